Context: an optimization exercise on an open-source flow, tuned for small area and a short achievable clock period. The choices shown serve that exercise and are no tape-out recipe.
At most, simulation tests tie the RTL to the original design; equivalence was not proved.
The runs stand in the order in which they began. Some may have run side by side, so a run need not build on the results above it, and the first need not be the original design.
Some runs may be left out. An edit can pass the tests and still lose a function that they never use.
The RTL of runs 1, 2 and 5 was laid out without a check of its function.
Power and IR drop assume default switching activity.

==> config.mk <==
export PLATFORM = sky130hd
export DESIGN_NAME = ibm2ieee
export DESIGN_NICKNAME = ibm2ieee
export VERILOG_FILES = /design/flow/design.v
export SDC_FILE = /design/flow/constraint.sdc
export NUM_CORES = 4
export LEC_CHECK = 0
export CAP_MARGIN = 20
export CORE_MARGIN = 2
export CORE_UTILIZATION = 40
export SLEW_MARGIN = 20
==> constraint.sdc <==
create_clock -name core_clock -period 18.0 [get_ports {clk}]
set_input_delay 3.6000 -clock core_clock [delete_from_list [all_inputs] [get_ports {clk}]]
set_output_delay 3.6000 -clock core_clock [all_outputs]
set_load 0.01 [all_outputs]
==> design.v <==
module ibm2ieee_lzc64 (
    input  wire [63:0] x,
    output wire [5:0]  n
);
    wire [31:0] v1;
    wire [31:0] c1;
    genvar i;
    generate
        for (i = 0; i < 32; i = i + 1) begin : g1
            assign v1[i] = x[2*i+1] | x[2*i];
            assign c1[i] = ~x[2*i+1];
        end
    endgenerate
    wire [15:0] v2;
    wire [31:0] c2;   
    generate
        for (i = 0; i < 16; i = i + 1) begin : g2
            assign v2[i] = v1[2*i+1] | v1[2*i];
            assign c2[2*i+1:2*i] = v1[2*i+1] ? {1'b0, c1[2*i+1]} : {1'b1, c1[2*i]};
        end
    endgenerate
    wire [7:0]  v3;
    wire [23:0] c3;   
    generate
        for (i = 0; i < 8; i = i + 1) begin : g3
            assign v3[i] = v2[2*i+1] | v2[2*i];
            assign c3[3*i+2:3*i] = v2[2*i+1] ? {1'b0, c2[4*i+3:4*i+2]} : {1'b1, c2[4*i+1:4*i]};
        end
    endgenerate
    wire [3:0]  v4;
    wire [15:0] c4;   
    generate
        for (i = 0; i < 4; i = i + 1) begin : g4
            assign v4[i] = v3[2*i+1] | v3[2*i];
            assign c4[4*i+3:4*i] = v3[2*i+1] ? {1'b0, c3[6*i+5:6*i+3]} : {1'b1, c3[6*i+2:6*i]};
        end
    endgenerate
    wire [1:0]  v5;
    wire [9:0]  c5;   
    generate
        for (i = 0; i < 2; i = i + 1) begin : g5
            assign v5[i] = v4[2*i+1] | v4[2*i];
            assign c5[5*i+4:5*i] = v4[2*i+1] ? {1'b0, c4[8*i+7:8*i+4]} : {1'b1, c4[8*i+3:8*i]};
        end
    endgenerate
    assign n = v5[1] ? {1'b0, c5[9:5]} : {1'b1, c5[4:0]};
endmodule
module ibm2ieee_front (
    input  wire [1:0]  op,
    input  wire [63:0] src,
    output wire [55:0] f,        
    output wire [5:0]  rot,      
    output wire        s,
    output wire        dest64,
    output wire        fzero,    
    output wire        ovf,      
    output wire        subn,     
    output wire [2:0]  wsel,     
    output wire [10:0] bexp      
);
    assign dest64 = op[0];
    assign s = op[1] ? src[63] : src[31];
    wire [6:0] E = op[1] ? src[62:56] : src[30:24];
    assign f = op[1] ? src[55:0] : {src[23:0], 32'b0};
    wire [5:0] L;
    ibm2ieee_lzc64 u_lzc (.x({f, 8'hff}), .n(L));
    wire [13:0] ztop;
    genvar k;
    generate
        for (k = 0; k < 14; k = k + 1) begin : gz
            assign ztop[k] = ~|f[55:54-4*k];
        end
    endgenerate
    wire fnz = |f;
    wire e_le26 = (E <= 7'd26);
    wire e_le32 = (E <= 7'd32);
    wire e_le46 = (E <= 7'd46);
    wire [6:0] em33 = E - 7'd33;           
    wire zsel = ztop[em33[3:0]];
    wire sub_any = e_le32 | (e_le46 & zsel);
    assign subn = ~dest64 & sub_any;
    wire [5:0] e4 = {E[3:0], 2'b00};
    wire [5:0] rsub = e_le32 ? (e4 + 6'd53) : (e4 + 6'd61);    
    assign rot = subn ? rsub : L;
    assign wsel = (~dest64 & e_le32 & ~e_le26) ? (3'd1 - E[2:0]) : 3'd0;
    wire signed [10:0] t = $signed({2'b0, E, 2'b00}) - $signed({5'b0, L});
    assign bexp = dest64 ? (t + 11'sd766) : (t - 11'sd130);
    assign ovf = ~dest64 & (t >= 11'sd385);
    assign fzero = ~fnz | (~dest64 & e_le26);
endmodule
module ibm2ieee_rot (
    input  wire [55:0] x,
    input  wire [5:0]  r,
    output wire [55:0] y
);
    wire [55:0] a5 = r[5] ? {x[23:0], x[55:24]} : x;
    wire [55:0] a4 = r[4] ? {a5[39:0], a5[55:40]} : a5;
    wire [55:0] a3 = r[3] ? {a4[47:0], a4[55:48]} : a4;
    wire [55:0] a2 = r[2] ? {a3[51:0], a3[55:52]} : a3;
    wire [55:0] a1 = r[1] ? {a2[53:0], a2[55:54]} : a2;
    assign      y  = r[0] ? {a1[54:0], a1[55]} : a1;
endmodule
module ibm2ieee_back (
    input  wire [55:0] w,        
    input  wire        s,
    input  wire        dest64,
    input  wire        fzero,
    input  wire        ovf,
    input  wire        subn,
    input  wire [2:0]  wsel,
    input  wire [10:0] bexp,
    output wire [63:0] result
);
    reg [22:0] wmask;
    always @* begin
        case (wsel)
            3'd1:    wmask = 23'h700000;    
            3'd2:    wmask = 23'h7f0000;    
            3'd3:    wmask = 23'h7ff000;    
            3'd4:    wmask = 23'h7fff00;    
            3'd5:    wmask = 23'h7ffff0;    
            3'd6:    wmask = 23'h7fffff;    
            default: wmask = 23'h000000;
        endcase
    end
    wire [22:0] wh = w[55:33] & ~wmask;
    wire        wst = |(w[55:33] & wmask);
    wire st32 = (|w[30:0]) | wst;
    wire up32 = w[31] & (w[32] | st32);
    wire up64 = w[2] & (w[3] | w[1] | w[0]);
    wire up = dest64 ? up64 : up32;
    wire [52:0] m = dest64 ? w[55:3] : {wh, w[32], 29'h1fffffff};
    wire [53:0] inc = {1'b0, m} + {53'b0, up};
    wire c = inc[53];
    wire [10:0] bc = bexp + {10'b0, c};
    wire [63:0] r64 = {s, fzero ? 11'b0 : bc, inc[51:0]};
    wire [7:0]  e32 = fzero ? 8'h00 : ovf ? 8'hff : subn ? {7'b0, inc[52]} : bc[7:0];
    wire [22:0] m32 = (fzero | ovf) ? 23'b0 : inc[51:29];
    wire [63:0] r32 = {32'b0, s, e32, m32};
    assign result = dest64 ? r64 : r32;
endmodule
module ibm2ieee (
    input  wire        clk,
    input  wire        rst,
    input  wire        in_valid,
    input  wire [1:0]  op,
    input  wire [63:0] src,
    output reg         out_valid,
    output reg  [63:0] result
);
    wire [55:0] f;
    wire [5:0]  rot;
    wire        s, dest64, fzero, ovf, subn;
    wire [2:0]  wsel;
    wire [10:0] bexp;
    wire [55:0] w;
    wire [63:0] result_d;
    ibm2ieee_front u_front (.op(op), .src(src), .f(f), .rot(rot), .s(s),
                            .dest64(dest64), .fzero(fzero), .ovf(ovf),
                            .subn(subn), .wsel(wsel), .bexp(bexp));
    ibm2ieee_rot   u_rot   (.x(f), .r(rot), .y(w));
    ibm2ieee_back  u_back  (.w(w), .s(s), .dest64(dest64), .fzero(fzero),
                            .ovf(ovf), .subn(subn), .wsel(wsel), .bexp(bexp),
                            .result(result_d));
    always @(posedge clk) begin
        if (rst) out_valid <= 1'b0;
        else     out_valid <= in_valid;
        result <= result_d;
    end
endmodule
==> run.sh <==
#!/bin/bash
# synth_recipe.tcl (not shown) runs the flow's synth.tcl, then flattens the netlist and writes it again
# the make line also repeats each setting of config.mk as NAME=value (left out here)
make -C /OpenROAD-flow-scripts/flow DESIGN_CONFIG=/design/flow/config.mk WORK_HOME=/design/flow/orfs CLKGATE_MAP_FILE= SYNTH_SCRIPT=/design/flow/synth_recipe.tcl finish
==> results of run 1 <==
==> state kept, by name, summed over array words and instances (netlist names) <==
| register | cells |
|---|---|
| result | 64 |
| out_valid | 1 |
==> routing by layer <==
layer,wire length [um],GRT usage [%],part of all wire [%]
met3,7004,5.722,11
met4,3315,15.94,5.2
met5,0,0,0
met2,27260,55.73,43
met1,25700,48.89,41
==> worst max path at each step <==
stage / startpoint / cells after the start / endpoint / slack (ns)
final: op[1] / 31 / result[29]$_DFF_P_ / 4.25
after CTS: op[1] / 31 / result[29]$_DFF_P_ / 4.48
after global routing: op[1] / 30 / result[29]$_DFF_P_ / 3.70
after global placement: op[1] / 30 / result[29]$_DFF_P_ / 4.44
after detailed placement: op[1] / 31 / result[29]$_DFF_P_ / 4.19
after floorplan: op[1] / 46 / result[29]$_DFF_P_ / 5.10
==> worst max-delay path: cells and delay by family <==
family	cells	cell delay, ns
multiplexers	5	1.94
adder cells (fa/ha/maj)	2	0.62
AND/OR/NAND/NOR	9	2.09
AO/OA/AOI/OAI	12	3.99
XOR/XNOR	1	0.22
buffers and inverters	2	1.40
==> cell usage after synthesis, types with 12 or more instances <==
| cell | count |
|---|---|
| and3_1 | 13 |
| o22ai_1 | 39 |
| a211oi_1 | 32 |
| a21oi_1 | 155 |
| dfxtp_1 | 65 |
| and2_1 | 29 |
| inv_1 | 27 |
| nand2_1 | 218 |
| o211ai_1 | 45 |
| a31oi_1 | 23 |
| buf_1 | 15 |
| nand4_1 | 17 |
| o21ai_0 | 111 |
| a22oi_1 | 15 |
| o221ai_1 | 13 |
| buf_2 | 46 |
| o31ai_1 | 17 |
| a22o_1 | 20 |
| nand2b_1 | 16 |
| mux2i_1 | 86 |
| nor4_1 | 26 |
| a32oi_1 | 12 |
| xnor2_1 | 48 |
| clkbuf_1 | 73 |
| a211o_1 | 15 |
| o21a_1 | 16 |
| ha_1 | 20 |
| nor2_1 | 192 |
| buf_4 | 15 |
| nand3_1 | 73 |
| mux2_2 | 41 |
| a221oi_1 | 19 |
| nor3_1 | 54 |
| xor2_1 | 29 |
==> per-stage QoR <==
stage | worst slack [ns] | total power [W] | hold WS, ns | std cells
2_1_floorplan | 5.099 | 0.0006729 | 3.672 | 1916
3_3_place_gp | 4.443 | 0.0009470 | 4.156 | 2359
3_5_place_dp | 4.195 | 0.0009465 | 4.157 | 2360
4_1_cts | 4.478 | 0.001121 | 3.823 | 2376
5_1_grt | 3.703 | 0.001203 | 3.838 | 2376
6_report | 4.254 | 0.001146 | 3.831 | 2376
==> logic make-up (layout without fill, tap and decap cells) <==
logic type / after synthesis / count (layout) / share of synthesized area [%]
mux: 137 / 137 / 11.42
buf+inv: 191 / 209 / 6.908
compound gates: 698 / 698 / 37.55
fa+ha+maj: 21 / 21 / 2.061
xor+xnor: 77 / 77 / 5.143
simple gates: 727 / 727 / 26.99
flops: 65 / 65 / 9.923
==> layout make-up <==
type,instances,area (um^2)
Tap cell,442,553.0
Clock buffer,12,256.5
Multi-Input combinational cell,1660,10970
Clock inverter,4,51.30
Timing Repair Buffer,161,1534
Sequential cell,65,1301
Fill cell,3364,17580
Inverter,32,120.1
==> where the power goes <==
part           switching, W  internal, W
logic              0.000503     0.000285
clock network     0.0000571     0.000114
registers        0.00000815     0.000179
==> layout by cell type, fill, tap and decap left out, drive strengths merged, types with 13 or more instances in the layout <==
cell,Yosys,layout
and2,29,29
xnor2,48,48
a21oi,158,158
o221ai,13,13
a31oi,23,23
a22oi,17,17
mux2i,93,93
o31ai,17,17
a211o,15,15
nand2b,16,16
nand3,74,74
mux2,43,43
o21ai,123,123
o21a,16,16
nand2,218,218
buf,86,30
o22ai,40,40
inv,29,29
or2,13,13
a211oi,34,34
dfxtp,65,65
and3,13,13
ha,20,20
nor4,26,26
o211ai,45,45
nor2,194,194
nand4,17,17
nor3,63,63
a22o,20,20
clkdlybuf4s50,0,131
xor2,29,29
a221oi,20,20
nor3b,14,14
==> impl_metrics.csv, run 1 <==
group,metric,value,unit
routing,first_iter_violations,2738,
logic_synthesis,netlist_area,13110,um^2
worst_setup_path,critPathMaxFanout,74,
sta,slew-limit-headroom,21.44,%
final_layout,utilization,45.68,%
worst_hold_path,hold_depth,2,
logic_synthesis,synth_nets,2006,
logic_synthesis,ys_warn_count,2,
place,gp_routability_congestion,1.052,
pwr,p_leak,5.249,nW
sta,fin_crit,13.75,ns
place,dpl_cell_area,14480,um^2
floorplanning,initial_utilization,40.51,%
routing,routed_wl,63270,um
floorplanning,die_area,34250,um^2
logic_synthesis,synthFlopType,"dfxtp_1",
worst_hold_path,worstHoldStart,"rst",
global_routing,grt_use_total,35.92,%
clock_network,cts_buffer_depth,2,
worst_hold_path,hp-class,"primary input to flip-flop",
sta,grt_setup_unrepaired,"false",
worst_setup_path,cp.required,18.19,ns
sta,finalSetupViolCount,0,
clock_network,numCtsBuffers,9,
routing,vias_per_cell,6.925,
place,io_buffers,133,
sta,timing.setup.tns,0,ns
floorplanning,die_y,185.1,um
logic_synthesis,synthArstFlopShare,0,%
place,post-dp-hpwl,49000,um
routing,drc_errors,0,
routing,first_pass_iters,8,
routing,routedWlPerCell,26.63,um
logic_synthesis,avgSynthCellArea,6.844,um^2
clock_network,postCtsSetupRepairBufs,0,
logic_synthesis,syn_inst,1916,
global_routing,grt_max_degree,91,
global_routing,antenna_found_initial,0,
worst_setup_path,path_common_cell,"mux2i_1",
worst_setup_path,cp.arrival,13.93,ns
worst_setup_path,critPathKind,"primary input to flip-flop",
floorplanning,die_w,185.1,um
sta,maxSlewViolCount,0,
global_routing,grt_pass1_vias,14518,
global_routing,grt_pass1_wl,93650,um
final_layout,final_layout_size_suffix_gt1_share,8.738,%
logic_synthesis,yosysTopAreaCell,"dfxtp_1",
logic_synthesis,ys_seq_area_share,9.923,%
clock_network,clock_sinks,65,
logic_synthesis,yosysTopAreaCellShare,9.923,%
run_status,status,"timing/DRC/antenna clean",
worst_setup_path,start_kind,"primary input",
clock_network,htreeDepth,3,
sta,min_period_over_period,76.37,%
floorplanning,fp.coreArea,32370,um^2
worst_setup_path,slowest_stage,"a22oi_2",
logic_synthesis,synth_area_leaders,"dfxtp_1 9.9%, mux2i_1 6.6%, nand2_1 6.2%",
worst_setup_path,end_kind,"flip-flop",
floorplanning,ios,134,
clock_network,clkSlewWorstSetupHoldPaths,0.05,ns
final_layout,num_antenna_cells,0,
worst_hold_path,holdPathEnd,"out_valid$_SDFF_PP0_",
final_layout,fin_nets,2019,
logic_synthesis,synth-edff-count,0,
worst_setup_path,slowest_delay,0.94,ns
clock_network,clockRootBuffer,"clkbuf_16",
final_layout,syn_to_final_growth,12.77,%
clock_network,cts_tree,"built",
floorplanning,num_rows,66,
clock_network,hold_buffers,0,
pwr,power_density,77.52,nW/um^2
sta,worst-slew-pin-transition,1.166,ns
sta,hold_viol,0,
sta,fmax,72.75,MHz
logic_synthesis,ys_seq_elements,65,
pwr,peakVddDrop,0.00005483,V
final_layout,final_cell_area,14790,um^2
clock_network,cts_resized,0,
run,cap_violations,0,
routing,ant_nets,0,
logic_synthesis,yosysUniqueCellTypes,108,
routing,via_count,16453,
global_routing,grt_overflow,0,
==> run 2: changes to the inputs <==
==> design.v (replaced) <==
module ibm2ieee_lzc64 (
    input  wire [63:0] x,
    output wire [5:0]  n
);
    wire [31:0] v1;
    wire [31:0] c1;
    genvar i;
    generate
        for (i = 0; i < 32; i = i + 1) begin : g1
            assign v1[i] = x[2*i+1] | x[2*i];
            assign c1[i] = ~x[2*i+1];
        end
    endgenerate
    wire [15:0] v2;
    wire [31:0] c2;   
    generate
        for (i = 0; i < 16; i = i + 1) begin : g2
            assign v2[i] = v1[2*i+1] | v1[2*i];
            assign c2[2*i+1:2*i] = v1[2*i+1] ? {1'b0, c1[2*i+1]} : {1'b1, c1[2*i]};
        end
    endgenerate
    wire [7:0]  v3;
    wire [23:0] c3;   
    generate
        for (i = 0; i < 8; i = i + 1) begin : g3
            assign v3[i] = v2[2*i+1] | v2[2*i];
            assign c3[3*i+2:3*i] = v2[2*i+1] ? {1'b0, c2[4*i+3:4*i+2]} : {1'b1, c2[4*i+1:4*i]};
        end
    endgenerate
    wire [3:0]  v4;
    wire [15:0] c4;   
    generate
        for (i = 0; i < 4; i = i + 1) begin : g4
            assign v4[i] = v3[2*i+1] | v3[2*i];
            assign c4[4*i+3:4*i] = v3[2*i+1] ? {1'b0, c3[6*i+5:6*i+3]} : {1'b1, c3[6*i+2:6*i]};
        end
    endgenerate
    wire [1:0]  v5;
    wire [9:0]  c5;   
    generate
        for (i = 0; i < 2; i = i + 1) begin : g5
            assign v5[i] = v4[2*i+1] | v4[2*i];
            assign c5[5*i+4:5*i] = v4[2*i+1] ? {1'b0, c4[8*i+7:8*i+4]} : {1'b1, c4[8*i+3:8*i]};
        end
    endgenerate
    assign n = v5[1] ? {1'b0, c5[9:5]} : {1'b1, c5[4:0]};
endmodule
module ibm2ieee_front (
    input  wire [1:0]  op,
    input  wire [63:0] src,
    output wire [55:0] x,        
    output wire [5:0]  sh,       
    output wire        s,
    output wire        dest64,
    output wire        fzero,    
    output wire        ovf,      
    output wire        subn,     
    output wire        st0,      
    output wire [10:0] bexp      
);
    wire op1 = op[1];
    assign dest64 = op[0];
    assign s = op1 ? src[63] : src[31];
    wire [6:0] E = op1 ? src[62:56] : src[30:24];
    wire [55:0] xl = {src[55:24] & {32{op1}}, src[23:0]};
    wire e_le26 = (E <= 7'd26);
    wire e_le32 = (E <= 7'd32);
    wire e_le46 = (E <= 7'd46);
    wire rs = op1 & ~dest64 & e_le32;
    assign x  = rs ? {32'b0, src[55:32]} : xl;
    assign st0 = rs & (|src[31:0]);
    wire [5:0] L;
    ibm2ieee_lzc64 u_lzc (.x({xl, 8'hff}), .n(L));
    wire [13:0] ztop;
    genvar k;
    generate
        for (k = 0; k < 14; k = k + 1) begin : gz
            assign ztop[k] = ~|xl[55:54-4*k];
        end
    endgenerate
    wire [4:0] idx = {1'b0, E[3:0] - 4'd1} + {1'b0, ~op1, 3'b000};   
    wire zsel = (idx < 5'd14) & ztop[idx[3:0]];
    wire sub_any = e_le32 | (e_le46 & zsel);
    assign subn = ~dest64 & sub_any;
    wire [5:0] e4 = {E[3:0], 2'b00};
    wire [5:0] rsub = e4 + ((op1 & ~e_le32) ? 6'd61 : 6'd29);
    assign sh = subn ? rsub : L;
    wire signed [10:0] t = $signed({2'b0, E, 2'b00}) - $signed({5'b0, L}) + (op1 ? 11'sd0 : 11'sd32);
    assign bexp = dest64 ? (t + 11'sd766) : (t - 11'sd130);
    assign ovf = ~dest64 & (t >= 11'sd385);
    assign fzero = ~(|xl) | (~dest64 & e_le26);
endmodule
module ibm2ieee_shl (
    input  wire [55:0] x,
    input  wire [5:0]  r,
    output wire [55:0] y
);
    wire [55:0] a5 = r[5] ? {x[23:0], 32'b0}  : x;
    wire [55:0] a4 = r[4] ? {a5[39:0], 16'b0} : a5;
    wire [55:0] a3 = r[3] ? {a4[47:0], 8'b0}  : a4;
    wire [55:0] a2 = r[2] ? {a3[51:0], 4'b0}  : a3;
    wire [55:0] a1 = r[1] ? {a2[53:0], 2'b0}  : a2;
    assign      y  = r[0] ? {a1[54:0], 1'b0}  : a1;
endmodule
module ibm2ieee_back (
    input  wire [55:0] w,        
    input  wire        s,
    input  wire        dest64,
    input  wire        fzero,
    input  wire        ovf,
    input  wire        subn,
    input  wire        st0,
    input  wire [10:0] bexp,
    output wire [63:0] result
);
    wire st32 = (|w[30:0]) | st0;
    wire up32 = w[31] & (w[32] | st32);
    wire up64 = w[2] & (w[3] | w[1] | w[0]);
    wire up = dest64 ? up64 : up32;
    wire [52:0] m = dest64 ? w[55:3] : {w[55:32], 29'h1fffffff};
    wire [53:0] inc = {1'b0, m} + {53'b0, up};
    wire c = inc[53];
    wire [10:0] bc = bexp + {10'b0, c};
    wire [63:0] r64 = {s, fzero ? 11'b0 : bc, inc[51:0]};
    wire [7:0]  e32 = fzero ? 8'h00 : ovf ? 8'hff : subn ? {7'b0, inc[52]} : bc[7:0];
    wire [22:0] m32 = (fzero | ovf) ? 23'b0 : inc[51:29];
    wire [63:0] r32 = {32'b0, s, e32, m32};
    assign result = dest64 ? r64 : r32;
endmodule
module ibm2ieee (
    input  wire        clk,
    input  wire        rst,
    input  wire        in_valid,
    input  wire [1:0]  op,
    input  wire [63:0] src,
    output wire        out_valid,
    output wire [63:0] result
);
    reg  [2:0] vld;
    always @(posedge clk) begin
        if (rst) vld <= 3'b0;
        else     vld <= {vld[1:0], in_valid};
    end
    assign out_valid = vld[2];
    reg  [1:0]  op_q;
    reg  [63:0] src_q;
    always @(posedge clk) begin
        op_q  <= op;
        src_q <= src;
    end
    wire [55:0] x;
    wire [5:0]  sh;
    wire        s, dest64, fzero, ovf, subn, st0;
    wire [10:0] bexp;
    ibm2ieee_front u_front (.op(op_q), .src(src_q), .x(x), .sh(sh), .s(s),
                            .dest64(dest64), .fzero(fzero), .ovf(ovf),
                            .subn(subn), .st0(st0), .bexp(bexp));
    reg  [55:0] x_q;
    reg  [5:0] sh_q;
    reg         s_q;
    reg         dest64_q;
    reg         fzero_q;
    reg         ovf_q;
    reg         subn_q;
    reg         st0_q;
    reg  [10:0] bexp_q;
    always @(posedge clk) begin
        x_q <= x;
        sh_q <= sh;
        s_q <= s;
        dest64_q <= dest64;
        fzero_q <= fzero;
        ovf_q <= ovf;
        subn_q <= subn;
        st0_q <= st0;
        bexp_q <= bexp;
    end
    wire [55:0] w;
    ibm2ieee_shl   u_shl   (.x(x_q), .r(sh_q), .y(w));
    wire [63:0] result_d;
    ibm2ieee_back  u_back  (.w(w), .s(s_q), .dest64(dest64_q), .fzero(fzero_q),
                            .ovf(ovf_q), .subn(subn_q), .st0(st0_q), .bexp(bexp_q),
                            .result(result_d));
    reg  [63:0] result_q;
    always @(posedge clk) result_q <= result_d;
    assign result = result_q;
endmodule
--- a/config.mk
+++ b/config.mk
@@ -7,2 +7,3 @@
 export LEC_CHECK = 0
+export ABC_AREA = 1
 export CAP_MARGIN = 20
==> run 2 against run 1 <==
  * Critical path depth fell by 4
  * Fmax rose by 140%
  * First-iteration DRC count fell by 54%
  * Synthesized cell count rose by 4.3%
  * Hold slack got worse by 3.4 ns
  * Cell count rose by 5.0%
  * Cell area rose by 2.7%
  * Wire length fell by 30%
  * Combinational power fell by 21%
  * Clock-buffer cell count rose by 18
  * Sequential share of layout area rose by 19 points
  * Largest cell class unchanged
==> impl_metrics.csv, run 2 <==
group,metric,value,unit
routing,routedWlPerCell,17.71,um
logic_synthesis,syn_inst,1998,
clock_network,clkSlewWorstSetupHoldPaths,0.06,ns
routing,first_pass_iters,6,
routing,vias_per_cell,5.403,
routing,routed_wl,44190,um
global_routing,grt_max_degree,91,
logic_synthesis,ys_seq_area_share,32.91,%
clock_network,cts_buffer_depth,3,
final_layout,top_regs,"result_q x64, src_q x64, x_q x56",
clock_network,postCtsSetupRepairBufs,0,
logic_synthesis,avgSynthCellArea,6.455,um^2
place,io_buffers,133,
pwr,p_leak,6.823,nW
place,post-dp-hpwl,34500,um
floorplanning,fp.coreArea,31640,um^2
run,cap_violations,0,
global_routing,grt_use_total,26.21,%
floorplanning,die_area,33690,um^2
floorplanning,die_y,183.6,um
routing,drc_errors,0,
logic_synthesis,ys_seq_elements,212,
final_layout,fin_nets,2163,
final_layout,final_common_cell,"nand2_1",
global_routing,use_met3,3.031,%
worst_setup_path,critPathMaxFanout,58,
clock_network,htreeDepth,1,
final_layout,final_layout_size_suffix_gt1_share,7.453,%
pwr,power_density,111.5,nW/um^2
global_routing,grt_overflow,0,
worst_setup_path,end_kind,"flip-flop",
run_status,status,"timing/DRC/antenna clean",
sta,hold_viol,0,
clock_network,hold_buffers,0,
clock_network,cts_tree,"built",
pwr,p_total,0.001693,W
worst_hold_path,hold_depth,2,
clock_network,clockRootBuffer,"clkbuf_16",
worst_setup_path,r2r_cells,27,
final_layout,regArea,4247,um^2
logic_synthesis,ys_warn_count,1,
global_routing,top_usage_layer,"met2",
global_routing,grt_pass1_wl,69570,um
clock_network,clock_sinks,212,
logic_synthesis,yosysTopAreaCellShare,32.91,%
logic_synthesis,yosysTopAreaCell,"dfxtp_1",
pwr,peakVddDrop,0.00006596,V
final_layout,multi_input_area,7747,um^2
floorplanning,die_w,183.6,um
sta,timing.setup.tns,0,ns
global_routing,antenna_found_initial,0,
logic_synthesis,synth_nets,2084,
global_routing,grtUsageMet2,42.01,%
final_layout,num_antenna_cells,0,
floorplanning,ios,134,
logic_synthesis,synth-edff-count,0,
sta,finalSetupViolCount,0,
routing,ant_nets,0,
worst_setup_path,critPathKind,"flip-flop to flip-flop",
floorplanning,num_rows,65,
sta,maxSlewViolCount,0,
sta,slew-limit-headroom,28.60,%
final_layout,syn_to_final_growth,17.73,%
sta,min_period_over_period,31.17,%
worst_hold_path,hp-class,"flip-flop to flip-flop",
worst_setup_path,cp.arrival,6.08,ns
sta,grt_setup_unrepaired,"false",
logic_synthesis,netlist_top_cells_count,"600 x nand2_1, 442 x nand3_1, 212 x dfxtp_1, 186 x nor2_1, 89 x inv_1",
sta,skew,0.02164,ns
clock_network,cts_resized,0,
global_routing,grt_pass1_vias,12608,
final_layout,num-fill-cells,3329,
routing,via_count,13480,
sta,worst-slew-pin-transition,1.070,ns
worst_setup_path,start_kind,"flip-flop",
clock_network,numCtsBuffers,24,
clock_network,clk_latency,0.55,ns
logic_synthesis,yosysMostFrequentCell,"nand2_1",
sta,fmax,178.2,MHz
logic_synthesis,synthFlopType,"dfxtp_1",
global_routing,use_met1,37.93,%
logic_synthesis,netlist_area,12900,um^2
sta,fin_crit,5.611,ns
place,gp_routability_congestion,0.9951,
routing,first_iter_violations,1252,
logic_synthesis,yosysUniqueCellTypes,62,
logic_synthesis,synthArstFlopShare,0,%
worst_setup_path,cp.required,18.47,ns
floorplanning,initial_utilization,40.76,%
final_layout,layout_common_cells,"600 x nand2_1, 442 x nand3_1, 210 x dfxtp_1",
logic_synthesis,synth_area_leaders,"dfxtp_1 33%, nand2_1 17%, nand3_1 17%",
## run 2: cell count changes in the layout (fill, tap and decap cells not counted), sizes merged, moves of 40 or more
cell and change:
dfxtp +147, a21oi -122, nand2 +406, o211ai -40
nor3 -44, mux2i -93, mux2 -43, nand3 +387
inv +83
## run 2: area by class of cell
type,instances,area share (%)
Inverter,113,2.851
Clock inverter,12,1.203
Sequential cell,212,27.97
Clock buffer,30,4.368
Multi-Input combinational cell,1583,51.03
Timing Repair Buffer,143,9.263
Tap cell,402,3.313
## run 2: worst paths after layout
check | startpoint | end | slack [ns]
max | sh_q[4]$_DFF_P_ | result_q[30]$_DFF_P_ | 12.39
min | vld[0]$_SDFF_PP0_ | vld[1]$_SDFF_PP0_ | 0.41
min reg2reg | vld[0]$_SDFF_PP0_ | vld[1]$_SDFF_PP0_ | 0.41
max reg2reg | sh_q[4]$_DFF_P_ | result_q[30]$_DFF_P_ | 12.39
## run 2: worst max-delay path: stages (launching register included)
cell and delay [ns]:
dfxtp_1 0.29, buf_4 0.25, inv_2 0.76, nand3_2 0.17
nor2_1 0.20, nand2_1 0.09, o21ai_0 0.38, nand2_1 0.13
o2111a_1 0.19, nand3_1 0.07, nor4_1 0.07, nand4_1 0.09
nand2_1 0.06, nand2_1 0.07, ha_1 0.21, nand3_4 0.13
nor2_4 0.19, nand2_4 0.09, nor2_2 0.12, nand2_1 0.10
nor4_1 0.45, ha_1 0.28, and3_1 0.20, nand3_1 0.12
nor3b_1 0.30, xor2_1 0.25, a21oi_1 0.10, o22ai_1 0.17
## run 2: per-stage QoR
step                cells  utilization (%)  setup slack (ns)  hold slack, ns  cell area, um^2
floorplan            1998                -             14.01          0.3883            12900
global placement     2453            45.32             12.76          0.3887            14340
detailed placement   2453            45.32             12.54          0.3953            14340
CTS                  2495            47.99             12.56          0.4038            15180
global route         2495            47.99             11.92          0.4126            15180
finish               2495            47.99             12.39          0.4052            15180
## run 2: per-layer routing
layer | vias up | wire length [um]
li1 | 6765 | -
met1 | 6194 | 20760
met2 | 458 | 19680
met3 | 63 | 2877
met4 | 0 | 872
met5 | - | 0
## run 2: report_power, final
part	total [W]	internal (W)	leakage, nW	switching, W
Combinational	0.000619	0.000218	4.63	0.000401
Clock	0.000511	0.000307	0.414	0.000203
Sequential	0.000563	0.000531	1.78	0.0000322
Total	0.00169	0.00106	6.82	0.000637
## run 2: logic make-up (layout without fill, tap and decap cells)
family	count (synthesis)	after routing	share of synthesized area, %
buf+inv	203	298	7.015
fa+ha+maj	17	17	1.649
compound gates	150	150	6.801
flops	212	212	32.91
xor+xnor	57	57	3.988
simple gates	1359	1359	47.64
==> run 3: changes to the inputs <==
==> design.v (replaced) <==
module ibm2ieee_s1 (
    input  wire [1:0]  op,
    input  wire [63:0] src,
    output wire [55:0] x,        
    output wire [3:0]  crs,      
    output wire        dlt,      
    output wire        eqc,      
    output wire [6:0]  E,
    output wire        s,
    output wire        op1,
    output wire        dest64,
    output wire        st0,      
    output wire        fzero     
);
    assign op1 = op[1];
    assign dest64 = op[0];
    assign s = op1 ? src[63] : src[31];
    assign E = op1 ? src[62:56] : src[30:24];
    wire e_le26 = (E <= 7'd26);
    wire e_le32 = (E <= 7'd32);
    wire e_le38 = (E <= 7'd38);
    wire e_le46 = (E <= 7'd46);
    wire [55:0] xl = {src[55:24] & {32{op1}}, src[23:0]};
    wire rs = op1 & ~dest64 & e_le32;
    assign x   = rs ? {32'b0, src[55:32]} : xl;
    assign st0 = rs & (|src[31:0]);
    wire [13:0] dz;
    genvar j;
    generate
        for (j = 0; j < 14; j = j + 1) begin : gd
            if (j >= 6) begin : ghi
                assign dz[j] = ~op1 | ~|src[4*j+3:4*j];
            end else begin : glo
                assign dz[j] = ~|src[4*j+3:4*j];
            end
        end
    endgenerate
    wire [15:0] zn;
    generate
        for (j = 0; j < 14; j = j + 1) begin : gz
            assign zn[j] = &dz[13:13-j];
        end
    endgenerate
    assign zn[15:14] = 2'b00;
    wire [15:0] zp = {zn[14:0], 1'b1};
    reg [3:0] Ln;
    integer k;
    always @* begin
        Ln = 4'd13;
        for (k = 12; k >= 0; k = k - 1)
            if (!zn[k]) Ln = k[3:0];
    end
    assign fzero = zn[13] | (~dest64 & e_le26);
    wire [3:0] dn = E[3:0] + ((op1 & ~e_le32) ? 4'd15 : 4'd7);
    wire sub_possible = ~dest64 & ~e_le26 & (e_le32 | (op1 ? e_le46 : e_le38));
    wire force_lt = ~dest64 & e_le32;
    assign dlt = force_lt | (sub_possible & zn[dn]);
    assign eqc = sub_possible & ~force_lt & zp[dn] & ~zn[dn];
    assign crs = dlt ? dn : Ln;
endmodule
module ibm2ieee_s2 (
    input  wire [55:0] x,
    input  wire [3:0]  crs,
    input  wire        dlt,
    input  wire        eqc,
    input  wire [6:0]  E,
    input  wire        s,
    input  wire        op1,
    input  wire        dest64,
    input  wire        st0,
    input  wire        fzero,
    output wire [63:0] result
);
    wire [55:0] a5 = crs[3] ? {x[23:0], 32'b0}  : x;
    wire [55:0] a4 = crs[2] ? {a5[39:0], 16'b0} : a5;
    wire [55:0] a3 = crs[1] ? {a4[47:0], 8'b0}  : a4;
    wire [55:0] a  = crs[0] ? {a3[51:0], 4'b0}  : a3;
    wire subn = dlt | (eqc & ~a[55] & ~a[54]);
    wire [1:0] lz4 = a[55] ? 2'd0 : a[54] ? 2'd1 : a[53] ? 2'd2 : 2'd3;
    wire [1:0] fine = subn ? 2'd1 : lz4;
    wire [55:0] a1 = fine[1] ? {a[53:0], 2'b0} : a;
    wire [55:0] w  = fine[0] ? {a1[54:0], 1'b0} : a1;
    wire o27 = |a[27:0];
    wire o28 = o27 | a[28];
    wire o29 = o28 | a[29];
    wire o30 = o29 | a[30];
    wire so = (fine == 2'd0) ? o30 : (fine == 2'd1) ? o29 : (fine == 2'd2) ? o28 : o27;
    wire st32 = so | st0;
    wire st64 = (fine == 2'd0) ? (a[1] | a[0]) : (fine == 2'd1) ? a[0] : 1'b0;
    wire up32 = w[31] & (w[32] | st32);
    wire up64 = w[2] & (w[3] | st64);
    wire up = dest64 ? up64 : up32;
    wire [52:0] m = dest64 ? w[55:3] : {w[55:32], 29'h1fffffff};
    wire [53:0] p;
    wire [13:0] ba;      
    wire [13:0] bp;      
    genvar i;
    generate
        for (i = 0; i < 14; i = i + 1) begin : gblk
            if (i < 13) begin : gfull
                assign ba[i] = &m[4*i+3:4*i];
            end else begin : glast
                assign ba[i] = m[52];
            end
        end
    endgenerate
    assign bp[0]  = 1'b1;
    assign bp[1]  = ba[0];
    assign bp[2]  = &ba[1:0];
    assign bp[3]  = &ba[2:0];
    assign bp[4]  = &ba[3:0];
    assign bp[5]  = bp[4] & ba[4];
    assign bp[6]  = bp[4] & (&ba[5:4]);
    assign bp[7]  = bp[4] & (&ba[6:4]);
    assign bp[8]  = bp[4] & (&ba[7:4]);
    assign bp[9]  = bp[8] & ba[8];
    assign bp[10] = bp[8] & (&ba[9:8]);
    assign bp[11] = bp[8] & (&ba[10:8]);
    assign bp[12] = bp[8] & (&ba[11:8]);
    assign bp[13] = bp[12] & ba[12];
    generate
        for (i = 0; i < 53; i = i + 1) begin : gp
            if (i % 4 == 0) begin : g0
                assign p[i] = bp[i/4];
            end else begin : gn
                assign p[i] = bp[i/4] & (&m[i-1:4*(i/4)]);
            end
        end
    endgenerate
    assign p[53] = bp[13] & ba[13];
    wire [52:0] inc = m ^ ({53{up}} & p[52:0]);
    wire c = up & p[53];
    wire [10:0] K = dest64 ? (op1 ? 11'd766 : 11'd798) : (op1 ? -11'd130 : -11'd98);
    wire [10:0] e1 = {2'b0, E, 2'b00} - {5'b0, crs, 2'b00} + K;
    wire [8:0] e1h  = e1[10:2];
    wire [8:0] e1hm = e1h - 9'd1;
    wire [8:0] e1hp = e1h + 9'd1;
    wire [2:0] lo0 = {1'b0, e1[1:0]} - {1'b0, fine};        
    wire [2:0] lo1 = lo0 + 3'd1;                              
    wire       b0  = lo0[2];
    wire       b1  = lo1[2] & ~(lo0 == 3'd3);                 
    wire       q1  = (lo0 == 3'd3);                           
    wire [8:0] h0  = b0 ? e1hm : e1h;
    wire [8:0] h1  = b1 ? e1hm : q1 ? e1hp : e1h;
    wire [10:0] bc = c ? {h1, lo1[1:0]} : {h0, lo0[1:0]};
    wire ovf = ~dest64 & ~h0[8] & ((|h0[7:6]) | ((&h0[5:0]) & (&lo0[1:0])));
    wire [63:0] r64 = {s, fzero ? 11'b0 : bc, inc[51:0]};
    wire [7:0]  e32 = fzero ? 8'h00 : ovf ? 8'hff : subn ? {7'b0, inc[52]} : bc[7:0];
    wire [22:0] m32 = (fzero | ovf) ? 23'b0 : inc[51:29];
    wire [63:0] r32 = {32'b0, s, e32, m32};
    assign result = dest64 ? r64 : r32;
endmodule
module ibm2ieee (
    input  wire        clk,
    input  wire        rst,
    input  wire        in_valid,
    input  wire [1:0]  op,
    input  wire [63:0] src,
    output wire        out_valid,
    output reg  [63:0] result
);
    reg [2:0] vld;
    always @(posedge clk) begin
        if (rst) vld <= 3'b0;
        else     vld <= {vld[1:0], in_valid};
    end
    assign out_valid = vld[2];
    reg [1:0]  op_q;
    reg [63:0] src_q;
    always @(posedge clk) begin
        op_q  <= op;
        src_q <= src;
    end
    wire [55:0] x;
    wire [3:0]  crs;
    wire [6:0]  E;
    wire        dlt, eqc, s, op1, dest64, st0, fzero;
    ibm2ieee_s1 u_s1 (.op(op_q), .src(src_q), .x(x), .crs(crs), .dlt(dlt),
                      .eqc(eqc), .E(E), .s(s), .op1(op1), .dest64(dest64),
                      .st0(st0), .fzero(fzero));
    reg [55:0] x_q;
    reg [3:0]  crs_q;
    reg [6:0]  E_q;
    reg        dlt_q, eqc_q, s_q, op1_q, dest64_q, st0_q, fzero_q;
    always @(posedge clk) begin
        x_q      <= x;
        crs_q    <= crs;
        E_q      <= E;
        dlt_q    <= dlt;
        eqc_q    <= eqc;
        s_q      <= s;
        op1_q    <= op1;
        dest64_q <= dest64;
        st0_q    <= st0;
        fzero_q  <= fzero;
    end
    wire [63:0] result_d;
    ibm2ieee_s2 u_s2 (.x(x_q), .crs(crs_q), .dlt(dlt_q), .eqc(eqc_q),
                      .E(E_q), .s(s_q), .op1(op1_q), .dest64(dest64_q),
                      .st0(st0_q), .fzero(fzero_q), .result(result_d));
    always @(posedge clk) result <= result_d;
endmodule
==> run 3 against run 2 <==
  * Still clean
  * Total power rose by 10%
  * Critical endpoint is now result[1]$_DFF_P_
  * Worst setup slack got worse by 0.33 ns
  * Combinational power rose by about 40%
  * Sequential power barely moved
==> impl_metrics.csv, run 3 <==
group,metric,value,unit
logic_synthesis,synth_nets,1921,
worst_hold_path,holdPathEnd,"dest64_q$_DFF_P_",
floorplanning,initial_utilization,40.30,%
routing,drc_errors,0,
floorplanning,die_area,31010,um^2
global_routing,grt_max_degree,66,
worst_setup_path,start_kind,"flip-flop",
logic_synthesis,avgSynthCellArea,6.464,um^2
clock_network,hold_buffers,0,
floorplanning,fp.coreArea,29400,um^2
worst_setup_path,path_common_cell,"nand2_1",
final_layout,fin_nets,1994,
pwr,peakVddDrop,0.00006471,V
worst_setup_path,path_buf_inv,5,
logic_synthesis,ys_warn_count,2,
logic_synthesis,ys_seq_area_share,34.98,%
clock_network,clk_latency,0.51,ns
sta,maxSlewViolCount,0,
final_layout,layout_common_cells,"611 x nand2_1, 237 x nand3_1, 206 x dfxtp_1",
pwr,power_density,133.9,nW/um^2
worst_setup_path,r2r_cells,22,
clock_network,numCtsBuffers,22,
worst_hold_path,hold_depth,0,
logic_synthesis,synthArstFlopShare,0,%
place,gp_routability_congestion,0.9198,
final_layout,final_common_cell,"nand2_1",
floorplanning,die_w,176.1,um
logic_synthesis,ys_seq_elements,207,
final_layout,num_antenna_cells,0,
sta,skew,0.007910,ns
worst_setup_path,slowest_stage,"inv_2",
worst_setup_path,r2r_start,"crs_q[2]$_DFF_P_",
sta,slew-limit-headroom,34.83,%
worst_hold_path,worstHoldStart,"op_q[0]$_DFF_P_",
logic_synthesis,netlist_top_cells_count,"611 x nand2_1, 237 x nand3_1, 207 x dfxtp_1, 156 x nor2_1, 141 x inv_1",
final_layout,utilization,47.49,%
final_layout,num-fill-cells,3064,
logic_synthesis,synth_area_leaders,"dfxtp_1 35%, nand2_1 19%, nand3_1 10%",
worst_setup_path,r2r_slack,12.06,ns
routing,ant_nets,0,
global_routing,grt_pass1_wl,55540,um
sta,finalSetupViolCount,0,
pwr,p_sw_share,40.32,%
pwr,p_leak,6.656,nW
clock_network,htreeDepth,1,
final_layout,syn_to_final_growth,17.86,%
worst_setup_path,reg2reg_to,"result[1]$_DFF_P_",
logic_synthesis,synth-edff-count,0,
worst_setup_path,slowest_delay,0.74,ns
logic_synthesis,netlist_area,11850,um^2
worst_setup_path,end_kind,"flip-flop",
sta,min_period_over_period,32.99,%
run_status,status,"timing/DRC/antenna clean",
floorplanning,num_rows,63,
final_layout,fin_cells,2311,
sta,setup_ws,12.06,ns
floorplanning,die_y,176.1,um
sta,grt_setup_unrepaired,"false",
worst_setup_path,critPathKind,"flip-flop to flip-flop",
pwr,switchingPower,0.0007538,W
worst_setup_path,path_cells,"buf_4 -> inv_2 -> nand3_1 -> nand3_1 -> nand3_1 -> nand2_2 -> nand4_4 -> inv_2 -> ha_1 -> nand2_1 -> nor2_1 -> nand2_1 -> xor2_1 -> inv_1 -> nor4_1 -> a21oi_1 -> nand2_1 -> nand2_1 -> nand2_1 -> inv_1 -> nand3_1 -> nand2_1",
place,post-dp-hpwl,26500,um
logic_synthesis,yosysMostFrequentCell,"nand2_1",
logic_synthesis,yosysUniqueCellTypes,60,
place,dp.cells,2271,
routing,first_iter_violations,710,
routing,routedWlPerCell,14.83,um
sta,worst-slew-pin-transition,0.9687,ns
worst_hold_path,hp-class,"flip-flop to flip-flop",
logic_synthesis,yosysTopAreaCellShare,34.98,%
pwr,power.share.clock,23.8,%
clock_network,clockRootBuffer,"clkbuf_16",
clock_network,cts_tree,"built",
place,dp_slack,12.14,ns
global_routing,antenna_found_initial,0,
place,io_buffers,133,
final_layout,top_regs,"result x64, src_q x64, x_q x56",
sta,fin_crit,5.939,ns
pwr,combPwrFrac,46.2,%
clock_network,cts_resized,0,
routing,routed_wl,34270,um
global_routing,grt_overflow,0,
logic_synthesis,syn_inst,1833,
logic_synthesis,synthFlopType,"dfxtp_1",
global_routing,grt_use_total,21.91,%
routing,via_count,11781,
sta,timing.setup.tns,0,ns
pwr,p_int,0.001116,W
run,cap_violations,0,
pwr,seqPwrFrac,30.0,%
sta,fmax,168.4,MHz
routing,first_pass_iters,5,
clock_network,cts_buffer_depth,3,
sta,hold_viol,0,
clock_network,postCtsSetupRepairBufs,0,
worst_setup_path,cp.required,18.39,ns
worst_setup_path,cp.arrival,6.33,ns
global_routing,grt_pass1_vias,10770,
final_layout,final_layout_size_suffix_gt1_share,5.206,%
routing,vias_per_cell,5.098,
clock_network,clock_sinks,207,
floorplanning,ios,134,
clock_network,clkSlewWorstSetupHoldPaths,0.06,ns
worst_setup_path,critPathMaxFanout,60,
worst_setup_path,path_delay_family,"simple AND/OR/NAND/NOR gates",
logic_synthesis,yosysTopAreaCell,"dfxtp_1",
==> run 3: cell count changes after synthesis, sizes merged, moves of 9 or more <==
cell,change
xor2,-22
o21ai,+63
inv,+38
nor2,-42
nand4,+18
clkbuf,+9
nand3,-216
nor3,-15
xnor2,-10
==> run 3: power by group through the flow <==
stage | Combinational, W | Sequential [W] | Clock, W
detailed placement | 0.000856 | 0.000572 | 0
finish | 0.000864 | 0.000560 | 0.000445
global route | 0.000970 | 0.000568 | 0.000479
CTS | 0.000860 | 0.000562 | 0.000455
floorplan | 0.000573 | 0.000593 | 0
global placement | 0.000851 | 0.000572 | 0
==> run 3: metrics by stage <==
step	hold slack, ns	total power (W)	instance area [um^2]
3_5_place_dp	0.3992	0.001428	13210
2_1_floorplan	0.3602	0.001166	11850
5_1_grt	0.4116	0.002017	13960
6_report	0.3978	0.001870	13960
4_1_cts	0.4078	0.001877	13950
3_3_place_gp	0.3945	0.001423	13210
==> run 3: layout make-up <==
type	instances	area [um^2]	share of cell area, %
repair buffers	145	1429	10.23
flip-flops and latches	207	4145	29.69
inverters	149	559.3	4.005
clock inverters	7	76.32	0.5466
multi-input cells	1381	6606	47.31
clock buffers	32	659.4	4.722
well taps	390	488.0	3.495
==> run 3: cells by family after synthesis <==
family	after synthesis	synth area share, %
xor+xnor	25	1.848
compound gates	225	10.57
buf+inv	245	9.262
flops	207	34.98
mux	4	0.3485
simple gates	1108	40.92
fa+ha+maj	19	2.070
==> run 3: worst max path at each step <==
stage | startpoint | end | slack [ns] | cells after the start
6_report | crs_q[2]$_DFF_P_ | result[1]$_DFF_P_ | 12.06 | 22
5_1_grt | crs_q[2]$_DFF_P_ | result[1]$_DFF_P_ | 11.45 | 22
4_1_cts | crs_q[2]$_DFF_P_ | result[1]$_DFF_P_ | 12.12 | 22
3_5_place_dp | crs_q[2]$_DFF_P_ | result[1]$_DFF_P_ | 12.14 | 22
3_3_place_gp | crs_q[2]$_DFF_P_ | result[14]$_DFF_P_ | 12.28 | 22
2_1_floorplan | crs_q[2]$_DFF_P_ | result[16]$_DFF_P_ | 13.93 | 24
==> run 3: per-layer routing <==
layer,vias to the layer above,routed length [um],track usage [%]
met5,-,0,0
met4,0,1170,7.369
met3,54,2132,3.682
met2,360,15330,35.95
met1,5260,15640,29.23
li1,6107,-,-
==> run 4: changes to the inputs <==
==> flow/run.sh (new file) <==
#!/bin/bash
# Layout flow: the standard flow (standard.sh) with these changes.
#  1. If ABCSCRIPT is set, synthesis maps the logic with that ABC script
#     instead of ORFS's; everything else in the synthesis, registers
#     included, is the standard one.
#  2. Timing repair aims at a setup slack margin (MARGIN), so that the
#     resizer buffers and upsizes the area-mapped logic where the achieved
#     period needs it.
#  3. Ports are buffered with a small buffer cell (PORTBUF) instead of the
#     default one; the resizer may still upsize it.
#  4. Clock tree synthesis runs without dummy loads.
# Each tool's full output stays in orfs/logs; make's output in run_standard.log.
set -euo pipefail
W=$PWD
source flow/params.sh
cp synth_recipe.tcl synth_recipe.orig.tcl
if [[ -n "$ABCSCRIPT" ]]; then
{
  echo "proc abc {args} {"
  echo "  set i [lsearch -exact \$args -script]"
  echo "  if {\$i >= 0} { lset args [expr {\$i + 1}] $W/flow/$ABCSCRIPT }"
  echo "  yosys abc {*}\$args"
  echo "}"
  cat synth_recipe.orig.tcl
} > synth_recipe.tcl
fi
bash standard.sh \
  "SETUP_SLACK_MARGIN=$MARGIN" \
  "BUFFER_PORTS_ARGS=-buffer_cell $PORTBUF" \
  "CTS_ARGS=$CTSARGS" \
  $EXTRA finish > run_standard.log 2>&1
==> flow/abc_min.script (new file) <==
strash
amap
topo
==> flow/params.sh (new file) <==
MARGIN=13.2
PORTBUF=sky130_fd_sc_hd__buf_1
CTSARGS="-sink_clustering_enable -repair_clock_nets -dont_use_dummy_load"
ABCSCRIPT=
EXTRA=""
==> standard.sh (new file) <==
#!/bin/bash
# synth_recipe.tcl (not shown) runs the flow's synth.tcl, then flattens the netlist and writes it again
# the make line also repeats each setting of config.mk as NAME=value (left out here)
make -C /OpenROAD-flow-scripts/flow DESIGN_CONFIG=/design/flow/config.mk WORK_HOME=/design/flow/orfs CLKGATE_MAP_FILE= SYNTH_SCRIPT=/design/flow/synth_recipe.tcl "${@:-finish}"
removed: run.sh
==> run 4 against run 3 <==
  * Still clean
  * Synthesized cell count is the same
  * Cell area shrank 6.6%
  * Global-route usage shrank 0.34 points
  * Area after synthesis did not move
  * Sequential cell count did not move
  * Sequential share of layout area is 2.1 points higher
  * Non-clock buffer count down 2
  * Clock skew is 0.011 ns higher
  * Sequential power about the same
  * Clock-buffer cell count fell by 10
  * Hold slack worse by 0.0011 ns
  * Critical path type is now flip-flop to primary output
  * Critical endpoint is now result[52]
==> impl_metrics.csv, run 4 <==
group,metric,value,unit
sta,worst-slew-pin-transition,0.9935,ns
clock_network,postCtsSetupRepairBufs,0,
routing,first_pass_iters,5,
worst_setup_path,r2r_slack,13.59,ns
worst_setup_path,critPathKind,"flip-flop to primary output",
logic_synthesis,ys_seq_area_share,34.98,%
global_routing,grt_max_degree,63,
logic_synthesis,netlist_area,11850,um^2
worst_setup_path,cp.required,14.40,ns
sta,skew,0.01874,ns
clock_network,clk_latency,0.51,ns
final_layout,syn_to_final_growth,10.04,%
logic_synthesis,ys_seq_elements,207,
global_routing,grt_pass1_vias,10608,
global_routing,grt_overflow,0,
clock_network,clock_sinks,207,
logic_synthesis,synth_area_leaders,"dfxtp_1 35%, nand2_1 19%, nand3_1 10%",
final_layout,fin_cells,2294,
final_layout,fin_nets,1994,
floorplanning,num_rows,63,
sta,grt_setup_unrepaired,"false",
logic_synthesis,avgSynthCellArea,6.464,um^2
floorplanning,fp.coreArea,29400,um^2
routing,routedWlPerCell,14.80,um
sta,timing.setup.tns,0,ns
logic_synthesis,yosysMostFrequentCell,"nand2_1",
clock_network,hold_buffers,0,
worst_setup_path,cp.arrival,0.97,ns
final_layout,top_regs,"result x64, src_q x64, x_q x56",
logic_synthesis,synth-edff-count,0,
place,post-dp-hpwl,26120,um
worst_setup_path,critPathMaxFanout,1,
worst_setup_path,slowest_delay,0.32,ns
sta,slew-limit-headroom,33.16,%
sta,maxSlewViolCount,0,
worst_setup_path,crit_start,"result[52]$_SDFF_PP0_",
floorplanning,ios,134,
pwr,peakVddDrop,0.00007967,V
worst_setup_path,end_kind,"primary output",
logic_synthesis,yosysUniqueCellTypes,60,
worst_setup_path,path_delay_family,"flip-flops",
worst_setup_path,slowest_stage,"dfxtp_1",
sta,min_period_over_period,25.41,%
final_layout,final_layout_size_suffix_gt1_share,4.832,%
clock_network,clockRootBuffer,"clkbuf_16",
logic_synthesis,ys_warn_count,2,
logic_synthesis,synth_nets,1921,
floorplanning,initial_utilization,40.30,%
sta,finalSetupViolCount,0,
logic_synthesis,synthFlopType,"dfxtp_1",
logic_synthesis,netlist_top_cells_count,"611 x nand2_1, 237 x nand3_1, 207 x dfxtp_1, 156 x nor2_1, 141 x inv_1",
worst_setup_path,path_cells,"buf_1",
sta,fmax,218.6,MHz
global_routing,grt_pass1_wl,54500,um
logic_synthesis,yosysTopAreaCell,"dfxtp_1",
logic_synthesis,synthArstFlopShare,0,%
worst_hold_path,worstHoldStart,"op_q[0]$_DFF_P_",
logic_synthesis,yosysTopAreaCellShare,34.98,%
routing,first_iter_violations,838,
pwr,power_density,132.7,nW/um^2
routing,drc_errors,0,
clock_network,cts_tree,"built",
routing,routed_wl,33950,um
sta,fin_crit,4.575,ns
pwr,p_leak,6.237,nW
routing,ant_nets,0,
clock_network,clkSlewWorstSetupHoldPaths,0.05,ns
run,cap_violations,0,
clock_network,numCtsBuffers,22,
floorplanning,die_area,31010,um^2
global_routing,grt_use_total,21.57,%
run_status,status,"timing/DRC/antenna clean",
place,dp.cells,2270,
routing,via_count,11750,
floorplanning,die_w,176.1,um
worst_hold_path,hp-class,"flip-flop to flip-flop",
worst_setup_path,path_buf_inv,1,
place,io_buffers,133,
final_layout,layout_common_cells,"607 x nand2_1, 237 x nand3_1, 206 x dfxtp_1",
worst_setup_path,start_kind,"flip-flop",
global_routing,antenna_found_initial,0,
floorplanning,die_y,176.1,um
clock_network,htreeDepth,1,
place,gp_routability_congestion,0.8998,
final_layout,num_antenna_cells,0,
sta,hold_viol,0,
logic_synthesis,syn_inst,1833,
final_layout,num-fill-cells,3216,
worst_setup_path,r2r_start,"crs_q[0]$_DFF_P_",
final_layout,final_common_cell,"nand2_1",
clock_network,cts_buffer_depth,3,
routing,vias_per_cell,5.122,
## run 4: power breakdown
part | switching (W) | internal (W) | leakage (nW)
Sequential | 0.0000267 | 0.000534 | 1.74
Combinational | 0.000555 | 0.000245 | 4.23
Clock | 0.000157 | 0.000213 | 0.271
Total | 0.000739 | 0.000992 | 6.24
## run 4: cell families (layout without fill, tap and decap cells)
kind of cell,count (synthesis),after routing,share of synthesized area (%)
AND/OR/NAND/NOR,1108,1110,40.92
buffers and inverters,245,314,9.262
AO/OA/AOI/OAI,225,225,10.57
flip-flops,207,207,34.98
XOR/XNOR,25,25,1.848
adder cells (fa/ha/maj),19,19,2.070
multiplexers,4,4,0.3485
## run 4: stage by stage
step           cell area [um^2]  total power (W)  utilization (%)  setup slack (ns)  hold slack [ns]
2_1_floorplan             11850         0.001166                -             13.93           0.3602
4_1_cts                   12990         0.001730            44.17             13.23           0.4011
5_1_grt                   13040         0.001874            44.34             13.21           0.4146
3_3_place_gp              12370         0.001344            42.08             12.37           0.3914
3_5_place_dp              12370         0.001347            42.08             12.22           0.3940
6_report                  13040         0.001731            44.34             13.43           0.3967
## run 4: final timing paths
check | end | cells after the start
min | dest64_q$_DFF_P_ | 0
max reg2reg | result[0]$_DFF_P_ | 23
max | result[52] | 1
min reg2reg | dest64_q$_DFF_P_ | 0
## run 4: per-layer routing
layer	vias up	share of wire, %	global-route usage [%]
li1	6107	-	-
met1	5195	47	29.45
met2	380	43	34.43
met3	68	6.3	3.575
met4	0	3.5	7.610
met5	-	0	0
## run 4: what timing repair did
| item | CTS | global route |
|---|---|---|
| hold endpoints to repair | 0 | 0 |
| endpoints found under the setup margin | 63 | 62 |
| resized for setup | 12 | 16 |
| cloned | 2 | 0 |
| pin swaps | 1 | 0 |
## run 4: layout make-up
class,instances,area (um^2),share of cell area (%)
repair buffers,143,618.1,4.741
clock buffers,22,550.5,4.223
multi-input cells,1383,6659,51.07
inverters,149,576.8,4.424
flip-flops and latches,207,4145,31.79
well taps,390,488.0,3.743
==> run 5: changes to the inputs <==
--- a/design.v
+++ b/design.v
@@ -3,17 +3,15 @@
     input  wire [63:0] src,
-    output wire [55:0] x,        
-    output wire [3:0]  crs,      
+    output wire [55:0] a,        
+    output wire [10:0] e1,       
     output wire        dlt,      
     output wire        eqc,      
-    output wire [6:0]  E,
     output wire        s,
-    output wire        op1,
-    output wire        dest64,
-    output wire        st0,      
-    output wire        fzero     
+    output wire        dest64
 );
-    assign op1 = op[1];
+    wire op1 = op[1];
     assign dest64 = op[0];
     assign s = op1 ? src[63] : src[31];
-    assign E = op1 ? src[62:56] : src[30:24];
+    wire [6:0] E = op1 ? src[62:56] : src[30:24];
+    wire [55:0] x;
+    wire [3:0] crs;
     wire e_le26 = (E <= 7'd26);
@@ -24,4 +22,4 @@
     wire rs = op1 & ~dest64 & e_le32;
-    assign x   = rs ? {32'b0, src[55:32]} : xl;
-    assign st0 = rs & (|src[31:0]);
+    assign x = rs ? {32'b0, src[55:32]} : xl;
+    wire st0 = rs & (|src[31:0]);
     wire [13:0] dz;
@@ -52,3 +50,3 @@
     end
-    assign fzero = zn[13] | (~dest64 & e_le26);
+    wire fzero = zn[13] | (~dest64 & e_le26);
     wire [3:0] dn = E[3:0] + ((op1 & ~e_le32) ? 4'd15 : 4'd7);
@@ -58,17 +56,3 @@
     assign eqc = sub_possible & ~force_lt & zp[dn] & ~zn[dn];
-    assign crs = dlt ? dn : Ln;
-endmodule
-module ibm2ieee_s2 (
-    input  wire [55:0] x,
-    input  wire [3:0]  crs,
-    input  wire        dlt,
-    input  wire        eqc,
-    input  wire [6:0]  E,
-    input  wire        s,
-    input  wire        op1,
-    input  wire        dest64,
-    input  wire        st0,
-    input  wire        fzero,
-    output wire [63:0] result
-);
+    assign crs = fzero ? 4'd15 : dlt ? dn : Ln;
     wire [55:0] a5 = crs[3] ? {x[23:0], 32'b0}  : x;
@@ -76,3 +60,16 @@
     wire [55:0] a3 = crs[1] ? {a4[47:0], 8'b0}  : a4;
-    wire [55:0] a  = crs[0] ? {a3[51:0], 4'b0}  : a3;
+    wire [55:0] a0 = crs[0] ? {a3[51:0], 4'b0}  : a3;
+    assign a = {a0[55:1], a0[0] | st0};
+    wire [10:0] K = dest64 ? (op1 ? 11'd766 : 11'd798) : (op1 ? -11'd130 : -11'd98);
+    assign e1 = fzero ? 11'd3 : {2'b0, E, 2'b00} - {5'b0, crs, 2'b00} + K;
+endmodule
+module ibm2ieee_s2 (
+    input  wire [55:0] a,
+    input  wire [10:0] e1,
+    input  wire        dlt,
+    input  wire        eqc,
+    input  wire        s,
+    input  wire        dest64,
+    output wire [63:0] result
+);
     wire subn = dlt | (eqc & ~a[55] & ~a[54]);
@@ -87,3 +84,3 @@
     wire so = (fine == 2'd0) ? o30 : (fine == 2'd1) ? o29 : (fine == 2'd2) ? o28 : o27;
-    wire st32 = so | st0;
+    wire st32 = so;
     wire st64 = (fine == 2'd0) ? (a[1] | a[0]) : (fine == 2'd1) ? a[0] : 1'b0;
@@ -132,4 +129,2 @@
     wire c = up & p[53];
-    wire [10:0] K = dest64 ? (op1 ? 11'd766 : 11'd798) : (op1 ? -11'd130 : -11'd98);
-    wire [10:0] e1 = {2'b0, E, 2'b00} - {5'b0, crs, 2'b00} + K;
     wire [8:0] e1h  = e1[10:2];
@@ -146,5 +141,5 @@
     wire ovf = ~dest64 & ~h0[8] & ((|h0[7:6]) | ((&h0[5:0]) & (&lo0[1:0])));
-    wire [63:0] r64 = {s, fzero ? 11'b0 : bc, inc[51:0]};
-    wire [7:0]  e32 = fzero ? 8'h00 : ovf ? 8'hff : subn ? {7'b0, inc[52]} : bc[7:0];
-    wire [22:0] m32 = (fzero | ovf) ? 23'b0 : inc[51:29];
+    wire [63:0] r64 = {s, bc, inc[51:0]};
+    wire [7:0]  e32 = ovf ? 8'hff : subn ? {7'b0, inc[52]} : bc[7:0];
+    wire [22:0] m32 = ovf ? 23'b0 : inc[51:29];
     wire [63:0] r32 = {32'b0, s, e32, m32};
@@ -173,17 +168,13 @@
     end
-    wire [55:0] x;
-    wire [3:0]  crs;
-    wire [6:0]  E;
-    wire        dlt, eqc, s, op1, dest64, st0, fzero;
-    ibm2ieee_s1 u_s1 (.op(op_q), .src(src_q), .x(x), .crs(crs), .dlt(dlt),
-                      .eqc(eqc), .E(E), .s(s), .op1(op1), .dest64(dest64),
-                      .st0(st0), .fzero(fzero));
-    reg [55:0] x_q;
-    reg [3:0]  crs_q;
-    reg [6:0]  E_q;
-    reg        dlt_q, eqc_q, s_q, op1_q, dest64_q, st0_q, fzero_q;
+    wire [55:0] a;
+    wire [10:0] e1;
+    wire        dlt, eqc, s, dest64;
+    ibm2ieee_s1 u_s1 (.op(op_q), .src(src_q), .a(a), .e1(e1), .dlt(dlt),
+                      .eqc(eqc), .s(s), .dest64(dest64));
+    reg [55:0] a_q;
+    reg [10:0] e1_q;
+    reg        dlt_q, eqc_q, s_q, dest64_q;
     always @(posedge clk) begin
-        x_q      <= x;
-        crs_q    <= crs;
-        E_q      <= E;
+        a_q      <= a;
+        e1_q     <= e1;
         dlt_q    <= dlt;
@@ -191,11 +182,7 @@
         s_q      <= s;
-        op1_q    <= op1;
         dest64_q <= dest64;
-        st0_q    <= st0;
-        fzero_q  <= fzero;
     end
     wire [63:0] result_d;
-    ibm2ieee_s2 u_s2 (.x(x_q), .crs(crs_q), .dlt(dlt_q), .eqc(eqc_q),
-                      .E(E_q), .s(s_q), .op1(op1_q), .dest64(dest64_q),
-                      .st0(st0_q), .fzero(fzero_q), .result(result_d));
+    ibm2ieee_s2 u_s2 (.a(a_q), .e1(e1_q), .dlt(dlt_q), .eqc(eqc_q), .s(s_q),
+                      .dest64(dest64_q), .result(result_d));
     always @(posedge clk) result <= result_d;
--- a/config.mk
+++ b/config.mk
@@ -10,3 +10,3 @@
 export CORE_MARGIN = 2
-export CORE_UTILIZATION = 40
+export CORE_UTILIZATION = 60
 export SLEW_MARGIN = 20
removed: flow/abc_min.script
==> run 5 against run 4 <==
  * Cell count rose by 2.7%
  * Via count up 14%
  * Worst setup slack got worse by 0.030 ns
  * Clock power shrank 3%
  * Hold slack improved by 0.013 ns
  * Sequential share of layout area down 3.2 points
  * Core utilization up 26 points
  * First-iteration DRC count increased by 46%
  * Clock-buffer cell count is 1 lower
  * Wire length rose by 13%
  * Total power is 13% higher
  * Synthesized cell count is 7.6% higher
  * Critical path type is now flip-flop to flip-flop
==> impl_metrics.csv, run 5 <==
group,metric,value,unit
global_routing,grt_pass1_vias,12151,
run,cap_violations,0,
logic_synthesis,yosysTopAreaCell,"dfxtp_1",
clock_network,clock_sinks,203,
worst_setup_path,critPathKind,"flip-flop to flip-flop",
pwr,switchingPower,0.0008646,W
worst_setup_path,cp.arrival,5.01,ns
sta,fmax,217.2,MHz
global_routing,antenna_found_initial,0,
final_layout,utilization,70.06,%
logic_synthesis,synth-edff-count,0,
clock_network,cts_tree,"built",
worst_hold_path,hp-class,"flip-flop to flip-flop",
sta,hold-worst-slack,0.4096,ns
worst_setup_path,slowest_stage,"fa_2",
routing,first_iter_violations,1221,
floorplanning,die_y,147.9,um
sta,timing.setup.tns,0,ns
logic_synthesis,synth_area_leaders,"dfxtp_1 33%, nand2_1 18%, nand3_1 9.9%",
worst_setup_path,start_kind,"flip-flop",
place,dpl_cell_area,12830,um^2
logic_synthesis,ys_seq_elements,203,
final_layout,num_antenna_cells,0,
pwr,seqPwrFrac,32.1,%
final_layout,top_regs,"result x64, src_q x64, a_q x56",
logic_synthesis,yosysUniqueCellTypes,55,
floorplanning,initial_utilization,61.19,%
logic_synthesis,synthArstFlopShare,0,%
routing,routed_wl,38420,um
logic_synthesis,yosysTopAreaCellShare,32.72,%
clock_network,clkSlewWorstSetupHoldPaths,0.06,ns
logic_synthesis,netlist_top_cells_count,"612 x nand2_1, 245 x nand3_1, 203 x dfxtp_1, 186 x nor2_1, 185 x inv_1",
worst_setup_path,critPathMaxFanout,15,
worst_setup_path,slowest_delay,0.41,ns
routing,ant_nets,0,
sta,worst-slew-pin-transition,0.7536,ns
routing,vias_per_cell,5.682,
global_routing,grt_use_total,33.95,%
clock_network,htreeDepth,1,
logic_synthesis,ys_warn_count,2,
logic_synthesis,yosysMostFrequentCell,"nand2_1",
floorplanning,ios,134,
clock_network,hold_buffers,0,
worst_setup_path,end_kind,"flip-flop",
final_layout,final_cell_area,14220,um^2
clock_network,clk_latency,0.51,ns
pwr,peakVddDrop,0.00008260,V
run_status,status,"timing/DRC/antenna clean",
logic_synthesis,synth_nets,2063,
clock_network,clockRootBuffer,"clkbuf_16",
pwr,power.share.clock,18.3,%
logic_synthesis,syn_inst,1973,
logic_synthesis,synthFlopType,"dfxtp_1",
sta,finalSetupViolCount,0,
floorplanning,die_w,147.9,um
final_layout,final_common_cell,"nand2_1",
sta,maxSlewViolCount,0,
final_layout,layout_common_cells,"604 x nand2_1, 241 x nand3_1, 201 x dfxtp_1",
logic_synthesis,avgSynthCellArea,6.296,um^2
place,post-dp-hpwl,27170,um
pwr,p_int,0.001096,W
final_layout,syn_to_final_growth,14.49,%
floorplanning,fp.coreArea,20300,um^2
sta,skew,0.04400,ns
place,gp_routability_congestion,0.9335,
clock_network,cts_buffer_depth,3,
routing,first_pass_iters,6,
place,io_buffers,133,
sta,grt_setup_unrepaired,"true",
routing,routedWlPerCell,16.32,um
final_layout,fin_nets,2177,
final_layout,final_layout_size_suffix_gt1_share,8.921,%
global_routing,grt_max_degree,87,
sta,hold_viol,0,
floorplanning,num_rows,52,
worst_setup_path,cp.required,18.40,ns
global_routing,grt_pass1_wl,60630,um
pwr,combPwrFrac,49.6,%
final_layout,fin_cells,2355,
logic_synthesis,ys_seq_area_share,32.72,%
pwr,p_leak,6.706,nW
routing,drc_errors,0,
sta,fin_crit,4.605,ns
routing,via_count,13382,
floorplanning,die_area,21870,um^2
pwr,power_density,137.8,nW/um^2
sta,min_period_over_period,25.58,%
clock_network,numCtsBuffers,21,
sta,slew-limit-headroom,49.23,%
logic_synthesis,netlist_area,12420,um^2
pwr,p_sw_share,44.11,%
global_routing,grt_overflow,0,
place,dp.cells,2290,
worst_setup_path,path_common_cell,"nand2_1",
run 5: changes by cell type after synthesis, moves of 10 or more:
cell	change
nand4_1	+11
inv_1	+44
nor2_1	+30
o21ai_2	+10
o21ai_1	+38
buf_2	+13
run 5: logic make-up (layout without fill, tap and decap cells):
| family | after synthesis | count (layout) | synth area share, % |
|---|---|---|---|
| AND/OR/NAND/NOR | 1154 | 1158 | 40.23 |
| multiplexers | 2 | 2 | 0.1612 |
| buffers and inverters | 295 | 403 | 10.34 |
| AO/OA/AOI/OAI | 266 | 266 | 12.12 |
| XOR/XNOR | 32 | 32 | 2.256 |
| flip-flops | 203 | 203 | 32.72 |
| adder cells (fa/ha/maj) | 21 | 21 | 2.176 |
run 5: path summary, 6_finish.rpt:
| kind | start | to | slack [ns] | depth (start not counted) |
|---|---|---|---|---|
| setup / recovery | op_q[1]$_DFF_P_ | e1_q[9]$_SDFF_PP0_ | 13.40 | 32 |
| hold / removal | op_q[0]$_DFF_P_ | dest64_q$_DFF_P_ | 0.41 | 0 |
| setup reg to reg | op_q[1]$_DFF_P_ | e1_q[9]$_SDFF_PP0_ | 13.40 | 32 |
| hold reg to reg | op_q[0]$_DFF_P_ | dest64_q$_DFF_P_ | 0.41 | 0 |
run 5: timing repair:
action	in CTS	in global routing
setup endpoints to repair	65	21
pin swaps	6	18
hold endpoints to repair	0	0
setup buffers	13	18
resized for setup	44	49
gates cloned	9	4
run 5: cell type report:
class / instances / area (um^2)
fill: 1758 / 6077
tap: 270 / 337.8
inverter: 200 / 823.3
clock buffer: 21 / 525.5
sequential: 203 / 4069
multi-input combinational: 1479 / 7380
timing repair inverter: 3 / 31.28
timing repair buffer: 179 / 1056
run 5: power groups by stage:
stage | combinational [W] | clock, W | sequential [W]
after detailed placement | 0.000881 | 0 | 0.000640
final | 0.000972 | 0.000359 | 0.000630
after global placement | 0.000868 | 0 | 0.000635
after global routing | 0.00109 | 0.000384 | 0.000641
after floorplan | 0.000660 | 0 | 0.000656
after CTS | 0.000930 | 0.000367 | 0.000630
run 5: critical path: cells and delay by family (launching register included):
family                   cells  cell delay (ns)
AND/OR/NAND/NOR             16             1.75
buffers and inverters        8             0.92
adder cells (fa/ha/maj)      2             0.74
AO/OA/AOI/OAI                5             0.56
flip-flops                   1             0.37
XOR/XNOR                     1             0.18
run 5: metrics by stage:
stage	worst slack, ns	power, W
detailed placement	10.65	0.001521
global placement	10.80	0.001504
global route	13.07	0.002112
floorplan	13.27	0.001315
finish	13.40	0.001960
CTS	13.21	0.001927
run 5: routing by layer:
layer | vias to the layer above | GRT usage [%] | routed length, um
met1 | 5966 | 42.75 | 15660
met2 | 643 | 57.74 | 17840
met4 | 0 | 17.05 | 2358
li1 | 6627 | - | -
met3 | 146 | 3.889 | 2561
met5 | - | 0 | 0
==> run 6: changes to the inputs <==
==> design.v: back to that of run 3 <==
==> flow/params.sh (replaced) <==
MARGIN=13.4
PORTBUF=sky130_fd_sc_hd__buf_1
CTSARGS="-repair_clock_nets -dont_use_dummy_load"
ABCSCRIPT=
EXTRA=""
==> run 6 against run 5 <==
  * Still clean
  * Via count shrank 9.8%
  * Clock skew shrank 0.013 ns
  * Hold slack lost 0.00080 ns
  * Critical path depth shrank 31
  * Largest power group unchanged
==> impl_metrics.csv, run 6 <==
group,metric,value,unit
worst_setup_path,cp.arrival,0.93,ns
floorplanning,num_rows,51,
sta,maxSlewViolCount,0,
place,gp_routability_congestion,0.9460,
logic_synthesis,yosysMostFrequentCell,"nand2_1",
routing,routed_wl,33050,um
clock_network,clk_latency,0.45,ns
logic_synthesis,ys_warn_count,2,
routing,via_count,12069,
final_layout,syn_to_final_growth,9.283,%
clock_network,cts_tree,"built",
final_layout,utilization,66.74,%
worst_setup_path,cp.required,14.40,ns
floorplanning,die_y,144.5,um
global_routing,grt_use_total,31.38,%
place,dp.cells,2146,
worst_setup_path,end_kind,"primary output",
sta,slew-limit-headroom,30.70,%
logic_synthesis,netlist_top_cells_count,"611 x nand2_1, 237 x nand3_1, 207 x dfxtp_1, 156 x nor2_1, 141 x inv_1",
logic_synthesis,synth_nets,1921,
floorplanning,initial_utilization,61.07,%
clock_network,numCtsBuffers,17,
final_layout,final_layout_size_suffix_gt1_share,5.034,%
final_layout,top_regs,"result x64, src_q x64, x_q x56",
sta,fin_crit,4.525,ns
logic_synthesis,syn_inst,1833,
routing,wl_met2,15310,um
final_layout,num-fill-cells,1867,
place,post-dp-hpwl,24190,um
pwr,peakVddDrop,0.00007506,V
logic_synthesis,ys_seq_area_share,34.98,%
sta,worst-slew-pin-transition,1.037,ns
worst_setup_path,start_kind,"flip-flop",
logic_synthesis,synth-edff-count,0,
final_layout,multi_input_area,6674,um^2
sta,hold-worst-slack,0.4088,ns
clock_network,htreeDepth,4,
routing,drc_errors,0,
floorplanning,die_area,20890,um^2
worst_setup_path,slowest_delay,0.33,ns
logic_synthesis,synth_area_leaders,"dfxtp_1 35%, nand2_1 19%, nand3_1 10%",
sta,timing.setup.tns,0,ns
final_layout,fin_cells,2172,
logic_synthesis,yosysTopAreaCell,"dfxtp_1",
clock_network,clkSlewWorstSetupHoldPaths,0.07,ns
logic_synthesis,avgSynthCellArea,6.464,um^2
final_layout,regArea,4146,um^2
run_status,status,"timing/DRC/antenna clean",
sta,fmax,221.0,MHz
routing,met3_wirelength,2351,um
global_routing,grt_overflow,0,
global_routing,antenna_found_initial,0,
place,io_buffers,133,
worst_setup_path,slowest_stage,"dfxtp_1",
floorplanning,ios,134,
logic_synthesis,ys_seq_elements,207,
worst_hold_path,hp-class,"flip-flop to flip-flop",
floorplanning,fp.coreArea,19400,um^2
clock_network,hold_buffers,0,
logic_synthesis,yosysUniqueCellTypes,60,
logic_synthesis,synthFlopType,"dfxtp_1",
clock_network,cts_buffer_depth,2,
final_layout,layout_common_cells,"608 x nand2_1, 237 x nand3_1, 205 x dfxtp_1",
routing,ant_nets,0,
clock_network,clock_sinks,207,
floorplanning,die_w,144.5,um
routing,first_iter_violations,1413,
sta,hold_viol,0,
worst_setup_path,path_cells,"buf_1",
run,cap_violations,0,
worst_setup_path,path_buf_inv,1,
logic_synthesis,yosysTopAreaCellShare,34.98,%
worst_setup_path,critPathMaxFanout,1,
sta,finalSetupViolCount,0,
global_routing,grt_pass1_wl,51980,um
routing,drt-met1-wl,14280,um
routing,vias_per_cell,5.557,
pwr,power_density,131.9,nW/um^2
clock_network,clockRootBuffer,"clkbuf_16",
logic_synthesis,netlist_area,11850,um^2
final_layout,fin_nets,1997,
routing,first_pass_iters,7,
global_routing,grt_pass1_vias,10441,
sta,skew,0.03071,ns
place,dp_slack,12.18,ns
routing,routedWlPerCell,15.22,um
worst_setup_path,critPathKind,"flip-flop to primary output",
worst_setup_path,path_delay_family,"flip-flops",
logic_synthesis,synthArstFlopShare,0,%
final_layout,final_common_cell,"nand2_1",
sta,grt_setup_unrepaired,"false",
pwr,p_leak,6.255,nW
global_routing,grt_max_degree,63,
sta,min_period_over_period,25.14,%
sta,setup_ws,13.47,ns
final_layout,num_antenna_cells,0,
routing,routed.top_layer,"met4",
## run 6: changes by cell type in the layout (fill, tap and decap cells not counted), moves of 9 or more
cell / delta
nand4_1: -11
o21ai_1: -40
nand3_2: -9
nor2_2: -14
buf_4: -26
o21ai_0: +11
nor2_1: -17
inv_1: -43
o21ai_2: -11
## run 6: timing repair
item / 4_1_cts / 5_1_grt
pin swaps: 1 / 2
resized for setup: 16 / 25
endpoints found under the setup margin: 63 / 62
setup buffers: 0 / 3
hold endpoints to repair: 0 / 0
cloned: 2 / 4
## run 6: per-stage QoR
step | cell area, um^2 | total power [W]
CTS | 12730 | 0.001667
global placement | 12220 | 0.001329
global route | 12950 | 0.001843
floorplan | 11850 | 0.001166
detailed placement | 12220 | 0.001337
finish | 12950 | 0.001708
## run 6: per-layer routing
metal | track usage [%] | vias to the layer above
met5 | 0 | -
met1 | 42.00 | 5356
met4 | 12.52 | 0
met3 | 4.437 | 68
li1 | - | 6110
met2 | 51.13 | 535
## run 6: layout make-up
cell class	count	share of cell area (%)
Sequential cell	207	32.03
Tap cell	265	2.561
Inverter	149	4.581
Multi-Input combinational cell	1383	51.55
Clock buffer	17	3.286
Timing Repair Buffer	151	6.001
## run 6: kinds of logic after synthesis
family,count (synthesis),synth area share [%]
AOI/OAI and AO/OA,225,10.57
xor gates and xnor gates,25,1.848
adders and majority gates,19,2.070
buffers and inverters,245,9.262
DFF,207,34.98
muxes,4,0.3485
and+or+nand+nor,1108,40.92
## run 6: worst paths after layout
kind                                        start                 to  slack (ns)  cells after the start
worst min register to register  vld[1]$_SDFF_PP0_  vld[2]$_SDFF_PP0_        0.41                      2
worst max-delay path            result[3]$_DFF_P_          result[3]       13.47                      1
worst max register to register   crs_q[2]$_DFF_P_  result[0]$_DFF_P_       13.73                     23
worst min-delay path            vld[1]$_SDFF_PP0_  vld[2]$_SDFF_PP0_        0.41                      2
## run 6: report_power, final
part	internal (W)	switching (W)	total, W
Sequential	0.000533	0.0000258	0.000559
Combinational	0.000262	0.000564	0.000826
Clock	0.000165	0.000158	0.000323
Total	0.000960	0.000748	0.00171
==> run 7: changes to the inputs <==
--- a/config.mk
+++ b/config.mk
@@ -8,5 +8,5 @@
 export ABC_AREA = 1
-export CAP_MARGIN = 20
+export CAP_MARGIN = 0
 export CORE_MARGIN = 2
-export CORE_UTILIZATION = 60
-export SLEW_MARGIN = 20
+export CORE_UTILIZATION = 50
+export SLEW_MARGIN = 0
==> run 7 against run 6 <==
  * Still clean on timing, DRC and antenna
  * Sequential power is essentially flat
  * Non-clock buffer count shrank 1
  * First-iteration DRC count shrank 29%
  * Fmax shrank 0.25%
  * Wire length grew 3.0%
  * Highest routed layer unchanged
==> impl_metrics.csv, run 7 <==
group,metric,value,unit
run_status,status,"timing/DRC/antenna clean",
logic_synthesis,ys_warn_count,2,
place,post-dp-hpwl,25710,um
worst_setup_path,cp.arrival,0.94,ns
sta,fmax,220.4,MHz
worst_setup_path,path_delay_family,"flip-flops",
sta,grt_setup_unrepaired,"false",
global_routing,grt_use_total,27.44,%
final_layout,fin_cells,2225,
worst_setup_path,cp.required,14.40,ns
routing,first_iter_violations,998,
routing,drc_errors,0,
logic_synthesis,ys_seq_area_share,34.98,%
logic_synthesis,synth-edff-count,0,
logic_synthesis,yosysUniqueCellTypes,60,
clock_network,numCtsBuffers,17,
routing,vias_per_cell,5.287,
logic_synthesis,syn_inst,1833,
final_layout,final_layout_size_suffix_gt1_share,5.142,%
floorplanning,ios,134,
worst_setup_path,path_buf_inv,1,
worst_hold_path,hp-class,"flip-flop to flip-flop",
clock_network,hold_buffers,0,
clock_network,clockRootBuffer,"clkbuf_16",
logic_synthesis,yosysMostFrequentCell,"nand2_1",
worst_setup_path,start_kind,"flip-flop",
logic_synthesis,yosysTopAreaCell,"dfxtp_1",
routing,via_count,11763,
sta,maxSlewViolCount,0,
final_layout,final_common_cell,"nand2_1",
sta,timing.setup.tns,0,ns
worst_setup_path,slowest_delay,0.33,ns
worst_setup_path,path_cells,"buf_1",
sta,finalSetupViolCount,0,
worst_setup_path,slowest_stage,"dfxtp_1",
place,gp_routability_congestion,0.9227,
clock_network,clk_latency,0.44,ns
logic_synthesis,synthFlopType,"dfxtp_1",
final_layout,num_antenna_cells,0,
floorplanning,num_rows,56,
global_routing,grt_pass1_vias,10382,
sta,worst-slew-pin-transition,1.078,ns
floorplanning,initial_utilization,50.78,%
worst_setup_path,critPathMaxFanout,1,
routing,routed_wl,34050,um
floorplanning,die_w,157.9,um
floorplanning,fp.coreArea,23330,um^2
global_routing,grt_pass1_wl,53910,um
run,cap_violations,0,
routing,first_pass_iters,5,
pwr,peakVddDrop,0.00006043,V
sta,hold_viol,0,
logic_synthesis,avgSynthCellArea,6.464,um^2
routing,routedWlPerCell,15.30,um
clock_network,clock_sinks,207,
sta,slew-limit-headroom,27.50,%
logic_synthesis,synth_area_leaders,"dfxtp_1 35%, nand2_1 19%, nand3_1 10%",
clock_network,htreeDepth,4,
final_layout,multi_input_area,6679,um^2
final_layout,regArea,4146,um^2
global_routing,antenna_found_initial,0,
floorplanning,die_y,157.9,um
routing,ant_nets,0,
final_layout,syn_to_final_growth,9.409,%
final_layout,fin_nets,1996,
sta,min_period_over_period,25.20,%
worst_setup_path,end_kind,"primary output",
final_layout,layout_common_cells,"608 x nand2_1, 237 x nand3_1, 205 x dfxtp_1",
clock_network,clkSlewWorstSetupHoldPaths,0.09,ns
place,io_buffers,133,
logic_synthesis,netlist_top_cells_count,"611 x nand2_1, 237 x nand3_1, 207 x dfxtp_1, 156 x nor2_1, 141 x inv_1",
logic_synthesis,ys_seq_elements,207,
clock_network,cts_tree,"built",
logic_synthesis,yosysTopAreaCellShare,34.98,%
logic_synthesis,synthArstFlopShare,0,%
pwr,p_leak,6.237,nW
worst_setup_path,critPathKind,"flip-flop to primary output",
final_layout,top_regs,"result x64, src_q x64, x_q x56",
pwr,p_total,0.001700,W
logic_synthesis,synth_nets,1921,
global_routing,grt_overflow,0,
floorplanning,die_area,24940,um^2
global_routing,grt_max_degree,63,
logic_synthesis,netlist_area,11850,um^2
sta,fin_crit,4.537,ns
clock_network,cts_buffer_depth,2,
place,dp.cells,2201,
sta,skew,0.03408,ns
pwr,power_density,131.2,nW/um^2
final_layout,num-fill-cells,2433,
run 7: metrics by stage:
step | setup WS (ns) | utilization [%] | hold WS [ns] | area [um^2]
after floorplan | 13.93 | - | 0.3602 | 11850
after global routing | 13.39 | 55.56 | 0.4223 | 12960
after detailed placement | 12.17 | 52.71 | 0.3947 | 12300
after global placement | 12.31 | 52.71 | 0.3940 | 12300
after CTS | 13.39 | 54.86 | 0.3968 | 12800
final | 13.46 | 55.56 | 0.3898 | 12960
run 7: timing repair:
item | in CTS | in global routing
resized for setup | 15 | 26
gates cloned | 2 | 1
pin swaps | 1 | 2
endpoints found under the setup margin | 63 | 66
setup buffers | 0 | 4
run 7: kinds of logic after synthesis:
group | after synthesis | synth area share [%]
AO/OA/AOI/OAI | 225 | 10.57
flip-flops | 207 | 34.98
adder cells (fa/ha/maj) | 19 | 2.070
AND/OR/NAND/NOR | 1108 | 40.92
multiplexers | 4 | 0.3485
XOR/XNOR | 25 | 1.848
buffers and inverters | 245 | 9.262
run 7: cell type report:
class | instances | share of cell area [%]
Clock buffer | 17 | 3.282
Inverter | 149 | 4.508
Multi-Input combinational cell | 1383 | 51.53
Sequential cell | 207 | 31.99
Tap cell | 319 | 3.079
Timing Repair Buffer | 150 | 5.618
run 7: worst paths after layout:
kind	depth (start not counted)	slack, ns	to	start
hold / removal	2	0.39	vld[2]$_SDFF_PP0_	vld[1]$_SDFF_PP0_
setup / recovery	1	13.46	result[3]	result[3]$_DFF_P_
hold reg to reg	2	0.39	vld[2]$_SDFF_PP0_	vld[1]$_SDFF_PP0_
setup reg to reg	21	13.78	result[14]$_DFF_P_	crs_q[2]$_DFF_P_
run 7: metal layers:
layer,track usage (%),part of all wire (%)
met2,43.56,45
met4,12.27,3.9
met1,36.85,46
met3,4.270,5.5
met5,0,0
run 7: report_power, final:
group	internal [W]	switching [W]	leakage, nW
Sequential	0.000533	0.0000254	1.74
Clock	0.000165	0.000163	0.209
Combinational	0.000253	0.000561	4.29

## re-timing with driven ports
The results above use ideal ports. As a check the final layouts listed here were re-extracted and re-timed, cells and wires unchanged.
Step 1: set_driving_cell puts a clkbuf_16 on clk and a buf_2 on each other input, an assumption about the parent block.
Step 2 also shifts input and output timing later by t, the mid clock arrival at the registers, as if the neighbouring blocks saw the same clock.
Slacks: ideal ports / drivers / drivers and shift; pairs: ideal ports / drivers.
run | t (ns) | slack for setup (ns) | worst setup path at the end | worst slew at a driven data input, ns
run 1 | 0.363 | 4.254 / 4.270 / 3.907 | input to register | 0.08
run 2 | 0.592 | 12.389 / 12.389 / 12.389 | register to register | 0.06
run 3 | 0.555 | 12.061 / 12.061 / 12.061 | register to register | 0.04
run 4 | 0.548 | 13.425 / 13.376 / 13.592 | register to register | 0.04
run 5 | 0.538 | 13.395 / 13.350 / 13.395 | register to register | 0.04
run 6 | 0.484 | 13.475 / 13.426 / 13.734 | register to register | 0.04
run 7 | 0.473 | 13.463 / 13.415 / 13.784 | register to register | 0.04
After both steps setup and hold are still met in every run listed. The setup slack of run 1, which loses most, moves by +0.016 ns with the drivers and by -0.347 ns with both steps.
